Source: an optimization exercise on an open RTL-to-GDS flow (aim: small area). Production flows keep margins and buffers that such runs may drop. The RTL was checked by simulation tests, not by an equivalence proof against the original design. The runs stand in the order in which they began. Some may have run side by side, so a run need not build on the results above it, and the first need not be the original design. Some runs may be left out. An edit can pass the tests and still lose a function that they never use. Power and IR drop assume default switching activity.

## design.v

```verilog
module k1_crc_step (
    input  wire [15:0] acc,
    input  wire [7:0]  b,
    output reg  [15:0] nxt
);
    integer k;
    always @(*) begin
        nxt = acc ^ {b, 8'h00};
        for (k = 0; k < 8; k = k + 1)
            nxt = nxt[15] ? ((nxt << 1) ^ 16'h1021) : (nxt << 1);
    end
endmodule
module k1fcb (
    input  wire        clk,
    input  wire        rst,
    input  wire        in_valid,
    input  wire [7:0]  in_byte,
    output wire        in_ready,
    output wire        ob_valid,
    output wire [7:0]  ob_byte,
    output wire        rsp_valid,
    output wire [7:0]  rsp_op,
    output wire [7:0]  rsp_status,
    output wire [15:0] rsp_acc,
    output wire [7:0]  rsp_out,
    output wire [3:0]  rsp_xpos,
    output wire [1:0]  rsp_sflags,
    output wire [6:0]  rsp_rxn,
    output wire [6:0]  rsp_consumed,
    output wire        rsp_has_start,
    output wire [6:0]  rsp_start,
    output wire        rsp_ovf,
    output wire [15:0] rsp_len,
    output wire [15:0] rsp_type,
    output wire [15:0] rsp_dlen,
    output wire [15:0] rsp_crc_rx,
    output wire [15:0] rsp_crc_calc,
    output wire        rsp_crc_ok,
    output wire        rsp_dlen_ok,
    output wire        rsp_runt,
    output wire [6:0]  rsp_passes
);
    function [7:0] key;
        input [3:0] k;
        case (k)
            4'd0:  key = 8'h16;  4'd1:  key = 8'h6C;  4'd2:  key = 8'h14;  4'd3:  key = 8'hE6;
            4'd4:  key = 8'h2E;  4'd5:  key = 8'h91;  4'd6:  key = 8'h0D;  4'd7:  key = 8'h40;
            4'd8:  key = 8'h21;  4'd9:  key = 8'h35;  4'd10: key = 8'hD5;  4'd11: key = 8'h40;
            4'd12: key = 8'h13;  4'd13: key = 8'h03;  4'd14: key = 8'hE9;  default: key = 8'h80;
        endcase
    endfunction
    localparam [4:0] S_IDLE = 5'd0,  S_ARG  = 5'd1,
                     T_IN   = 5'd2,  T_CHK  = 5'd3,  T_INC  = 5'd4,
                     T_H0   = 5'd5,  T_H1   = 5'd6,  T_H2   = 5'd7,  T_H3   = 5'd8,
                     T_R0   = 5'd9,  T_R1   = 5'd10, T_R2   = 5'd11, T_R3   = 5'd12,
                     T_DATA = 5'd13, T_PAD  = 5'd14, T_C0   = 5'd15, T_C1   = 5'd16,
                     T_E0   = 5'd17, T_E1   = 5'd18,
                     D_START= 5'd19, D_SCAN = 5'd20, D_L0   = 5'd21, D_L1   = 5'd22,
                     D_REG  = 5'd23, D_C1   = 5'd24, D_E0   = 5'd25, D_E1   = 5'd26,
                     D_DW   = 5'd27, D_MW   = 5'd28, D_OUT  = 5'd29, D_OUT2 = 5'd30,
                     D_FIN  = 5'd31;
    localparam [2:0] R_OK = 3'd0, R_WAITN = 3'd1, R_WAITS = 3'd2, R_DISC = 3'd3,
                     R_RESYNC = 3'd4, R_OVF = 3'd5, R_COMPACT = 3'd6, R_MSG = 3'd7;
    reg  [511:0] ring;
    wire [7:0]   tap = ring[7:0];
    reg  [5:0]  ph, tph;
    reg         full;
    reg  [15:0] acc;
    reg  [3:0]  xpos;
    reg  [1:0]  sflags;
    reg  [4:0]  st;
    reg  [4:0]  opr;         
    reg  [6:0]  cons, passes;
    reg  [5:0]  ist, len, j;
    reg  [15:0] crx, crc, t;
    reg         prev_ab, odd, tlong;
    reg  [2:0]  rs;
    wire s_idle = st == S_IDLE;
    wire s_arg  = st == S_ARG;
    wire a_push = opr[4];
    wire a_xor  = opr[2];
    wire a_xb   = opr[2] & opr[0];
    wire tph0 = tph == 6'd0;
    wire tphl = tph == 6'd63;
    wire is_ab = tap == 8'hAB;
    wire is_cd = tap == 8'hCD;
    wire op_stat  = in_byte == 8'h02;
    wire op_flush = in_byte == 8'h23;
    wire op_multi = in_byte == 8'h11 || in_byte == 8'h18 || in_byte == 8'h19 ||
                    in_byte == 8'h20 || in_byte == 8'h21 || in_byte == 8'h22 ||
                    in_byte == 8'h23 || in_byte == 8'h30;
    wire op_legal = op_multi || in_byte == 8'h00 || in_byte == 8'h01 || in_byte == 8'h02 ||
                    in_byte == 8'h10 || in_byte == 8'h12;
    wire t_end = t == 16'hFFFB;
    wire n_lt8 = (tph0 & ~full) | (tph[5:3] == 3'b111 & tph[2:0] != 3'b000);
    assign in_ready = (s_idle & (~(op_stat | op_flush) | tph0)) |
                      (s_arg & (~a_push | full | tph0)) |
                      (st == T_IN) |
                      (st == T_DATA & ~t_end);
    wire take = in_valid & in_ready;
    wire rx_out = (st == D_OUT) | (st == D_OUT2);
    reg  [7:0] x;
    always @(*) begin
        case (st)
            T_H0:    x = 8'hAB;
            T_H1:    x = 8'hCD;
            T_H2:    x = t[7:0];
            T_H3:    x = t[15:8];
            T_R0,
            T_R1:    x = crx[7:0];
            T_R2:    x = ~t[7:0];
            T_R3:    x = ~t[15:8];
            T_PAD:   x = 8'h00;
            T_C0:    x = crc[7:0];
            T_C1:    x = crc[15:8];
            T_E0:    x = 8'hDC;
            T_E1:    x = 8'hBA;
            D_OUT,
            D_OUT2:  x = tap;
            default: x = in_byte;
        endcase
    end
    wire t_region = (st == T_R0) | (st == T_R1) | (st == T_R2) | (st == T_R3) |
                    (st == T_DATA) | (st == T_PAD) | (st == T_C0) | (st == T_C1);
    wire kon = (s_arg & a_xb) | t_region | rx_out;
    wire [7:0] kb = key(s_arg ? xpos : j[3:0]);
    wire [7:0] ob = x ^ (kon ? kb : 8'h00);
    assign ob_byte = ob;
    assign rsp_out = ob;
    wire t_emit = (st == T_H0) | (st == T_H1) | (st == T_H2) | (st == T_H3) |
                  (st == T_R0) | (st == T_R1) | (st == T_R2) | (st == T_R3) |
                  (st == T_DATA & take) | (st == T_PAD) | (st == T_C0) | (st == T_C1) |
                  (st == T_E0) | (st == T_E1);
    assign ob_valid = rx_out | (t_emit & ~tlong);
    wire [15:0] crc_out;
    k1_crc_step u_crc (.acc(s_arg ? acc : crc), .b(rx_out ? ob : x), .nxt(crc_out));
    wire fin_go = (st == D_FIN) & (rs != R_MSG | j == 6'd60);
    assign rsp_valid = (take & ((s_idle & ~op_multi) | s_arg)) | (st == T_E1) | fin_go;
    assign rsp_op = s_idle ? in_byte : {2'b00, opr[4], opr[3], opr[2], 1'b0, opr[1], opr[0]};
    reg [7:0] status;
    always @(*) begin
        case (st)
            S_IDLE:  status = {7'd0, ~op_legal};
            S_ARG:   status = {6'd0, a_push & full, 1'b0};
            T_E1:    status = {6'd0, tlong, tlong};
            default:
                case (rs)
                    R_OK:      status = 8'h00;
                    R_WAITN,
                    R_WAITS:   status = 8'h10;
                    R_DISC:    status = 8'h11;
                    R_RESYNC,
                    R_OVF:     status = 8'h12;
                    R_COMPACT: status = 8'h13;
                    default:   status = 8'h15;
                endcase
        endcase
    end
    assign rsp_status = status;
    assign rsp_acc       = acc;
    assign rsp_xpos      = xpos;
    assign rsp_sflags    = sflags;
    assign rsp_rxn       = {full, ph};
    assign rsp_consumed  = cons;
    assign rsp_has_start = (rs == R_WAITS) | rs[2];
    assign rsp_start     = {1'b0, ist};
    assign rsp_ovf       = rs == R_OVF;
    assign rsp_passes    = passes;
    wire [15:0] m_type = {ring[47:40] ^ 8'h6C, ring[39:32] ^ 8'h16};
    wire [15:0] m_dl   = {ring[63:56] ^ 8'hE6, ring[55:48] ^ 8'h14};
    wire [15:0] m_dlen = (len[5:1] == 5'd0) ? 16'd0 : m_dl;
    assign rsp_len      = {10'd0, len};
    assign rsp_type     = m_type;
    assign rsp_dlen     = m_dlen;
    assign rsp_crc_rx   = crx;
    assign rsp_crc_calc = crc;
    assign rsp_crc_ok   = crx == crc;
    assign rsp_dlen_ok  = (m_dlen >= 16'd4) && (m_dlen <= {10'd0, len});
    assign rsp_runt     = len[5:2] == 4'd0;
    wire wr = s_arg & a_push & take & ~full;
    always @(posedge clk)
        ring <= {wr ? in_byte : tap, ring[511:8]};
    reg       drop_a, drop_b;    
    reg       short_fr;
    always @(*) begin
        drop_a = 1'b0;
        drop_b = 1'b0;
        case (st)
            D_START, D_SCAN:
                if ((st == D_SCAN || ph == 6'd0) && !(st == D_START && n_lt8) &&
                    !((st == D_SCAN) && prev_ab && is_cd) && tphl) begin
                    drop_a = is_ab;
                    drop_b = ~is_ab;
                end
            D_E1:
                drop_b = tap == 8'hBA;
            D_DW:
                if (rs == R_COMPACT) drop_a = j == 6'd60;
                else                 drop_b = j == 6'd61;
            default: ;
        endcase
    end
    wire [6:0] cons_add = cons + {1'b0, ph} + {6'd0, drop_b};
    always @(*) begin
        case (st)
            D_L0:    short_fr = tph0 | (tap > 8'd56);
            D_L1:    short_fr = tph0 | (tap != 8'd0);
            D_REG,
            D_C1:    short_fr = tph0;
            D_E0:    short_fr = tph0 | tphl;
            default: short_fr = 1'b0;
        endcase
    end
    always @(posedge clk) begin
        ph  <= ph + 6'd1;
        tph <= tph + 6'd1;
        j   <= j + 6'd1;
        if (drop_a | drop_b) begin
            ph   <= {5'd0, drop_a};
            full <= 1'b0;
            cons <= cons_add;
        end
        if (rst) begin
            st <= S_IDLE;
            ph <= 6'd0;
            tph <= 6'd0;
            full <= 1'b0;
            acc <= 16'd0;
            xpos <= 4'd0;
            sflags <= 2'd0;
        end else begin
            case (st)
                S_IDLE: if (take) begin
                    opr <= {in_byte[5], in_byte[4], in_byte[3], in_byte[1], in_byte[0]};
                    case (in_byte)
                        8'h01: begin
                            acc <= 16'd0;
                            xpos <= 4'd0;
                            sflags <= 2'd0;
                            ph <= 6'd0;
                            tph <= 6'd0;
                            full <= 1'b0;
                        end
                        8'h10: acc <= 16'd0;
                        8'h11, 8'h18, 8'h19, 8'h20: st <= S_ARG;
                        8'h21, 8'h22: begin
                            cons <= 7'd0;
                            passes <= 7'd1;
                            st <= D_START;
                        end
                        8'h23: begin
                            cons <= {full, ph};
                            ph <= 6'd1;
                            full <= 1'b0;
                            rs <= R_OK;
                            st <= D_FIN;
                        end
                        8'h30: begin
                            j <= 6'd0;
                            st <= T_IN;
                        end
                        default: ;
                    endcase
                end
                S_ARG: if (take) begin
                    st <= S_IDLE;
                    if (a_push) begin
                        if (full) begin
                            sflags[1] <= 1'b1;
                        end else begin
                            tph <= tph;
                            full <= ph == 6'd63;
                        end
                    end else if (a_xor) begin
                        xpos <= a_xb ? xpos + 4'd1 : in_byte[3:0];
                    end else begin
                        acc <= crc_out;
                    end
                end
                T_IN: begin
                    if (!take) j <= j;
                    if (take) begin
                        if (!j[1]) crx <= {ob, crx[15:8]};
                        else if (!j[0]) t[7:0] <= in_byte;
                        else begin
                            t[15:8] <= in_byte;
                            st <= T_CHK;
                        end
                    end
                end
                T_CHK: begin
                    odd <= t[0];
                    tlong <= t > 16'd65530;
                    j <= 6'd0;
                    st <= T_INC;
                end
                T_INC: begin
                    t <= t + 16'd1;
                    if ((j == 6'd3 && !odd) || j == 6'd4) st <= T_H0;
                end
                T_H0: st <= T_H1;
                T_H1: st <= T_H2;
                T_H2: st <= T_H3;
                T_H3: begin
                    t <= ~t;
                    crc <= 16'd0;
                    j <= 6'd0;
                    st <= T_R0;
                end
                T_R0: begin
                    crc <= crc_out;
                    crx <= {ob, crx[15:8]};
                    if (odd) t <= t + 16'd1;
                    st <= T_R1;
                end
                T_R1: begin crc <= crc_out; st <= T_R2; end
                T_R2: begin crc <= crc_out; st <= T_R3; end
                T_R3: begin crc <= crc_out; st <= T_DATA; end
                T_DATA: begin
                    if (t_end) begin
                        j <= j;
                        st <= j[0] ? T_PAD : T_C0;
                    end else if (take) begin
                        crc <= crc_out;
                        t <= t + 16'd1;
                    end else begin
                        j <= j;
                    end
                end
                T_PAD: begin crc <= crc_out; st <= T_C0; end
                T_C0: st <= T_C1;
                T_C1: st <= T_E0;
                T_E0: st <= T_E1;
                T_E1: st <= S_IDLE;
                D_START, D_SCAN: if (st == D_SCAN || ph == 6'd0) begin
                    if (st == D_START && n_lt8) begin
                        rs <= R_WAITN;
                        st <= D_FIN;
                    end else begin
                        prev_ab <= is_ab;
                        if (is_ab) ist <= ph;
                        if (st == D_SCAN && prev_ab && is_cd) begin
                            j <= 6'd62;
                            st <= D_L0;
                        end else if (tphl) begin
                            rs <= R_DISC;
                            st <= D_FIN;
                        end else begin
                            st <= D_SCAN;
                        end
                    end
                end
                D_L0: begin
                    len <= tap[5:0];
                    st <= D_L1;
                end
                D_L1: st <= D_REG;
                D_REG: if (j == len) st <= D_C1;
                D_C1: st <= D_E0;
                D_E0: if (tap != 8'hDC) begin
                    rs <= R_RESYNC;
                    st <= D_DW;
                end else begin
                    st <= D_E1;
                end
                D_E1: if (tap != 8'hBA) begin
                    rs <= R_RESYNC;
                    st <= D_DW;
                end else begin
                    rs <= R_MSG;
                    st <= D_MW;
                end
                D_DW: if (drop_a | drop_b) begin
                    if (rs == R_OVF) sflags[0] <= 1'b1;
                    if (opr[1]) begin
                        passes <= passes + 7'd1;
                        st <= D_START;
                    end else begin
                        st <= D_FIN;
                    end
                end
                D_MW: if (j == 6'd63) begin
                    crc <= 16'd0;
                    st <= D_OUT;
                end
                D_OUT: begin
                    crx <= {ob, crx[15:8]};
                    if (j == len) st <= D_OUT2;
                    else crc <= crc_out;
                end
                D_OUT2: begin
                    crx <= {ob, crx[15:8]};
                    st <= D_FIN;
                end
                D_FIN: if (fin_go) st <= S_IDLE;
                default: ;
            endcase
            if (short_fr) begin
                if (!full) begin
                    rs <= R_WAITS;
                    st <= D_FIN;
                end else begin
                    rs <= (ist != 6'd0) ? R_COMPACT : R_OVF;
                    st <= D_DW;
                end
            end
        end
    end
endmodule
```

## config.mk

```make
export PLATFORM = sky130hd
export DESIGN_NAME = k1fcb
export DESIGN_NICKNAME = k1fcb
export VERILOG_FILES = /design/flow/design.v
export SDC_FILE = /design/flow/constraint.sdc
export NUM_CORES = 4
export LEC_CHECK = 0
export CAP_MARGIN = 20
export CORE_MARGIN = 2
export CORE_UTILIZATION = 40
export PLACE_DENSITY = 0.6
export SLEW_MARGIN = 20
```

## constraint.sdc

```tcl
create_clock -name core_clock -period 11.0 [get_ports {clk}]
set_input_delay 2.2000 -clock core_clock [delete_from_list [all_inputs] [get_ports {clk}]]
set_output_delay 2.2000 -clock core_clock [all_outputs]
set_load 0.01 [all_outputs]
```

## run.sh

```bash
#!/bin/bash
# synth_recipe.tcl (not shown) runs the flow's synth.tcl, then flattens the netlist and writes it again
# the make line also repeats each setting of config.mk as NAME=value (left out here)
make -C /OpenROAD-flow-scripts/flow DESIGN_CONFIG=/design/flow/config.mk WORK_HOME=/design/flow/orfs CLKGATE_MAP_FILE= SYNTH_SCRIPT=/design/flow/synth_recipe.tcl finish
```

==> results of run 1 <==
worst reg2reg max path, stage by stage (launching register included):
cell	delay, ns
dfxtp_1	0.31
buf_4	0.40
or2b_1	0.50
nor2_1	0.67
nor2_1	0.10
a21o_1	0.24
ha_1	0.39
a21oi_1	0.06
o21ai_0	0.53
xnor2_1	0.19
nor2_1	0.09
xnor2_2	0.33
xnor2_1	0.21
and4_1	0.19
state kept, by name, summed over array words and instances, names as in the netlist:
register	count
ring	512
acc	16
crc	16
crx	16
t	16
cons	7
passes	7
ist	6
j	6
len	6
ph	6
tph	6
opr	5
st	5
xpos	4
rs	3
sflags	2
full	1
odd	1
prev_ab	1
tlong	1
power by group:
part / total [mW] / switching, mW / internal, mW
Combinational: 1.14 / 0.673 / 0.469
Sequential: 2.65 / 0.124 / 2.53
Clock: 2.13 / 0.888 / 1.24
Total: 5.92 / 1.68 / 4.24
worst max-delay path by stage:
stage	to	slack, ns	cells after the start
floorplan	ob_valid	5.00	9
global placement	ob_valid	3.77	10
detailed placement	ob_valid	3.71	10
CTS	ob_valid	3.70	10
global route	ob_valid	3.54	10
finish	ob_valid	3.68	10
cell usage after synthesis, drive strengths merged, types with 10 or more instances:
library cell,instances,area [um2]
dfxtp,559,11200
nand2,108,408
nor2,107,404
edfxtp,84,2520
a21oi,83,423
o21ai,66,330
buf,65,462
xnor2,62,629
nand3,55,293
inv,48,180
clkbuf,33,124
xor2,33,297
nor3,31,171
nor2b,30,188
ha,27,338
mux2i,24,240
and3,22,143
nand4,18,113
nand2b,17,106
o211ai,16,134
a31oi,15,100
and2,15,93.8
nor4,14,103
mux2,11,124
a32oi,10,87.6
o21a,10,75.1
or3,10,62.6
layer usage:
layer	up-vias	track usage, %
li1	6275	-
met1	6477	26.2
met2	510	29.9
met3	107	4.66
met4	2	6.69
met5	-	0
final cells by class:
cell class	count	area, um2
repair buffers	189	1830
clock inverters	26	303
inverters	49	184
well taps	680	851
clock buffers	88	1830
fillers	4533	26200
flip-flops and latches	643	13700
diodes	1	2.50
multi-input cells	943	6230
cell families (layout without fill, tap and decap cells):
family                   after synthesis  after routing  synth area share, %
multiplexers                          35             35                 1.76
adder cells (fa/ha/maj)               29             29                 1.83
AO/OA/AOI/OAI                        293            293                 9.74
flip-flops                           643            643                 66.4
AND/OR/NAND/NOR                      476            476                 12.0
XOR/XNOR                              95             95                 4.48
other                                  1             16               0.0182
buffers and inverters                147            352                 3.73
==> summary.md, run 1 <==
| Metric | Value |
|---|---|
| Total of max-cap violations | `0` |
| Slew HR | `around 16%` |
| Clock skew | `roughly 0.053 ns` |
| Full die area | `53,500 um2` |
| Largest vdd supply drop | `138 uV` |
| RSZ-0062 raised after global routing | `false` |
| Status | `finished clean` |
| Yosys warns | `2` |
| Hpwl dp | `~37,000 um` |
| Total wire length | `51,900 um` |
| CP top delay family | `simple AND/OR/NAND/NOR gates` |
| Crit share post-route | `66.6%` |
| Highest Clock Rate | `between 100 and 150 MHz` |
| CP max stage delay | `0.63 ns` |
| Largest net degree at the start of global routing | `63` |
| Mapped Area | `just over 20,000 um2` |
| Wire per inst | `19.8 um` |
| Die Y | `231 um` |
| Layout cell share with drive strength beyond 1 | `roughly a tenth` |
| DRT Pass-1 Iters | `6` |
| Most common cell after layout, fill and taps aside | `dfxtp_1` |
| Reg2reg setup slack | `6.51 ns` |
| TritonCTS clock tree | `built` |
| Final Wtd Congestion | `0.915` |
| Endpoint, Worst Hold | `ring[462]` |
| WP data required | `8.80 ns` |
| Final hold vios | `0` |
| Die X | `231 um` |
| Post-Synthesis Cells | `1,719` |
| Vias in the first global route | `13.0k` |
| Post-route ant nets | `0` |
| Worst Path Buf+Inv | `2` |
| R2R depth | `13` |
| CTS buffer count | `60` |
| Final net count | `1,926` |
| Number of clock sinks | `about 640` |
| Critical path fanouts, max | `7` |
| Port bufs | `165` |
| Total power draw | `5.92 mW` |
| Initial antenna violation count | `1` |
| Slew @ Worst Pin | `1.25 ns` |
| Most frequent cells in the layout | `557 x dfxtp_1, 165 x clkdlybuf4s50_1, 107 x nand2_1, 106 x nor2_1, 84 x edfxtp_1` |
| Cts hold-fix bufs | `0` |
| Min Tclk post-route | `7.32 ns` |
| Setup bufs post-CTS | `0` |
| Global-route wire length before repair | `78,700 um` |
| Leak pwr | `roughly 9.5 nW` |
| CP arrival | `5.12 ns` |
| Placed Instance Area | `22,800 um2` |
| Vias/cell | `5.11` |
| FFs w/ async S/R, synth | `0%` |
| FP Rows | `83` |
| Netlist cell types | `about 100` |
| Worst flop-to-flop path startpoint | `st[0]` |
| Cells after DPL | `2,504` |
| Worst Setup SP | `in_byte[2]` |
| Clk buf depth | `3` |
| Setup tns final | `0 ns` |
| Sequential area share after synthesis | `66.4%` |
| Fin. max-slew vios | `0` |
| Total GRT Usage | `19.2%` |
| Fin util | `48.7%` |
| Crit start category | `input port` |
| Crit Reg-Reg Endpoint | `crc[12]` |
| Slowest CP cell | `clkdlybuf4s50_1` |
| Crit end category | `output pin` |
| Grt ovf | `0` |
| Mean Syn Cell Area | `around 12 um2` |
| Worst min-delay path class | `register to register` |
| Final hold slack | `between 0.2 and 0.3 ns` |
| Area growth syn-to-layout | `20.8%` |
| Htree depth | `2` |
| EDFF count, synth | `84` |
| First DRT Iteration DRCs | `940` |
| Met2 routed WL | `22,900 um` |
| Hold_sp | `ring[470]` |
| Worst slack, placed | `3.71 ns` |
| Hold path depth | `0` |
| Power Density | `approximately 240 nW/um2` |
| Clock-pin transition on the worst setup and hold timing paths | `0.06 ns` |
| Top FF cell, synth | `dfxtp_1` |
| I/O pins | `181` |
| Via Count | `13.4k` |
| Resize count post-CTS | `0` |
| Top Metal Used | `met5` |
| Clk root buf | `clkbuf_16` |
| Drt drc | `0` |
| Setup Crit Path Kind | `input port to output pin` |
| Met3 WL | `between 3000 and 4000 um` |
| Worst skew pair latency | `0.65 ns` |
| Critical-path cell list | `clkdlybuf4s50_1, or3_1, or3_1, o21ai_1, a31oi_2, nor2_1, o21ai_0, nand3b_1, nand2_1, clkdlybuf4s50_1` |
| Final WS setup | `roughly 3.7 ns` |
| Initial core utilization | `approximately 40%` |
| Final setup violating endpoints | `0` |
| Fin area | `25,000 um2` |
| Synthesis-stage register bit count | `643` |
| Met1 WL | `23,400 um` |
| Core Box Area | `51,200 um2` |
| Fin cells | `2,619` |
==> inputs of run 2 (changes only) <==
--- a/config.mk
+++ b/config.mk
@@ -8,5 +8,7 @@
 export CAP_MARGIN = 20
 export CORE_MARGIN = 2
 export CORE_UTILIZATION = 40
+export CTS_CLUSTER_DIAMETER = 150
+export CTS_CLUSTER_SIZE = 25
 export PLACE_DENSITY = 0.6
 export SLEW_MARGIN = 20
==> summary.md, run 2 <==
| Metric | Value |
|---|---|
| Slowest CP cell | `clkdlybuf4s50_1` |
| Initial antenna violation count | `1` |
| Vias in the first global route | `approximately 13k` |
| Highest Clock Rate | `137 MHz` |
| Full die area | `53,500 um2` |
| Crit share post-route | `between 60% and 70%` |
| Cts hold-fix bufs | `0` |
| Wire per inst | `20.1 um` |
| Fin. max-slew vios | `0` |
| Synthesis-stage register bit count | `approximately 640` |
| ANT cells | `0` |
| Layout cell share with drive strength beyond 1 | `6.32%` |
| Switch Pwr | `between 1 and 1.5 mW` |
| Drt drc | `0` |
| Fill count | `about 4.7k` |
| Clk buf depth | `3` |
| WP data required | `8.80 ns` |
| RSZ-0062 raised after global routing | `false` |
| Min Tclk post-route | `7.31 ns` |
| Sequential Power Share | `between 50 and 60%` |
| Crit end category | `output pin` |
| I/O pins | `181` |
| Vias/cell | `about 5.2` |
| Top Metal Used | `met5` |
| Worst skew pair latency | `between 0.6 and 0.7 ns` |
| Core Box Area | `51,200 um2` |
| Worst Path Buf+Inv | `2` |
| Clock-pin transition on the worst setup and hold timing paths | `0.11 ns` |
| Crit start category | `input port` |
| Slew @ Worst Pin | `between 1 and 1.5 ns` |
| Mean Syn Cell Area | `12.0 um2` |
| Status | `finished clean` |
| Htree depth | `1` |
| Area growth syn-to-layout | `14.4%` |
| Reg area | `13,700 um2` |
| Critical-path cell list | `clkdlybuf4s50_1, or3_1, or3_1, o21ai_1, a31oi_2, nor2_1, o21ai_0, nand3b_1, nand2_1, clkdlybuf4s50_1` |
| Met1 WL | `23,300 um` |
| Total wire length | `51,100 um` |
| CP arrival | `slightly above 5 ns` |
| EDFF count, synth | `84` |
| Post-route ant nets | `0` |
| Final Wtd Congestion | `0.915` |
| Met2 routed WL | `22,500 um` |
| CP max stage delay | `slightly above 0.6 ns` |
| Setup tns final | `0 ns` |
| Post-synth top area share | `54.2%` |
| Setup Crit Path Kind | `input port to output pin` |
| Final net count | `1,895` |
| Synth area leader | `dfxtp_1` |
| Via Count | `13.1k` |
| TritonCTS clock tree | `built` |
| Critical path fanouts, max | `7` |
| Met3 WL | `roughly 3800 um` |
| Netlist cell types | `101` |
| Final setup violating endpoints | `0` |
| Yosys warns | `2` |
| Most common cell after layout, fill and taps aside | `dfxtp_1` |
| Resize count post-CTS | `0` |
| First DRT Iteration DRCs | `about 1.1k` |
| Slew HR | `19.9%` |
| Largest vdd supply drop | `137 uV` |
| Max FFs per register | `about 510` |
| Post-Synthesis Cells | `1,719` |
| Port bufs | `165` |
| Multi-input gate area | `6230 um2` |
| Sequential area share after synthesis | `66.4%` |
| Power Density | `roughly 210 nW/um2` |
| Initial core utilization | `about two fifths` |
| Clk root buf | `clkbuf_16` |
| Most frequent cells in the layout | `557 x dfxtp_1, 165 x clkdlybuf4s50_1, 107 x nand2_1, 106 x nor2_1, 84 x edfxtp_1` |
| CP top delay family | `simple AND/OR/NAND/NOR gates` |
| Die X | `231 um` |
| Total of max-cap violations | `0` |
| Number of clock sinks | `643` |
| DRT Pass-1 Iters | `6` |
| Worst slack, placed | `3.71 ns` |
| FFs w/ async S/R, synth | `0%` |
| Commonest cells in the netlist | `559 x dfxtp_1, 107 x nand2_1, 106 x nor2_1, 84 x edfxtp_1, 81 x a21oi_1` |
| Switching part of the total | `29.9%` |
| Clock skew | `0.0524 ns` |
| Biggest register | `ring` |
| CTS buffer count | `29` |
| Top FF cell, synth | `dfxtp_1` |
| Final WS setup | `3.69 ns` |
| Top post-synthesis cells by area | `dfxtp_1 54%, edfxtp_1 12%, xnor2_1 2.2%` |
| Hpwl dp | `36,600 um` |
| Final hold vios | `0` |
| FP Rows | `83` |
| Worst min-delay path class | `register to register` |
| Mapped Area | `20,600 um2` |
| Logic pwr share | `23.0%` |
| Setup bufs post-CTS | `0` |
| Clock power share | `23.7%` |
| Die Y | `231 um` |
| Total GRT Usage | `18.7%` |
| Int Pwr | `3.49 mW` |
| Most common cell in the netlist | `dfxtp_1` |
| Global-route wire length before repair | `76,900 um` |
| Grt ovf | `0` |
| Leak pwr | `8.85 nW` |
| Largest net degree at the start of global routing | `63` |
[run 2: cell counts after synthesis]
No cell type changed its count.
[run 2: logic make-up after synthesis]
family,share of synthesized area (%)
AND/OR/NAND/NOR,12.0
buffers and inverters,3.73
XOR/XNOR,4.48
flip-flops,66.4
other,0.0182
multiplexers,1.76
AO/OA/AOI/OAI,9.74
adder cells (fa/ha/maj),1.83
[run 2: path summary, 6_finish.rpt]
kind              slack, ns         to  cells after the start       start
setup / recovery       3.69   ob_valid                     10  in_byte[2]
hold / removal         0.31  ring[261]                      0   ring[269]
setup reg to reg       6.59    crc[12]                     13       st[0]
hold reg to reg        0.31  ring[261]                      0   ring[269]
[run 2: final cells by class]
cell class / instances / area share [%]
multi-input cells: 943 / 26.4
clock buffers: 42 / 3.28
well taps: 680 / 3.60
clock inverters: 2 / 0.122
flip-flops and latches: 643 / 58.1
inverters: 49 / 0.779
repair buffers: 189 / 7.76
[run 2: power groups by stage]
stage	clock, mW	combinational [mW]	sequential [mW]
floorplan	0	0.761	2.66
global placement	0	1.12	2.70
detailed placement	0	1.13	2.70
CTS	1.22	1.14	2.65
global route	1.31	1.23	2.67
finish	1.18	1.14	2.65
[run 2: worst reg2reg max path, cell delays in order (launching register included)]
cell     delay (ns)
dfxtp_1        0.32
buf_4          0.38
or2b_1         0.52
nor2_1         0.67
nor2_1         0.09
a21o_1         0.24
ha_1           0.39
a21oi_1        0.06
o21ai_0        0.52
xnor2_1        0.19
nor2_1         0.09
xnor2_2        0.33
xnor2_1        0.21
and4_1         0.19
[run 2: layer usage]
layer / vias up / track usage [%]
met3: 92 / 3.31
met2: 508 / 29.2
met4: 2 / 5.99
li1: 6163 / -
met5: - / 0
met1: 6379 / 26.3
[run 2: metrics by stage]
stage / power, mW / instances / utilization, % / hold slack [ns] / instance area, um2
2_1_floorplan: 3.42 / 1733 / - / 0.310 / 20700
3_5_place_dp: 3.83 / 2504 / 44.6 / 0.312 / 22800
3_3_place_gp: 3.82 / 2504 / 44.6 / 0.309 / 22800
6_report: 4.98 / 2548 / 46.1 / 0.315 / 23600
4_1_cts: 5.01 / 2548 / 46.1 / 0.322 / 23600
5_1_grt: 5.20 / 2548 / 46.1 / 0.327 / 23600
==> inputs of run 3 (changes only) <==
==> flow/run.sh (new file) <==
#!/bin/bash
# Standard ORFS layout, except that the technology mapping in synthesis uses an
# area-oriented ABC script (flow/abc_map.script) in place of ORFS's abc_speed.script.
# Everything else (the synthesis passes before and after ABC, flop mapping, floorplan,
# power grid, placement, CTS, routing) is ORFS's own, run through standard.sh.
set -euo pipefail
here=$(pwd)
rm -rf "$here/scripts"
cp -r "$FLOW_HOME/scripts" "$here/scripts"
cp "$here/flow/abc_map.script" "$here/scripts/abc_speed.script"
export SCRIPTS_DIR="$here/scripts"
bash "$here/standard.sh" > "$here/orfs_make.log" 2>&1
==> flow/abc_map.script (new file) <==
&get -n
&st
&dch -f
&nf -R 1000 -p
&st
&if -g -K 6
&synch2
&nf -R 1000 -p
&st
&dc2
&dch -f
&nf -R 1000 -p
&st
&syn2
&dch -f
&nf -R 1000 -p
&put
==> standard.sh (new file) <==
#!/bin/bash
# synth_recipe.tcl (not shown) runs the flow's synth.tcl, then flattens the netlist and writes it again
# the make line also repeats each setting of config.mk as NAME=value (left out here)
make -C /OpenROAD-flow-scripts/flow DESIGN_CONFIG=/design/flow/config.mk WORK_HOME=/design/flow/orfs CLKGATE_MAP_FILE= SYNTH_SCRIPT=/design/flow/synth_recipe.tcl "${@:-finish}"
removed: run.sh
==> summary.md, run 3 <==
| Metric | Value |
|---|---|
| First DRT Iteration DRCs | `1,040` |
| FP Rows | `80` |
| Main combinational cell family by area after synthesis | `simple AND/OR/NAND/NOR gates` |
| Highest Clock Rate | `133 MHz` |
| Crit share post-route | `68.1%` |
| Total wire length | `~50,000 um` |
| Power Density | `225 nW/um2` |
| Setup Crit Path Kind | `input port to output pin` |
| Port bufs | `165` |
| Status | `finished clean` |
| Most common cell after layout, fill and taps aside | `dfxtp_1` |
| Netlist cell types | `59` |
| Fraction of the mapped netlist area in simple logic gates | `between 10% and 20%` |
| Critical-path cell list | `clkdlybuf4s50_1, nor2_1, and4b_1, and3_1, clkinv_1, a31oi_1, nand2_1, and2_0, nor3_1, o41ai_1, clkdlybuf4s50_1` |
| Vias/cell | `around 5.2` |
| Clk buf depth | `3` |
| Slew @ Worst Pin | `1.16 ns` |
| Post-synthesis xor/xnor area fraction | `3.53%` |
| Commonest cells in the netlist | `559 x dfxtp_1, 131 x nor2_1, 130 x nand2_1, 84 x edfxtp_1, 60 x o21ai_0` |
| Worst min-delay path class | `register to register` |
| Final net count | `1,830` |
| Post-route ant nets | `0` |
| Final Wtd Congestion | `around 0.9` |
| Wire per inst | `approximately 21 um` |
| Fin area | `22,600 um2` |
| Reg area | `13,700 um2` |
| Largest vdd supply drop | `147 uV` |
| Layout cell share with drive strength beyond 1 | `3.56%` |
| Worst skew pair latency | `between 0.6 and 0.7 ns` |
| Area growth syn-to-layout | `16.8%` |
| Most frequent cells in the layout | `559 x dfxtp_1, 165 x clkdlybuf4s50_1, 131 x nor2_1, 130 x nand2_1, 84 x edfxtp_1` |
| Most common cell in the netlist | `dfxtp_1` |
| Drt drc | `0` |
| Total GRT Usage | `slightly below 20%` |
| FFs w/ async S/R, synth | `0%` |
| Die Y | `224 um` |
| Placed Instance Area | `21,800 um2` |
| Slowest CP cell | `clkdlybuf4s50_1` |
| Fin. max-slew vios | `0` |
| Crit start category | `input port` |
| Clk root buf | `clkbuf_16` |
| Clock-pin transition on the worst setup and hold timing paths | `0.12 ns` |
| Top FF cell, synth | `dfxtp_1` |
| Final hold slack | `about 0.32 ns` |
| WP data required | `roughly 8.8 ns` |
| Cts hold-fix bufs | `0` |
| Via Count | `around 13k` |
| Final setup violating endpoints | `0` |
| Biggest register | `ring` |
| Initial antenna violation count | `0` |
| Number of clock sinks | `643` |
| Multiplexer share of the synthesized area | `1.34%` |
| Min Tclk post-route | `7.49 ns` |
| Crit end category | `output pin` |
| DRT Pass-1 Iters | `6` |
| Synthesis-stage register bit count | `643` |
| Die X | `224 um` |
| Synth area leader | `dfxtp_1` |
| Yosys warns | `2` |
| Leak pwr | `8.46 nW` |
| Full die area | `approximately 50,000 um2` |
| Vias in the first global route | `roughly 12k` |
| Slew HR | `22.0%` |
| Sequential area share after synthesis | `a little over two thirds` |
| EDFF count, synth | `84` |
| Critical path fanouts, max | `11` |
| Setup bufs post-CTS | `0` |
| Post-Synthesis Cells | `1,586` |
| CP arrival | `5.29 ns` |
| CP max stage delay | `just over 0.7 ns` |
| Fraction of the mapped netlist area in adder cells | `between 1.5 and 2%` |
| I/O pins | `roughly 180` |
| Hpwl dp | `~36,000 um` |
| CTS buffer count | `29` |
| Final hold vios | `0` |
| Top post-synthesis cells by area | `dfxtp_1 58%, edfxtp_1 13%, nor2_1 2.5%` |
| Mapped Area | `about 19,000 um2` |
| Total power draw | `5.08 mW` |
| Compound-Gate Fraction of Synth Area | `8.65%` |
| Global-route wire length before repair | `between 70,000 and 80,000 um` |
| Largest net degree at the start of global routing | `34` |
| ANT cells | `0` |
| Fill count | `4,375` |
| Most frequent CP cell | `clkdlybuf4s50_1` |
| TritonCTS clock tree | `built` |
| RSZ-0062 raised after global routing | `false` |
| Htree depth | `1` |
| Clock skew | `0.0371 ns` |
| Setup tns final | `0 ns` |
| Max FFs per register | `just over 500` |
| Post-synth top area share | `57.8%` |
| Core Box Area | `47,700 um2` |
| Mean Syn Cell Area | `12.2 um2` |
| Grt ovf | `0` |
| Total of max-cap violations | `0` |
| Resize count post-CTS | `0` |
| Multi-input gate area | `5320 um2` |
| Initial core utilization | `40.6%` |
## run 3: final cells by class
type | count | area share, %
flip-flops and latches | 643 | 60.6
multi-input cells | 877 | 23.5
repair buffers | 192 | 8.20
well taps | 615 | 3.40
clock buffers | 37 | 3.34
inverters | 47 | 0.780
clock inverters | 2 | 0.127
## run 3: logic make-up after synthesis
| kind of cell | Yosys count |
|---|---|
| XOR/XNOR | 78 |
| AND/OR/NAND/NOR | 474 |
| buffers and inverters | 80 |
| AO/OA/AOI/OAI | 256 |
| flip-flops | 643 |
| other | 1 |
| adder cells (fa/ha/maj) | 29 |
| multiplexers | 25 |
## run 3: layer usage
metal	vias up	track usage, %	part of all wire, %	wire (um)
li1	5922	-	-	-
met1	6073	28.0	47	23300
met2	436	29.2	43	21200
met3	97	3.78	6.8	3370
met4	0	6.30	3.3	1610
met5	-	0	0	0
## run 3: path summary, 6_finish.rpt
kind | from | endpoint | slack [ns] | cells after the start
worst max register to register | st[0] | crc[15] | 5.77 | 16
worst min-delay path | ring[496] | ring[488] | 0.32 | 0
worst max-delay path | in_byte[3] | ob_valid | 3.51 | 11
worst min register to register | ring[496] | ring[488] | 0.32 | 0
## run 3: critical path, delay by kind of cell
kind	cells	cell delay, ns
AOI/OAI and AO/OA	2	0.52
buffers and inverters	3	1.42
and+or+nand+nor	6	1.13
## run 3: report_power, final
group	total, mW	internal [mW]	leakage, nW	switching [mW]
Clock	1.16	0.488	0.381	0.675
Combinational	1.26	0.473	2.78	0.788
Sequential	2.65	2.54	5.29	0.114
Total	5.08	3.50	8.46	1.58
## run 3: stage by stage
stage | util (%) | std cells | setup slack [ns]
after floorplan | - | 1600 | 4.94
after global placement | 45.7 | 2374 | 3.53
after detailed placement | 45.7 | 2374 | 3.48
after CTS | 47.3 | 2413 | 3.47
after global routing | 47.4 | 2413 | 3.30
final | 47.4 | 2413 | 3.51
==> inputs of run 4 (changes only) <==
--- a/design.v
+++ b/design.v
@@ -70,10 +70,9 @@
     reg  [1:0]  sflags;
     reg  [4:0]  st;
     reg  [4:0]  opr;         
-    reg  [6:0]  cons, passes;
     reg  [5:0]  ist, len, j;
     reg  [15:0] crx, crc, t;
-    reg         prev_ab, odd, tlong;
+    reg         prev_ab; wire odd = rs[0], tlong = rs[1];
     reg  [2:0]  rs;
     wire s_idle = st == S_IDLE;
     wire s_arg  = st == S_ARG;
@@ -92,6 +91,8 @@
     wire op_legal = op_multi || in_byte == 8'h00 || in_byte == 8'h01 || in_byte == 8'h02 ||
                     in_byte == 8'h10 || in_byte == 8'h12;
     wire t_end = t == 16'hFFFB;
+    wire [15:0] t_inc = t + 16'd1;
+    wire [6:0] cons = t[13:7];
     wire n_lt8 = (tph0 & ~full) | (tph[5:3] == 3'b111 & tph[2:0] != 3'b000);
     assign in_ready = (s_idle & (~(op_stat | op_flush) | tph0)) |
                       (s_arg & (~a_push | full | tph0)) |
@@ -165,7 +166,7 @@
     assign rsp_has_start = (rs == R_WAITS) | rs[2];
     assign rsp_start     = {1'b0, ist};
     assign rsp_ovf       = rs == R_OVF;
-    assign rsp_passes    = passes;
+    assign rsp_passes    = t[6:0];
     wire [15:0] m_type = {ring[47:40] ^ 8'h6C, ring[39:32] ^ 8'h16};
     wire [15:0] m_dl   = {ring[63:56] ^ 8'hE6, ring[55:48] ^ 8'h14};
     wire [15:0] m_dlen = (len[5:1] == 5'd0) ? 16'd0 : m_dl;
@@ -218,7 +219,7 @@
         if (drop_a | drop_b) begin
             ph   <= {5'd0, drop_a};
             full <= 1'b0;
-            cons <= cons_add;
+            t[13:7] <= cons_add;
         end
         if (rst) begin
             st <= S_IDLE;
@@ -244,12 +245,11 @@
                         8'h10: acc <= 16'd0;
                         8'h11, 8'h18, 8'h19, 8'h20: st <= S_ARG;
                         8'h21, 8'h22: begin
-                            cons <= 7'd0;
-                            passes <= 7'd1;
+                            t[13:0] <= 14'd1;
                             st <= D_START;
                         end
                         8'h23: begin
-                            cons <= {full, ph};
+                            t[13:7] <= {full, ph};
                             ph <= 6'd1;
                             full <= 1'b0;
                             rs <= R_OK;
@@ -289,13 +289,13 @@
                     end
                 end
                 T_CHK: begin
-                    odd <= t[0];
-                    tlong <= t > 16'd65530;
+                    rs[0] <= t[0];
+                    rs[1] <= t > 16'd65530;
                     j <= 6'd0;
                     st <= T_INC;
                 end
                 T_INC: begin
-                    t <= t + 16'd1;
+                    t <= t_inc;
                     if ((j == 6'd3 && !odd) || j == 6'd4) st <= T_H0;
                 end
                 T_H0: st <= T_H1;
@@ -310,7 +310,7 @@
                 T_R0: begin
                     crc <= crc_out;
                     crx <= {ob, crx[15:8]};
-                    if (odd) t <= t + 16'd1;
+                    if (odd) t <= t_inc;
                     st <= T_R1;
                 end
                 T_R1: begin crc <= crc_out; st <= T_R2; end
@@ -322,7 +322,7 @@
                         st <= j[0] ? T_PAD : T_C0;
                     end else if (take) begin
                         crc <= crc_out;
-                        t <= t + 16'd1;
+                        t <= t_inc;
                     end else begin
                         j <= j;
                     end
@@ -373,7 +373,7 @@
                 D_DW: if (drop_a | drop_b) begin
                     if (rs == R_OVF) sflags[0] <= 1'b1;
                     if (opr[1]) begin
-                        passes <= passes + 7'd1;
+                        t[6:0] <= t_inc[6:0];
                         st <= D_START;
                     end else begin
                         st <= D_FIN;
==> flow/abc_map.script (replaced) <==
strash
dch -f
map -a
strash
dc2
dch -f
map -a
strash
&get -n
&st
&dch -f
&nf -R 1000 -p
&put
==> summary.md, run 4 <==
| Metric | Value |
|---|---|
| EDFF count, synth | `68` |
| Hold_sp | `ring[396]` |
| Worst flop-to-flop path startpoint | `st[3]` |
| Global-route wire length before repair | `72,900 um` |
| Initial core utilization | `40.5%` |
| RSZ-0062 raised after global routing | `false` |
| Status | `finished clean` |
| Most frequent cells in the layout | `559 x dfxtp_1, 165 x clkdlybuf4s50_1, 152 x nor2_1, 140 x nand2_1` |
| CP arrival | `5.53 ns` |
| Setup Crit Path Kind | `input port to output pin` |
| Slew HR | `between 20% and 30%` |
| Total power draw | `5.38 mW` |
| Worst Setup SP | `in_byte[4]` |
| Port bufs | `~170` |
| Highest Clock Rate | `129 MHz` |
| Biggest register | `ring` |
| Final setup violating endpoints | `0` |
| Synth area leader | `dfxtp_1` |
| Total GRT Usage | `a little under 20%` |
| Slew @ Worst Pin | `1.18 ns` |
| Mapped Area | `18,800 um2` |
| Yosys warns | `2` |
| Post-Synthesis Cells | `1,570` |
| Number of clock sinks | `627` |
| Sequential area share after synthesis | `70.4%` |
| Worst min-delay path class | `register to register` |
| Resize count post-CTS | `0` |
| Core Box Area | `46,500 um2` |
| Total of max-cap violations | `0` |
| Commonest cells in the netlist | `559 x dfxtp_1, 152 x nor2_1, 140 x nand2_1, 69 x a21oi_1, 68 x edfxtp_1` |
| Slowest CP cell | `clkdlybuf4s50_1` |
| Power Density | `245 nW/um2` |
| DRT Pass-1 Iters | `6` |
| CTS buffer count | `29` |
| Final net count | `about 1.8k` |
| Vias in the first global route | `11.9k` |
| Synthesis-stage register bit count | `627` |
| Clk root buf | `clkbuf_16` |
| Fill count | `~4.3k` |
| Clock skew | `roughly 0.06 ns` |
| WP data required | `8.80 ns` |
| Setup bufs post-CTS | `0` |
| FFs w/ async S/R, synth | `0%` |
| Max FFs per register | `between 500 and 600` |
| Area growth syn-to-layout | `16.6%` |
| Total wire length | `around 48,000 um` |
| Met2 usage | `between 30% and 40%` |
| Setup tns final | `0 ns` |
| Most common cell in the netlist | `dfxtp_1` |
| Die Y | `221 um` |
| Drt drc | `0` |
| Final Wtd Congestion | `0.881` |
| Largest vdd supply drop | `162 uV` |
| Die X | `221 um` |
| Post-route ant nets | `0` |
| Full die area | `between 40,000 and 50,000 um2` |
| Crit end category | `output pin` |
| Cts hold-fix bufs | `0` |
| M1 GR Usage | `28.0%` |
| Initial antenna violation count | `3` |
| Vias/cell | `5.16` |
| TritonCTS clock tree | `built` |
| Layout cell share with drive strength beyond 1 | `under 10%` |
| Wire per inst | `20.4 um` |
| Top post-synthesis cells by area | `dfxtp_1 59%, edfxtp_1 11%, nor2_1 3.0%` |
| Via Count | `12.2k` |
| Clock-pin transition on the worst setup and hold timing paths | `roughly 0.090 ns` |
| Worst skew pair latency | `0.61 ns` |
| Top FF cell, synth | `dfxtp_1` |
| Most common cell after layout, fill and taps aside | `dfxtp_1` |
| CP max stage delay | `0.91 ns` |
| Fin. max-slew vios | `0` |
| Critical path fanouts, max | `13` |
| Netlist cell types | `60` |
| Mean Syn Cell Area | `12.0 um2` |
| Reg2reg setup slack | `5.46 ns` |
| Final hold vios | `0` |
| Grt ovf | `0` |
| Hpwl dp | `35,600 um` |
| Htree depth | `1` |
| Met3 GRT Util | `between 2 and 3%` |
| Crit start category | `input port` |
| Largest net degree at the start of global routing | `40` |
| Post-synth top area share | `between 50% and 60%` |
| Reg area | `13,200 um2` |
| Min Tclk post-route | `7.73 ns` |
| Crit share post-route | `70.3%` |
| Multi-input gate area | `5160 um2` |
| I/O pins | `181` |
| First DRT Iteration DRCs | `approximately 1.0k` |
| FP Rows | `between 70 and 80` |
| Leak pwr | `8.22 nW` |
| Clk buf depth | `3` |
| Gr busiest metal | `met2` |
| Critical-path cell list | `clkdlybuf4s50_1, nor2_1, nand3_1, nand2_1, o21ai_0, and2_0, o21ai_0, o311ai_0, clkdlybuf4s50_1` |
run 4: where the power goes:
| group | total, mW | internal, mW | leakage [nW] | switching [mW] |
|---|---|---|---|---|
| registers | 2.67 | 2.47 | 5.15 | 0.195 |
| logic | 1.58 | 0.624 | 2.70 | 0.955 |
| clock network | 1.14 | 0.487 | 0.382 | 0.649 |
run 4: metrics by stage:
stage	worst slack, ns	cell area [um2]	hold slack [ns]	cells	utilization (%)
CTS	3.35	21900	0.306	2370	47.2
finish	3.27	21900	0.316	2371	47.2
global placement	3.35	21100	0.311	2332	45.5
detailed placement	3.35	21100	0.312	2332	45.5
floorplan	4.19	18900	0.310	1584	-
global route	3.09	21900	0.314	2370	47.2
run 4: cell type report:
type | count | area share (%)
well taps | 607 | 3.46
inverters | 43 | 0.736
clock inverters | 2 | 0.177
repair buffers | 188 | 8.32
multi-input cells | 867 | 23.5
clock buffers | 36 | 3.43
diodes | 1 | 0.0114
flip-flops and latches | 627 | 60.3
run 4: path summary, 6_finish.rpt:
path         cells past startpoint        end
min                              0  ring[388]
min reg2reg                      0  ring[388]
max                              9  rsp_valid
max reg2reg                     18      st[3]
run 4: cell families (layout without fill, tap and decap cells):
kind of cell | after synthesis | count (layout) | share of synthesized area (%)
flops | 627 | 627 | 70.4
simple gates | 480 | 480 | 11.8
compound gates | 254 | 254 | 8.75
buf+inv | 90 | 269 | 2.73
xor+xnor | 63 | 63 | 2.93
fa+ha+maj | 28 | 28 | 1.94
mux | 27 | 27 | 1.50
other cells | 1 | 16 | 0.0199
run 4: metal layers:
metal  vias to the layer above  part of all wire, %
met1                      5886                   47
met4                         0                  2.6
met5                         -                    0
met2                       511                   44
met3                        78                  6.6
li1                       5761                    -
run 4: worst max-delay path, delay by kind of cell:
family / cells / cell delay (ns)
AOI/OAI and AO/OA: 3 / 0.74
buffers and inverters: 2 / 1.59
and+or+nand+nor: 4 / 1.00
==> inputs of run 5 (changes only) <==
==> design.v: back to that of run 1 <==
==> flow/abc_map.script (replaced) <==
&get -n
&st
&dch -f
&nf -R 1000 -p
&st
&if -g -K 6
&synch2
&nf -R 1000 -p
&st
&dc2
&dch -f
&nf -R 1000 -p
&st
&syn2
&dch -f
&nf -R 1000 -p
&put
--- a/config.mk
+++ b/config.mk
@@ -8,7 +8,7 @@
 export CAP_MARGIN = 20
 export CORE_MARGIN = 2
 export CORE_UTILIZATION = 40
-export CTS_CLUSTER_DIAMETER = 150
-export CTS_CLUSTER_SIZE = 25
+export CTS_CLUSTER_DIAMETER = 80
+export CTS_CLUSTER_SIZE = 30
 export PLACE_DENSITY = 0.6
 export SLEW_MARGIN = 20
==> summary.md, run 5 <==
| Metric | Value |
|---|---|
| Status | `finished clean` |
| Crit end category | `output pin` |
| Synthesis-stage register bit count | `643` |
| Fin cells | `roughly 2.4k` |
| DRT Pass-1 Iters | `5` |
| Area growth syn-to-layout | `18.0%` |
| TritonCTS clock tree | `built` |
| Slew @ Worst Pin | `1.09 ns` |
| Worst flop-to-flop path startpoint | `st[0]` |
| Crit Reg-Reg Endpoint | `crc[15]` |
| Mean Syn Cell Area | `12.2 um2` |
| Fill count | `4,363` |
| Clock power share | `25.5%` |
| Clk buf depth | `3` |
| Reg area | `roughly 14,000 um2` |
| Critical path fanouts, max | `11` |
| Total wire length | `a little under 50,000 um` |
| Biggest register | `ring` |
| Port bufs | `165` |
| Final net count | `1,832` |
| Crit start category | `input port` |
| Resize count post-CTS | `0` |
| Fin. max-slew vios | `0` |
| Hold_sp | `ring[333]` |
| Clock-pin transition on the worst setup and hold timing paths | `0.10 ns` |
| Die X | `roughly 220 um` |
| Crit share post-route | `68.4%` |
| Min Tclk post-route | `approximately 7.5 ns` |
| Netlist cell types | `around 60` |
| Logic pwr share | `24.0%` |
| First DRT Iteration DRCs | `1,033` |
| Global-route wire length before repair | `approximately 75,000 um` |
| Die Y | `between 200 and 250 um` |
| Most common cell in the netlist | `dfxtp_1` |
| ANT cells | `0` |
| Htree depth | `1` |
| Main combinational cell family by area after synthesis | `simple AND/OR/NAND/NOR gates` |
| Post-Synthesis Cells | `1,586` |
| Fin util | `47.9%` |
| Endpoint, Worst Hold | `ring[325]` |
| Fraction of the mapped netlist area in adder cells | `~2%` |
| Top FF cell, synth | `dfxtp_1` |
| Number of clock sinks | `roughly 640` |
| CP arrival | `5.32 ns` |
| Setup bufs post-CTS | `0` |
| Vias in the first global route | `12.2k` |
| Post-synth top area share | `57.8%` |
| Multiplexer share of the synthesized area | `1.34%` |
| RSZ-0062 raised after global routing | `false` |
| Total GRT Usage | `19.5%` |
| Most frequent cells in the layout | `559 x dfxtp_1, 165 x clkdlybuf4s50_1, 131 x nor2_1, 130 x nand2_1, 84 x edfxtp_1` |
| Drt drc | `0` |
| Via Count | `around 13k` |
| R2R depth | `16` |
| CTS buffer count | `31` |
| Sequential area share after synthesis | `70.8%` |
| Int Pwr | `3.57 mW` |
| Switching part of the total | `32.0%` |
| Multi-input gate area | `5320 um2` |
| Post-synthesis xor/xnor area fraction | `3.53%` |
| WP data required | `between 8 and 9 ns` |
| Cts hold-fix bufs | `0` |
| Initial antenna violation count | `0` |
| Largest net degree at the start of global routing | `34` |
| Wire per inst | `20.5 um` |
| Initial core utilization | `about two fifths` |
| EDFF count, synth | `84` |
| Leak pwr | `8.57 nW` |
| Top post-synthesis cells by area | `dfxtp_1 58%, edfxtp_1 13%, nor2_1 2.5%` |
| Clk root buf | `clkbuf_16` |
| Sequential Power Share | `50.5%` |
| Full die area | `~50,000 um2` |
| Clock skew | `0.0323 ns` |
| Total of max-cap violations | `0` |
| Worst skew pair latency | `0.63 ns` |
| Final Wtd Congestion | `0.917` |
| Switch Pwr | `1.68 mW` |
| Most common cell after layout, fill and taps aside | `dfxtp_1` |
| Yosys warns | `2` |
| Final hold vios | `0` |
| Cells after DPL | `2,374` |
| Final setup violating endpoints | `0` |
| Power Density | `around 230 nW/um2` |
| FP Rows | `80` |
| Layout cell share with drive strength beyond 1 | `between 4 and 5%` |
| Core Box Area | `47,700 um2` |
| Grt ovf | `0` |
| Setup Crit Path Kind | `input port to output pin` |
| Hold path depth | `0` |
| Commonest cells in the netlist | `559 x dfxtp_1, 131 x nor2_1, 130 x nand2_1, 84 x edfxtp_1, 60 x o21ai_0` |
| Setup tns final | `0 ns` |
| Post-route ant nets | `0` |
| Worst min-delay path class | `register to register` |
| Highest Clock Rate | `133 MHz` |
| Synth area leader | `dfxtp_1` |
| Hpwl dp | `35,700 um` |
| Largest vdd supply drop | `145 uV` |
| FFs w/ async S/R, synth | `0%` |
| Max FFs per register | `512` |
| Vias/cell | `5.21` |
| Fraction of the mapped netlist area in simple logic gates | `a little under an eighth` |
| I/O pins | `181` |
| Slew HR | `26.6%` |
| Mapped Area | `slightly below 20,000 um2` |
| Reg2reg setup slack | `5.79 ns` |
| Compound-Gate Fraction of Synth Area | `8.65%` |
run 5: worst max path at each step:
| stage | start | to | slack, ns | cells after the start |
|---|---|---|---|---|
| floorplan | st[0] | rsp_out[6] | 4.94 | 12 |
| global placement | in_byte[7] | ob_valid | 3.53 | 11 |
| detailed placement | in_byte[7] | ob_valid | 3.48 | 11 |
| CTS | in_byte[3] | ob_valid | 3.47 | 11 |
| global route | in_byte[3] | ob_valid | 3.30 | 11 |
| finish | in_byte[3] | ob_valid | 3.48 | 11 |
run 5: critical path, cell delays in order:
cell and delay [ns]:
clkdlybuf4s50_1 0.72, nor2_1 0.10, and4b_1 0.23, and3_1 0.24, clkinv_1 0.08, a31oi_1 0.07
nand2_1 0.16, and2_0 0.31, nor3_1 0.09, o41ai_1 0.48, clkdlybuf4s50_1 0.63
run 5: layer usage:
layer / share of wire [%] / GRT usage [%] / up-vias
li1: - / - / 5926
met1: 47 / 28.1 / 6153
met5: 0 / 0 / -
met3: 6.5 / 3.71 / 91
met4: 3.5 / 6.88 / 0
met2: 43 / 29.3 / 441
run 5: through the flow:
| step | hold slack, ns | power, mW | worst slack (ns) | instance area, um2 |
|---|---|---|---|---|
| 2_1_floorplan | 0.310 | 3.42 | 4.94 | 19400 |
| 3_3_place_gp | 0.310 | 3.94 | 3.53 | 21800 |
| 3_5_place_dp | 0.312 | 3.95 | 3.48 | 21800 |
| 4_1_cts | 0.319 | 5.29 | 3.47 | 22900 |
| 5_1_grt | 0.330 | 5.51 | 3.30 | 22900 |
| 6_report | 0.327 | 5.26 | 3.48 | 22900 |
run 5: power groups by stage:
stage               combinational [mW]  clock, mW  sequential, mW
floorplan                        0.735          0            2.68
CTS                               1.25       1.39            2.65
global route                      1.37       1.47            2.67
finish                            1.26       1.34            2.65
global placement                  1.24          0            2.70
detailed placement                1.24          0            2.71
run 5: cells by family after synthesis:
logic type               after synthesis
adder cells (fa/ha/maj)               29
buffers and inverters                 80
XOR/XNOR                              78
AND/OR/NAND/NOR                      474
AO/OA/AOI/OAI                        256
other                                  1
flip-flops                           643
multiplexers                          25
run 5: final cells by class:
class | count | area share, %
Sequential cell | 643 | 60.0
Multi-Input combinational cell | 877 | 23.3
Timing Repair Buffer | 192 | 8.11
Clock buffer | 34 | 3.44
Tap cell | 615 | 3.37
Clock inverter | 14 | 1.08
Inverter | 47 | 0.772
==> inputs of run 6 (changes only) <==
--- a/design.v
+++ b/design.v
@@ -69,17 +69,16 @@
     reg  [3:0]  xpos;
     reg  [1:0]  sflags;
     reg  [4:0]  st;
-    reg  [4:0]  opr;         
-    reg  [6:0]  cons, passes;
+    reg  [1:0]  sub;
     reg  [5:0]  ist, len, j;
     reg  [15:0] crx, crc, t;
-    reg         prev_ab, odd, tlong;
+    reg         prev_ab; wire odd = rs[0], tlong = rs[1];
     reg  [2:0]  rs;
     wire s_idle = st == S_IDLE;
     wire s_arg  = st == S_ARG;
-    wire a_push = opr[4];
-    wire a_xor  = opr[2];
-    wire a_xb   = opr[2] & opr[0];
+    wire a_push = sub == 2'b00;
+    wire a_xor  = sub[1];
+    wire a_xb   = sub == 2'b11;
     wire tph0 = tph == 6'd0;
     wire tphl = tph == 6'd63;
     wire is_ab = tap == 8'hAB;
@@ -92,6 +91,8 @@
     wire op_legal = op_multi || in_byte == 8'h00 || in_byte == 8'h01 || in_byte == 8'h02 ||
                     in_byte == 8'h10 || in_byte == 8'h12;
     wire t_end = t == 16'hFFFB;
+    wire [15:0] t_inc = t + 16'd1;
+    wire [6:0] cons = t[13:7];
     wire n_lt8 = (tph0 & ~full) | (tph[5:3] == 3'b111 & tph[2:0] != 3'b000);
     assign in_ready = (s_idle & (~(op_stat | op_flush) | tph0)) |
                       (s_arg & (~a_push | full | tph0)) |
@@ -136,7 +137,20 @@
     k1_crc_step u_crc (.acc(s_arg ? acc : crc), .b(rx_out ? ob : x), .nxt(crc_out));
     wire fin_go = (st == D_FIN) & (rs != R_MSG | j == 6'd60);
     assign rsp_valid = (take & ((s_idle & ~op_multi) | s_arg)) | (st == T_E1) | fin_go;
-    assign rsp_op = s_idle ? in_byte : {2'b00, opr[4], opr[3], opr[2], 1'b0, opr[1], opr[0]};
+    reg [7:0] op_r;
+    always @(*) begin
+        if (s_idle)          op_r = in_byte;
+        else if (st == T_E1) op_r = 8'h30;
+        else if (s_arg)
+            case (sub)
+                2'b01:   op_r = 8'h11;
+                2'b10:   op_r = 8'h18;
+                2'b11:   op_r = 8'h19;
+                default: op_r = 8'h20;
+            endcase
+        else                 op_r = {6'b001000, sub};
+    end
+    assign rsp_op = op_r;
     reg [7:0] status;
     always @(*) begin
         case (st)
@@ -165,7 +179,7 @@
     assign rsp_has_start = (rs == R_WAITS) | rs[2];
     assign rsp_start     = {1'b0, ist};
     assign rsp_ovf       = rs == R_OVF;
-    assign rsp_passes    = passes;
+    assign rsp_passes    = t[6:0];
     wire [15:0] m_type = {ring[47:40] ^ 8'h6C, ring[39:32] ^ 8'h16};
     wire [15:0] m_dl   = {ring[63:56] ^ 8'hE6, ring[55:48] ^ 8'h14};
     wire [15:0] m_dlen = (len[5:1] == 5'd0) ? 16'd0 : m_dl;
@@ -218,7 +232,7 @@
         if (drop_a | drop_b) begin
             ph   <= {5'd0, drop_a};
             full <= 1'b0;
-            cons <= cons_add;
+            t[13:7] <= cons_add;
         end
         if (rst) begin
             st <= S_IDLE;
@@ -231,7 +245,7 @@
         end else begin
             case (st)
                 S_IDLE: if (take) begin
-                    opr <= {in_byte[5], in_byte[4], in_byte[3], in_byte[1], in_byte[0]};
+                    sub <= {in_byte[3] | in_byte[1], in_byte[0]};
                     case (in_byte)
                         8'h01: begin
                             acc <= 16'd0;
@@ -244,12 +258,11 @@
                         8'h10: acc <= 16'd0;
                         8'h11, 8'h18, 8'h19, 8'h20: st <= S_ARG;
                         8'h21, 8'h22: begin
-                            cons <= 7'd0;
-                            passes <= 7'd1;
+                            t[13:0] <= 14'd1;
                             st <= D_START;
                         end
                         8'h23: begin
-                            cons <= {full, ph};
+                            t[13:7] <= {full, ph};
                             ph <= 6'd1;
                             full <= 1'b0;
                             rs <= R_OK;
@@ -289,13 +302,13 @@
                     end
                 end
                 T_CHK: begin
-                    odd <= t[0];
-                    tlong <= t > 16'd65530;
+                    rs[0] <= t[0];
+                    rs[1] <= t > 16'd65530;
                     j <= 6'd0;
                     st <= T_INC;
                 end
                 T_INC: begin
-                    t <= t + 16'd1;
+                    t <= t_inc;
                     if ((j == 6'd3 && !odd) || j == 6'd4) st <= T_H0;
                 end
                 T_H0: st <= T_H1;
@@ -310,7 +323,7 @@
                 T_R0: begin
                     crc <= crc_out;
                     crx <= {ob, crx[15:8]};
-                    if (odd) t <= t + 16'd1;
+                    if (odd) t <= t_inc;
                     st <= T_R1;
                 end
                 T_R1: begin crc <= crc_out; st <= T_R2; end
@@ -322,7 +335,7 @@
                         st <= j[0] ? T_PAD : T_C0;
                     end else if (take) begin
                         crc <= crc_out;
-                        t <= t + 16'd1;
+                        t <= t_inc;
                     end else begin
                         j <= j;
                     end
@@ -372,8 +385,8 @@
                 end
                 D_DW: if (drop_a | drop_b) begin
                     if (rs == R_OVF) sflags[0] <= 1'b1;
-                    if (opr[1]) begin
-                        passes <= passes + 7'd1;
+                    if (sub[1]) begin
+                        t[6:0] <= t_inc[6:0];
                         st <= D_START;
                     end else begin
                         st <= D_FIN;
==> flow/run.sh (replaced) <==
#!/bin/bash
# Standard ORFS layout through standard.sh, with two changes:
#  * technology mapping in synthesis uses an area-oriented ABC script
#    (flow/abc_map.script) in place of ORFS's abc_speed.script;
#  * every port still gets its own buffer, but buffer_ports uses the smallest buffer
#    (sky130_fd_sc_hd__buf_1) instead of the cell it picks by default.
# Everything else (the synthesis passes before and after ABC, flop mapping, floorplan,
# power grid, placement, CTS, routing) is ORFS's own.
set -euo pipefail
here=$(pwd)
rm -rf "$here/scripts"
cp -r "$FLOW_HOME/scripts" "$here/scripts"
cp "$here/flow/abc_map.script" "$here/scripts/abc_speed.script"
export SCRIPTS_DIR="$here/scripts"
export BUFFER_PORTS_ARGS="-buffer_cell sky130_fd_sc_hd__buf_1"
bash "$here/standard.sh" > "$here/orfs_make.log" 2>&1
==> flow/abc_map.script (replaced) <==
strash
dch -f
map -a
strash
dc2
dch -f
map -a
strash
&get -n
&st
&dch -f
&nf -R 1000 -p
&put
--- a/config.mk
+++ b/config.mk
@@ -8,7 +8,7 @@
 export CAP_MARGIN = 20
 export CORE_MARGIN = 2
 export CORE_UTILIZATION = 40
-export CTS_CLUSTER_DIAMETER = 80
-export CTS_CLUSTER_SIZE = 30
+export CTS_CLUSTER_DIAMETER = 150
+export CTS_CLUSTER_SIZE = 25
 export PLACE_DENSITY = 0.6
 export SLEW_MARGIN = 20
==> summary.md, run 6 <==
| Metric | Value |
|---|---|
| Clock-pin transition on the worst setup and hold timing paths | `0.10 ns` |
| Core Box Area | `between 40,000 and 50,000 um2` |
| WP data required | `8.80 ns` |
| Drt drc | `0` |
| Leak pwr | `7.69 nW` |
| Most common cell after layout, fill and taps aside | `dfxtp_1` |
| Cells after DPL | `2,328` |
| Clock skew | `between 0.05 and 0.06 ns` |
| Slowest CP cell | `or4_1` |
| Met3 GRT Util | `3.45%` |
| Crit end category | `output pin` |
| Initial antenna violation count | `1` |
| Synthesis-stage register bit count | `624` |
| Post-synth top area share | `59.7%` |
| Gr busiest metal | `met2` |
| Post-route ant nets | `0` |
| Met2 usage | `27.6%` |
| Yosys warns | `2` |
| Mapped Area | `18,800 um2` |
| RSZ-0062 raised after global routing | `false` |
| Clk buf depth | `3` |
| Full die area | `48,600 um2` |
| Netlist cell types | `54` |
| TritonCTS clock tree | `built` |
| Hpwl dp | `between 30,000 and 40,000 um` |
| CP arrival | `between 4 and 5 ns` |
| Mean Syn Cell Area | `11.9 um2` |
| Number of clock sinks | `624` |
| CTS buffer count | `28` |
| Worst skew pair latency | `between 0.6 and 0.7 ns` |
| Commonest cells in the netlist | `559 x dfxtp_1, 136 x nand2_1, 125 x nor2_1, 73 x a21oi_1, 65 x edfxtp_1` |
| Final net count | `1,790` |
| I/O pins | `181` |
| Final Wtd Congestion | `0.929` |
| Vias/cell | `5.13` |
| Total GRT Usage | `18.5%` |
| FP Rows | `79` |
| Top FF cell, synth | `dfxtp_1` |
| Cts hold-fix bufs | `0` |
| EDFF count, synth | `65` |
| Crit start category | `input port` |
| CP top delay family | `simple AND/OR/NAND/NOR gates` |
| Area growth syn-to-layout | `10.8%` |
| Critical-path cell list | `buf_1, nor3_1, and2_0, nand4_1, nand2_1, a31oi_1, or4_1, nand2_1, o21ai_0, o21a_1, buf_1` |
| Total wire length | `~46,000 um` |
| Slew @ Worst Pin | `1.14 ns` |
| Fin. max-slew vios | `0` |
| Most frequent cells in the layout | `559 x dfxtp_1, 164 x buf_1, 136 x nand2_1, 124 x nor2_1, 73 x a21oi_1` |
| Sequential area share after synthesis | `70.1%` |
| Largest vdd supply drop | `189 uV` |
| Largest net degree at the start of global routing | `42` |
| Vias in the first global route | `roughly 11k` |
| Die Y | `221 um` |
| Final setup violating endpoints | `0` |
| Total of max-cap violations | `0` |
| Fill count | `4,423` |
| Critical path fanouts, max | `11` |
| Final hold vios | `0` |
| Reg2reg setup slack | `5.91 ns` |
| Worst slack, placed | `3.91 ns` |
| Worst Path Buf+Inv | `2` |
| Setup bufs post-CTS | `0` |
| Fin cells | `2,364` |
| Status | `finished clean` |
| DRT Pass-1 Iters | `6` |
| Via Count | `12.1k` |
| ANT cells | `0` |
| Biggest register | `ring` |
| Post-Synthesis Cells | `approximately 1.6k` |
| Most common cell in the netlist | `dfxtp_1` |
| Global-route wire length before repair | `68,700 um` |
| First DRT Iteration DRCs | `943` |
| CP max stage delay | `0.65 ns` |
| Worst min-delay path class | `register to register` |
| Wire per inst | `19.4 um` |
| Slew HR | `23.2%` |
| Power Density | `246 nW/um2` |
| Min Tclk post-route | `around 7.1 ns` |
| Total power draw | `5.11 mW` |
| Crit share post-route | `64.6%` |
| Resize count post-CTS | `0` |
| Max FFs per register | `512` |
| Die X | `221 um` |
| Grt ovf | `0` |
| Synth area leader | `dfxtp_1` |
| Setup Crit Path Kind | `input port to output pin` |
| Highest Clock Rate | `141 MHz` |
| Htree depth | `1` |
| Final WS setup | `3.89 ns` |
| Top post-synthesis cells by area | `dfxtp_1 60%, edfxtp_1 10%, nand2_1 2.7%` |
| Clk root buf | `clkbuf_16` |
| Setup tns final | `0 ns` |
| FFs w/ async S/R, synth | `0%` |
| Fin util | `44.7%` |
| Port bufs | `165` |
| Initial core utilization | `40.4%` |
| Layout cell share with drive strength beyond 1 | `3.24%` |
| M1 GR Usage | `~27%` |
-- run 6: cell types whose count changed in the layout (fill, tap and decap cells not counted), sizes merged, moves of 10 or more --
cell           change
o21ai             -11
a21oi             +14
edfxtp            -19
xnor2             -11
buf              +155
inv               -10
a22oi             +11
a22o              -11
clkdlybuf4s50    -165
-- run 6: metrics by stage --
step / hold WS (ns) / area [um2]
floorplan: 0.310 / 18800
global placement: 0.310 / 20000
detailed placement: 0.312 / 20000
CTS: 0.317 / 20800
global route: 0.312 / 20800
finish: 0.317 / 20800
-- run 6: final cells by class --
cell class	count	area (um2)	area share (%)
Sequential cell	624	13100	63.2
Multi-Input combinational cell	871	5210	25.1
Tap cell	607	759	3.65
Timing Repair Buffer	183	756	3.64
Clock buffer	34	723	3.48
Inverter	43	161	0.776
Clock inverter	2	33.8	0.163
-- run 6: kinds of logic after synthesis --
group / Yosys count / share of synthesized area, %
simple gates: 488 / 12.4
compound gates: 254 / 8.63
xor+xnor: 66 / 3.08
flops: 624 / 70.1
mux: 20 / 1.11
buf+inv: 90 / 2.74
fa+ha+maj: 28 / 1.95
other cells: 1 / 0.0200
-- run 6: path summary, 6_finish.rpt --
path | to | cells past startpoint | from
max | ob_valid | 11 | in_byte[4]
min | ring[396] | 0 | ring[404]
max reg2reg | crc[12] | 13 | st[2]
min reg2reg | ring[396] | 0 | ring[404]
-- run 6: power by group --
group	switching [mW]	internal [mW]
clock	0.640	0.478
sequential	0.185	2.43
combinational	0.913	0.467
-- run 6: metal layers --
layer  share of wire, %  routed length (um)
met5                  0                   0
met4                2.4                1110
met3                7.4                3410
met2                 42               19400
met1                 48               22100
==> inputs of run 7 (changes only) <==
--- a/config.mk
+++ b/config.mk
@@ -9,6 +9,6 @@
 export CORE_MARGIN = 2
 export CORE_UTILIZATION = 40
 export CTS_CLUSTER_DIAMETER = 150
-export CTS_CLUSTER_SIZE = 25
+export CTS_CLUSTER_SIZE = 20
 export PLACE_DENSITY = 0.6
 export SLEW_MARGIN = 20
==> summary.md, run 7 <==
| Metric | Value |
|---|---|
| Final setup violating endpoints | `0` |
| Total wire length | `46,300 um` |
| Top Metal Used | `met4` |
| Mapped Area | `roughly 19,000 um2` |
| RSZ-0062 raised after global routing | `false` |
| Clock power share | `between 20% and 30%` |
| Number of clock sinks | `624` |
| Logic pwr share | `between 20% and 30%` |
| Slowest CP cell | `or4_1` |
| Most common cell in the netlist | `dfxtp_1` |
| First DRT Iteration DRCs | `roughly 1,000` |
| Die X | `221 um` |
| Core Box Area | `46,500 um2` |
| TritonCTS clock tree | `built` |
| Initial core utilization | `40.4%` |
| Min Tclk post-route | `7.15 ns` |
| ANT cells | `0` |
| Final net count | `about 1.8k` |
| Setup Crit Path Kind | `input port to output pin` |
| Switch Pwr | `1.80 mW` |
| Worst min-delay path class | `register to register` |
| Largest vdd supply drop | `~160 uV` |
| Setup bufs post-CTS | `0` |
| Commonest cells in the netlist | `559 x dfxtp_1, 136 x nand2_1, 125 x nor2_1, 73 x a21oi_1, 65 x edfxtp_1` |
| Met3 WL | `3620 um` |
| Cts hold-fix bufs | `0` |
| Worst skew pair latency | `roughly 0.60 ns` |
| Post-synth top area share | `59.7%` |
| Critical-path cell list | `buf_1, nor3_1, and2_0, nand4_1, nand2_1, a31oi_1, or4_1, nand2_1, o21ai_0, o21a_1, buf_1` |
| FFs w/ async S/R, synth | `0%` |
| Most common cell after layout, fill and taps aside | `dfxtp_1` |
| Largest net degree at the start of global routing | `42` |
| Met1 WL | `21,900 um` |
| Placed Instance Area | `20,000 um2` |
| Status | `finished clean` |
| Initial antenna violation count | `1` |
| Clock skew | `between 0.04 and 0.05 ns` |
| Port bufs | `165` |
| Total GRT Usage | `a little under a fifth` |
| Resize count post-CTS | `0` |
| Sequential area share after synthesis | `70.1%` |
| Crit start category | `input port` |
| Switching part of the total | `between 30% and 40%` |
| CP max stage delay | `0.65 ns` |
| Clk buf depth | `3` |
| CTS buffer count | `37` |
| Final WS setup | `3.85 ns` |
| Reg2reg setup slack | `between 5 and 6 ns` |
| Drt drc | `0` |
| Int Pwr | `between 3 and 4 mW` |
| Layout cell share with drive strength beyond 1 | `3.84%` |
| Synthesis-stage register bit count | `624` |
| Setup tns final | `0 ns` |
| Yosys warns | `2` |
| Hpwl dp | `33,200 um` |
| Mean Syn Cell Area | `between 10 and 15 um2` |
| Vias/cell | `5.14` |
| Hold_sp | `ring[253]` |
| Fin area | `around 21,000 um2` |
| WP data required | `between 8 and 9 ns` |
| Worst Setup SP | `in_byte[4]` |
| CP arrival | `4.95 ns` |
| Total of max-cap violations | `0` |
| Met2 routed WL | `19,400 um` |
| Crit share post-route | `65.0%` |
| Max FFs per register | `512` |
| Fin. max-slew vios | `0` |
| Full die area | `48,600 um2` |
| Fin util | `about 45%` |
| Power Density | `253 nW/um2` |
| Top post-synthesis cells by area | `dfxtp_1 60%, edfxtp_1 10%, nand2_1 2.7%` |
| Leak pwr | `7.82 nW` |
| Sequential Power Share | `49.0%` |
| Post-route ant nets | `0` |
| Synth area leader | `dfxtp_1` |
| Die Y | `221 um` |
| Slew @ Worst Pin | `1.16 ns` |
| Final hold vios | `0` |
| Hold path depth | `0` |
| Final Wtd Congestion | `a little over 0.9` |
| Clock-pin transition on the worst setup and hold timing paths | `0.07 ns` |
| Biggest register | `ring` |
| Grt ovf | `0` |
| Worst flop-to-flop path startpoint | `st[2]` |
| R2R depth | `17` |
| I/O pins | `181` |
| Wire per inst | `19.5 um` |
| Highest Clock Rate | `140 MHz` |
| DRT Pass-1 Iters | `5` |
| Worst slack, placed | `3.91 ns` |
| Critical path fanouts, max | `11` |
| Global-route wire length before repair | `69,200 um` |
| Top FF cell, synth | `dfxtp_1` |
| FP Rows | `79` |
| Via Count | `12.2k` |
| Htree depth | `2` |
| Slew HR | `21.8%` |
| Crit end category | `output pin` |
| Vias in the first global route | `11.4k` |
| Netlist cell types | `54` |
| Fill count | `4,393` |
| Area growth syn-to-layout | `12.3%` |
| Post-Synthesis Cells | `1,571` |
| Clk root buf | `clkbuf_16` |
| EDFF count, synth | `65` |
| Most frequent cells in the layout | `559 x dfxtp_1, 164 x buf_1, 136 x nand2_1, 124 x nor2_1, 73 x a21oi_1` |
-- run 7: cell counts after synthesis --
Identical to the previous run, type by type.
-- run 7: critical path, delay by kind of cell --
kind / cells / cell delay (ns)
compound gates: 3 / 0.40
buf+inv: 2 / 0.35
simple gates: 6 / 1.99
-- run 7: power groups by stage --
stage	clock network [mW]	logic [mW]	registers, mW
floorplan	0	0.967	2.59
global placement	0	1.36	2.65
detailed placement	0	1.36	2.66
CTS	1.39	1.37	2.60
global route	1.46	1.50	2.62
finish	1.33	1.38	2.61
-- run 7: final timing paths --
| check | end |
|---|---|
| worst max register to register | t[13] |
| worst min-delay path | ring[245] |
| worst max-delay path | ob_valid |
| worst min register to register | ring[245] |
-- run 7: area by class of cell --
class	count	area (um2)	share of cell area (%)
inverters	43	161	0.766
clock buffers	45	956	4.54
well taps	607	759	3.60
multi-input cells	871	5210	24.7
clock inverters	4	82.6	0.392
flip-flops and latches	624	13100	62.4
repair buffers	183	756	3.59
-- run 7: cell families after synthesis --
| family | share of synthesized area, % |
|---|---|
| flip-flops | 70.1 |
| AND/OR/NAND/NOR | 12.4 |
| AO/OA/AOI/OAI | 8.63 |
| buffers and inverters | 2.74 |
| XOR/XNOR | 3.08 |
| adder cells (fa/ha/maj) | 1.95 |
| multiplexers | 1.11 |
| other | 0.0200 |
-- run 7: layer usage --
layer / track usage [%] / vias to the layer above
li1: - / 5790
met4: 6.42 / 0
met1: 27.4 / 5903
met5: 0 / -
met3: 3.97 / 71
met2: 27.7 / 452
-- run 7: per-stage QoR --
step,cells,hold slack [ns],total power [mW]
final,2377,0.309,5.32
after global routing,2377,0.320,5.58
after CTS,2377,0.311,5.36
after detailed placement,2328,0.312,4.02
after global placement,2328,0.310,4.02
after floorplan,1585,0.310,3.55
==> inputs of run 8 (changes only) <==
--- a/config.mk
+++ b/config.mk
@@ -8,7 +8,8 @@
 export CAP_MARGIN = 20
 export CORE_MARGIN = 2
 export CORE_UTILIZATION = 40
-export CTS_CLUSTER_DIAMETER = 150
-export CTS_CLUSTER_SIZE = 20
+export CTS_BUF_LIST = sky130_fd_sc_hd__clkbuf_8
+export CTS_CLUSTER_DIAMETER = 100
+export CTS_CLUSTER_SIZE = 14
 export PLACE_DENSITY = 0.6
 export SLEW_MARGIN = 20
==> summary.md, run 8 <==
| Metric | Value |
|---|---|
| Status | `finished clean` |
| Drt drc | `0` |
| Met3 GRT Util | `4.00%` |
| Full die area | `around 50,000 um2` |
| DRT Pass-1 Iters | `5` |
| Htree depth | `2` |
| Clock-pin transition on the worst setup and hold timing paths | `approximately 0.080 ns` |
| Slew @ Worst Pin | `1.17 ns` |
| Min Tclk post-route | `between 7 and 8 ns` |
| Final hold slack | `0.314 ns` |
| Critical path fanouts, max | `11` |
| Number of clock sinks | `~620` |
| Area growth syn-to-layout | `11.1%` |
| CTS buffer count | `50` |
| Leak pwr | `slightly below 8 nW` |
| Total GRT Usage | `18.8%` |
| Post-Synthesis Cells | `1,571` |
| Largest net degree at the start of global routing | `42` |
| Slew HR | `21.5%` |
| M1 GR Usage | `27.5%` |
| ANT cells | `0` |
| Initial antenna violation count | `1` |
| WP data required | `8.80 ns` |
| Final Wtd Congestion | `0.929` |
| Crit end category | `output pin` |
| Grt ovf | `0` |
| RSZ-0062 raised after global routing | `false` |
| Top FF cell, synth | `dfxtp_1` |
| Yosys warns | `2` |
| Met2 usage | `between 20 and 30%` |
| Post-synth top area share | `59.7%` |
| I/O pins | `181` |
| Total wire length | `46,300 um` |
| Crit share post-route | `64.7%` |
| Mapped Area | `roughly 19,000 um2` |
| Initial core utilization | `40.4%` |
| FFs w/ async S/R, synth | `0%` |
| Port bufs | `165` |
| Setup Crit Path Kind | `input port to output pin` |
| Hold_sp | `ring[201]` |
| First DRT Iteration DRCs | `1,002` |
| FP Rows | `79` |
| Final net count | `between 1.5k and 2k` |
| Clk root buf | `clkbuf_8` |
| Worst min-delay path class | `register to register` |
| Resize count post-CTS | `0` |
| TritonCTS clock tree | `built` |
| Most frequent cells in the layout | `559 x dfxtp_1, 164 x buf_1, 136 x nand2_1, 124 x nor2_1, 73 x a21oi_1` |
| Netlist cell types | `54` |
| Vias/cell | `5.13` |
| Die Y | `221 um` |
| Clk buf depth | `3` |
| Synth area leader | `dfxtp_1` |
| Vias in the first global route | `11.5k` |
| Synthesis-stage register bit count | `approximately 620` |
| Gr busiest metal | `met2` |
| Final hold vios | `0` |
| CP arrival | `4.92 ns` |
| Sequential area share after synthesis | `70.1%` |
| EDFF count, synth | `65` |
| Worst flop-to-flop path startpoint | `st[2]` |
| Wire per inst | `19.4 um` |
| Total of max-cap violations | `0` |
| Top post-synthesis cells by area | `dfxtp_1 60%, edfxtp_1 10%, nand2_1 2.7%` |
| Global-route wire length before repair | `approximately 69,000 um` |
| Reg2reg setup slack | `~5.9 ns` |
| R2R depth | `17` |
| Final setup violating endpoints | `0` |
| Commonest cells in the netlist | `559 x dfxtp_1, 136 x nand2_1, 125 x nor2_1, 73 x a21oi_1, 65 x edfxtp_1` |
| Biggest register | `ring` |
| Endpoint, Worst Hold | `ring[193]` |
| Hpwl dp | `33,200 um` |
| Mean Syn Cell Area | `11.9 um2` |
| Via Count | `around 12k` |
| Clock skew | `0.0536 ns` |
| Largest vdd supply drop | `182 uV` |
| Fin. max-slew vios | `0` |
| Crit start category | `input port` |
| Power Density | `245 nW/um2` |
| Max FFs per register | `slightly above 500` |
| Setup bufs post-CTS | `0` |
| Setup tns final | `0 ns` |
| Hold path depth | `0` |
| Layout cell share with drive strength beyond 1 | `4.60%` |
| Most common cell after layout, fill and taps aside | `dfxtp_1` |
| Die X | `roughly 220 um` |
| Crit Reg-Reg Endpoint | `t[13]` |
| Post-route ant nets | `0` |
| Cts hold-fix bufs | `0` |
| Highest Clock Rate | `140 MHz` |
| Worst skew pair latency | `about 0.67 ns` |
| Core Box Area | `46,500 um2` |
| Most common cell in the netlist | `dfxtp_1` |
run 8: changes by cell type in the layout (fill, tap and decap cells not counted), sizes merged:
| cell | previous run | this run |
|---|---|---|
| clkbuf | 46 | 52 |
| bufinv | 0 | 1 |
| inv | 2 | 10 |
| clkinv | 45 | 44 |
run 8: cells by family after synthesis:
group	synth area share [%]
flip-flops	70.1
buffers and inverters	2.74
other	0.0200
AO/OA/AOI/OAI	8.63
AND/OR/NAND/NOR	12.4
adder cells (fa/ha/maj)	1.95
multiplexers	1.11
XOR/XNOR	3.08
run 8: area by class of cell:
class,instances,area [um2]
repair buffers,183,756
clock buffers,51,702
inverters,43,161
fillers,4420,25600
well taps,607,759
multi-input cells,871,5210
clock inverters,12,101
flip-flops and latches,624,13100
run 8: worst max-delay path: stages:
cell and delay [ns]:
buf_1 0.22, nor3_1 0.30, and2_0 0.20, nand4_1 0.21, nand2_1 0.19, a31oi_1 0.06
or4_1 0.65, nand2_1 0.41, o21ai_0 0.16, o21a_1 0.18, buf_1 0.13
run 8: routing by layer:
| layer | share of wire (%) | up-vias |
|---|---|---|
| li1 | - | 5807 |
| met1 | 47 | 5889 |
| met2 | 42 | 489 |
| met3 | 8.4 | 79 |
| met4 | 2.6 | 0 |
| met5 | 0 | - |
run 8: how the worst max path moves through the flow:
| stage | start | endpoint |
|---|---|---|
| 2_1_floorplan | st[0] | rsp_out[4] |
| 3_3_place_gp | in_byte[4] | ob_valid |
| 3_5_place_dp | in_byte[4] | ob_valid |
| 4_1_cts | in_byte[4] | ob_valid |
| 5_1_grt | in_byte[4] | ob_valid |
| 6_report | in_byte[4] | ob_valid |
run 8: metrics by stage:
step | instance area, um2 | utilization [%] | power, mW | std cells | setup slack, ns
after floorplan | 18800 | - | 3.55 | 1585 | 3.62
after global placement | 20000 | 43.1 | 4.02 | 2328 | 4.01
after detailed placement | 20000 | 43.1 | 4.02 | 2328 | 3.91
after CTS | 20800 | 44.8 | 5.15 | 2391 | 3.89
after global routing | 20800 | 44.8 | 5.38 | 2391 | 3.70
final | 20800 | 44.8 | 5.11 | 2391 | 3.88
run 8: power breakdown:
| part | switching (mW) | total (mW) | internal, mW |
|---|---|---|---|
| clock | 0.671 | 1.12 | 0.450 |
| combinational | 0.916 | 1.38 | 0.467 |
| sequential | 0.183 | 2.61 | 2.43 |
==> inputs of run 9 (changes only) <==
==> config.mk (replaced) <==
export PLATFORM = sky130hd
export DESIGN_NAME = k1fcb
export DESIGN_NICKNAME = k1fcb
export VERILOG_FILES = /design/flow/design.v
export SDC_FILE = /design/flow/constraint.sdc
export NUM_CORES = 4
export LEC_CHECK = 0
export CAP_MARGIN = 20
export CORE_MARGIN = 2
export CORE_UTILIZATION = 60
export CTS_CLUSTER_DIAMETER = 150
export CTS_CLUSTER_SIZE = 25
export PLACE_DENSITY = 0.75
export SLEW_MARGIN = 20
==> summary.md, run 9 <==
| Metric | Value |
|---|---|
| Cts hold-fix bufs | `0` |
| TritonCTS clock tree | `built` |
| Crit share post-route | `65.2%` |
| Htree depth | `1` |
| CTS buffer count | `28` |
| Final net count | `between 1.5k and 2k` |
| Total wire length | `47,100 um` |
| Vias in the first global route | `11.8k` |
| Core Box Area | `30,700 um2` |
| Mean Syn Cell Area | `approximately 12 um2` |
| RSZ-0062 raised after global routing | `false` |
| Synth area leader | `dfxtp_1` |
| ANT cells | `0` |
| Fin area | `about 21,000 um2` |
| Cells after DPL | `2,114` |
| Leak pwr | `7.69 nW` |
| Highest Clock Rate | `139 MHz` |
| Fin cells | `between 2k and 2.5k` |
| Reg2reg setup slack | `5.87 ns` |
| Critical path fanouts, max | `11` |
| Worst slack, placed | `3.89 ns` |
| Power Density | `around 250 nW/um2` |
| Port bufs | `165` |
| Fill count | `2,307` |
| Sequential area share after synthesis | `70.1%` |
| Area growth syn-to-layout | `9.45%` |
| Resize count post-CTS | `0` |
| Worst Path Buf+Inv | `2` |
| CP max stage delay | `0.65 ns` |
| Final Wtd Congestion | `between 1 and 1.5` |
| Hold path depth | `0` |
| Fin util | `67.0%` |
| Setup Crit Path Kind | `input port to output pin` |
| Placed Instance Area | `19,700 um2` |
| Slowest CP cell | `or4_1` |
| Total of max-cap violations | `0` |
| Hpwl dp | `32,700 um` |
| Final setup violating endpoints | `0` |
| Total GRT Usage | `between 20 and 30%` |
| CP arrival | `4.97 ns` |
| Crit start category | `input port` |
| Worst flop-to-flop path startpoint | `st[0]` |
| Mapped Area | `between 15,000 and 20,000 um2` |
| Wire per inst | `about 22 um` |
| Netlist cell types | `54` |
| Post-synth top area share | `between 50% and 60%` |
| Initial core utilization | `61.2%` |
| Setup tns final | `0 ns` |
| Global-route wire length before repair | `just over 70,000 um` |
| Clock skew | `about 0.047 ns` |
| Die X | `181 um` |
| Layout cell share with drive strength beyond 1 | `under 10%` |
| Most frequent cells in the layout | `559 x dfxtp_1, 164 x buf_1, 136 x nand2_1, 125 x nor2_1, 73 x a21oi_1` |
| Clk buf depth | `3` |
| Commonest cells in the netlist | `559 x dfxtp_1, 136 x nand2_1, 125 x nor2_1, 73 x a21oi_1, 65 x edfxtp_1` |
| Full die area | `32,700 um2` |
| Max FFs per register | `approximately 510` |
| EDFF count, synth | `65` |
| Initial antenna violation count | `1` |
| First DRT Iteration DRCs | `1,343` |
| Status | `finished clean` |
| Most common cell in the netlist | `dfxtp_1` |
| FP Rows | `64` |
| Synthesis-stage register bit count | `624` |
| Hold_sp | `ring[286]` |
| Yosys warns | `2` |
| Fin. max-slew vios | `0` |
| Top FF cell, synth | `dfxtp_1` |
| DRT Pass-1 Iters | `6` |
| Crit Reg-Reg Endpoint | `crc[5]` |
| Clk root buf | `clkbuf_16` |
| Slew @ Worst Pin | `between 1 and 1.5 ns` |
| R2R depth | `15` |
| Top post-synthesis cells by area | `dfxtp_1 60%, edfxtp_1 10%, nand2_1 2.7%` |
| FFs w/ async S/R, synth | `0%` |
| Number of clock sinks | `between 600 and 700` |
| Post-route ant nets | `0` |
| Worst min-delay path class | `register to register` |
| I/O pins | `181` |
| Via Count | `12.4k` |
| Min Tclk post-route | `7.17 ns` |
| CP top delay family | `simple AND/OR/NAND/NOR gates` |
| Crit path depth | `11` |
| Final hold vios | `0` |
| Setup bufs post-CTS | `0` |
| Post-Synthesis Cells | `1,571` |
| Critical-path cell list | `buf_1, nor3_1, and2_0, nand4_1, nand2_1, a31oi_1, or4_1, nand2_1, o21ai_0, o21a_1, buf_1` |
| Crit end category | `output pin` |
| Biggest register | `ring` |
| Slew HR | `26.8%` |
| Drt drc | `0` |
| Grt ovf | `0` |
| Vias/cell | `5.79` |
| WP data required | `8.80 ns` |
| Worst skew pair latency | `0.59 ns` |
| Largest net degree at the start of global routing | `42` |
| Die Y | `181 um` |
| Endpoint, Worst Hold | `ring[278]` |
| Most common cell after layout, fill and taps aside | `dfxtp_1` |
| Final WS setup | `3.83 ns` |
| Clock-pin transition on the worst setup and hold timing paths | `0.09 ns` |
| Largest vdd supply drop | `195 uV` |
## run 9: per-stage QoR
step	hold WS [ns]	power, mW
final	0.311	5.13
after global routing	0.326	5.33
after CTS	0.313	5.11
after detailed placement	0.312	3.99
after global placement	0.310	3.98
after floorplan	0.310	3.55
## run 9: worst max path at each step
stage	startpoint	endpoint	slack (ns)
detailed placement	in_byte[7]	ob_valid	3.89
finish	in_byte[7]	ob_valid	3.83
CTS	in_byte[7]	ob_valid	3.88
floorplan	st[0]	rsp_out[4]	3.62
global route	in_byte[7]	ob_valid	3.63
global placement	in_byte[4]	ob_valid	3.94
## run 9: cell type report
cell class	instances	area, um2	share of cell area (%)
Clock buffer	36	752	3.66
Sequential cell	624	13100	64.0
Inverter	43	161	0.786
Multi-Input combinational cell	871	5230	25.5
Clock inverter	1	17.5	0.0853
Tap cell	396	495	2.41
Timing Repair Buffer	180	733	3.57
## run 9: cells by family (layout without fill, tap and decap cells)
logic type / Yosys count / in the layout / synth area share [%]
flip-flops: 624 / 624 / 70.1
multiplexers: 20 / 20 / 1.11
XOR/XNOR: 66 / 66 / 3.08
buffers and inverters: 90 / 260 / 2.74
other: 1 / 15 / 0.0200
adder cells (fa/ha/maj): 28 / 28 / 1.95
AO/OA/AOI/OAI: 254 / 254 / 8.63
AND/OR/NAND/NOR: 488 / 488 / 12.4
## run 9: power breakdown
| part | internal (mW) | switching, mW | total, mW |
|---|---|---|---|
| registers | 2.43 | 0.181 | 2.61 |
| logic | 0.465 | 0.923 | 1.39 |
| clock network | 0.492 | 0.638 | 1.13 |
| total | 3.38 | 1.74 | 5.13 |
## run 9: routing by layer
metal | global-route usage [%] | vias up | wire, um
li1 | - | 5749 | -
met1 | 40.7 | 5950 | 19900
met2 | 44.7 | 655 | 21500
met3 | 4.76 | 93 | 4430
met4 | 6.94 | 0 | 1280
met5 | 0 | - | 0
==> inputs of run 10 (changes only) <==
==> config.mk (replaced) <==
export PLATFORM = sky130hd
export DESIGN_NAME = k1fcb
export DESIGN_NICKNAME = k1fcb
export VERILOG_FILES = /design/flow/design.v
export SDC_FILE = /design/flow/constraint.sdc
export NUM_CORES = 4
export LEC_CHECK = 0
export CAP_MARGIN = 0
export CORE_MARGIN = 2
export CORE_UTILIZATION = 40
export CTS_CLUSTER_DIAMETER = 150
export CTS_CLUSTER_SIZE = 22
export PLACE_DENSITY = 0.6
export SLEW_MARGIN = 0
==> summary.md, run 10 <==
| Metric | Value |
|---|---|
| Leak pwr | `7.77 nW` |
| Netlist cell types | `54` |
| Highest Clock Rate | `140 MHz` |
| Mapped Area | `18,800 um2` |
| Most common cell in the netlist | `dfxtp_1` |
| Final net count | `roughly 1.8k` |
| Total of max-cap violations | `0` |
| Top post-synthesis cells by area | `dfxtp_1 60%, edfxtp_1 10%, nand2_1 2.7%` |
| CP arrival | `4.93 ns` |
| Biggest register | `ring` |
| Setup bufs post-CTS | `0` |
| Reg2reg setup slack | `about 5.8 ns` |
| Most frequent cells in the layout | `559 x dfxtp_1, 164 x buf_1, 136 x nand2_1, 124 x nor2_1, 73 x a21oi_1` |
| Worst flop-to-flop path startpoint | `st[2]` |
| Final setup violating endpoints | `0` |
| Crit Reg-Reg Endpoint | `t[4]` |
| Vias in the first global route | `about 12k` |
| Setup tns final | `0 ns` |
| Wire per inst | `19.5 um` |
| Global-route wire length before repair | `69,400 um` |
| Die X | `between 200 and 250 um` |
| EDFF count, synth | `65` |
| Setup Crit Path Kind | `input port to output pin` |
| Layout cell share with drive strength beyond 1 | `under 10%` |
| Critical path fanouts, max | `11` |
| Core Box Area | `46,500 um2` |
| Slew HR | `7.89%` |
| Power Density | `250 nW/um2` |
| Slew @ Worst Pin | `1.38 ns` |
| RSZ-0062 raised after global routing | `false` |
| Commonest cells in the netlist | `559 x dfxtp_1, 136 x nand2_1, 125 x nor2_1, 73 x a21oi_1, 65 x edfxtp_1` |
| Post-synth top area share | `roughly 60%` |
| Fin cells | `2,373` |
| Cells after DPL | `2,328` |
| Cts hold-fix bufs | `0` |
| Clk root buf | `clkbuf_16` |
| Full die area | `48,600 um2` |
| Sequential area share after synthesis | `a little over two thirds` |
| First DRT Iteration DRCs | `1,007` |
| Final hold vios | `0` |
| CTS buffer count | `34` |
| Crit start category | `input port` |
| Clock skew | `0.0465 ns` |
| Port bufs | `165` |
| Die Y | `around 220 um` |
| Fin. max-slew vios | `0` |
| Grt ovf | `0` |
| Final hold slack | `roughly 0.31 ns` |
| Initial antenna violation count | `1` |
| Crit share post-route | `64.8%` |
| Largest net degree at the start of global routing | `42` |
| Total wire length | `46,300 um` |
| Most common cell after layout, fill and taps aside | `dfxtp_1` |
| I/O pins | `181` |
| R2R depth | `11` |
| Drt drc | `0` |
| Status | `finished clean` |
| Clk buf depth | `3` |
| Synth area leader | `dfxtp_1` |
| Vias/cell | `5.14` |
| Post-Synthesis Cells | `1,571` |
| Hold_sp | `ring[211]` |
| Mean Syn Cell Area | `11.9 um2` |
| FFs w/ async S/R, synth | `0%` |
| Final Wtd Congestion | `0.929` |
| WP data required | `slightly below 9 ns` |
| Total GRT Usage | `18.8%` |
| Hpwl dp | `33,200 um` |
| Resize count post-CTS | `0` |
| Top FF cell, synth | `dfxtp_1` |
| Via Count | `12.2k` |
| Endpoint, Worst Hold | `ring[203]` |
| Largest vdd supply drop | `189 uV` |
| Min Tclk post-route | `7.13 ns` |
| Max FFs per register | `slightly above 500` |
| Number of clock sinks | `624` |
| Area growth syn-to-layout | `11.7%` |
| ANT cells | `0` |
| Worst skew pair latency | `0.58 ns` |
| Post-route ant nets | `0` |
| TritonCTS clock tree | `built` |
| Htree depth | `2` |
| Clock-pin transition on the worst setup and hold timing paths | `~0.080 ns` |
| FP Rows | `79` |
| Crit end category | `output pin` |
| DRT Pass-1 Iters | `7` |
| Worst min-delay path class | `register to register` |
| Initial core utilization | `40.4%` |
| Hold path depth | `0` |
| Synthesis-stage register bit count | `roughly 620` |
| Yosys warns | `2` |
==> run 10: per-layer routing <==
metal | share of wire, % | GRT usage (%) | vias up | routed length, um
li1 | - | - | 5771 | -
met1 | 47 | 27.3 | 5872 | 21800
met2 | 42 | 27.7 | 485 | 19400
met3 | 8.6 | 4.84 | 78 | 4000
met4 | 2.4 | 5.11 | 0 | 1100
met5 | 0 | 0 | - | 0
==> run 10: cell families (layout without fill, tap and decap cells) <==
family | count (synthesis) | count (layout) | share of synthesized area (%)
adder cells (fa/ha/maj) | 28 | 28 | 1.95
buffers and inverters | 90 | 271 | 2.74
XOR/XNOR | 66 | 66 | 3.08
AND/OR/NAND/NOR | 488 | 488 | 12.4
AO/OA/AOI/OAI | 254 | 254 | 8.63
other | 1 | 15 | 0.0200
flip-flops | 624 | 624 | 70.1
multiplexers | 20 | 20 | 1.11
==> run 10: worst max-delay path by stage <==
stage | end | start | cells past startpoint
floorplan | rsp_out[4] | st[0] | 10
global placement | ob_valid | in_byte[4] | 11
detailed placement | ob_valid | in_byte[4] | 11
CTS | ob_valid | in_byte[4] | 11
global route | ob_valid | in_byte[4] | 11
finish | ob_valid | in_byte[7] | 11
==> run 10: cell type report <==
type,instances,area [um2]
tap,607,759
timing repair buffer,183,756
clock inverter,4,50.0
clock buffer,41,877
multi-input combinational,871,5210
fill,4380,25500
sequential,624,13100
inverter,43,161
==> run 10: stage by stage <==
stage               setup slack (ns)  power (mW)  utilization [%]  instance area [um2]
floorplan                       3.62        3.55                -                18800
global placement                4.01        4.02             43.1                20000
detailed placement              3.91        4.02             43.1                20000
CTS                             3.90        5.28             45.1                21000
global route                    3.71        5.51             45.1                21000
finish                          3.87        5.25             45.1                21000
==> run 10: power by group <==
part | leakage (nW) | switching, mW | internal [mW]
Combinational | 2.21 | 0.915 | 0.467
Sequential | 5.12 | 0.184 | 2.43
Clock | 0.451 | 0.679 | 0.574
==> run 10: critical path, stage by stage <==
cell,delay (ns)
buf_1,0.23
nor3_1,0.29
and2_0,0.19
nand4_1,0.23
nand2_1,0.20
a31oi_1,0.06
or4_1,0.66
nand2_1,0.41
o21ai_0,0.15
o21a_1,0.17
buf_1,0.13
==> inputs of run 11 (changes only) <==
==> config.mk (replaced) <==
export PLATFORM = sky130hd
export DESIGN_NAME = k1fcb
export DESIGN_NICKNAME = k1fcb
export VERILOG_FILES = /design/flow/design.v
export SDC_FILE = /design/flow/constraint.sdc
export NUM_CORES = 4
export LEC_CHECK = 0
export CAP_MARGIN = 20
export CORE_MARGIN = 2
export CORE_UTILIZATION = 40
export CTS_BUF_LIST = sky130_fd_sc_hd__clkbuf_4 sky130_fd_sc_hd__clkbuf_8 sky130_fd_sc_hd__clkbuf_16
export CTS_CLUSTER_DIAMETER = 150
export CTS_CLUSTER_SIZE = 25
export PLACE_DENSITY = 0.6
export SLEW_MARGIN = 20
==> summary.md, run 11 <==
| Metric | Value |
|---|---|
| Status | `finished clean` |
| Clk buf depth | `3` |
| Full die area | `approximately 50,000 um2` |
| Power Density | `246 nW/um2` |
| Yosys warns | `2` |
| Worst flop-to-flop path startpoint | `st[2]` |
| Die X | `221 um` |
| Number of clock sinks | `about 620` |
| Area growth syn-to-layout | `10.9%` |
| Vias in the first global route | `11.3k` |
| FP Rows | `79` |
| Cts hold-fix bufs | `0` |
| Core Box Area | `46,500 um2` |
| Clock power share | `around 22%` |
| Crit start category | `input port` |
| Final Wtd Congestion | `0.929` |
| CP arrival | `4.92 ns` |
| Leak pwr | `7.72 nW` |
| FFs w/ async S/R, synth | `0%` |
| Initial core utilization | `between 40% and 50%` |
| Post-route ant nets | `0` |
| Largest vdd supply drop | `around 190 uV` |
| Logic pwr share | `27.0%` |
| Grt ovf | `0` |
| Fill count | `4,425` |
| Top FF cell, synth | `dfxtp_1` |
| Highest Clock Rate | `140 MHz` |
| Worst skew pair latency | `0.61 ns` |
| Port bufs | `165` |
| Critical path fanouts, max | `11` |
| Setup tns final | `0 ns` |
| Via Count | `12.1k` |
| DRT Pass-1 Iters | `6` |
| Max FFs per register | `512` |
| Min Tclk post-route | `7.12 ns` |
| First DRT Iteration DRCs | `a little over 1k` |
| Biggest register | `ring` |
| Most frequent cells in the layout | `559 x dfxtp_1, 164 x buf_1, 136 x nand2_1, 124 x nor2_1, 73 x a21oi_1` |
| Post-Synthesis Cells | `1,571` |
| Global-route wire length before repair | `68,700 um` |
| Reg2reg setup slack | `5.92 ns` |
| Fin. max-slew vios | `0` |
| Hold_sp | `ring[404]` |
| I/O pins | `around 180` |
| RSZ-0062 raised after global routing | `false` |
| Drt drc | `0` |
| Most common cell after layout, fill and taps aside | `dfxtp_1` |
| Worst min-delay path class | `register to register` |
| Final hold vios | `0` |
| Sequential area share after synthesis | `70.1%` |
| Resize count post-CTS | `0` |
| Largest net degree at the start of global routing | `42` |
| Post-synth top area share | `59.7%` |
| Vias/cell | `5.12` |
| Commonest cells in the netlist | `559 x dfxtp_1, 136 x nand2_1, 125 x nor2_1, 73 x a21oi_1, 65 x edfxtp_1` |
| Netlist cell types | `between 50 and 60` |
| Crit share post-route | `64.7%` |
| Switching part of the total | `33.9%` |
| Cells after DPL | `2,328` |
| Hpwl dp | `33,200 um` |
| Setup Crit Path Kind | `input port to output pin` |
| Total GRT Usage | `a little under a fifth` |
| Clock-pin transition on the worst setup and hold timing paths | `approximately 0.10 ns` |
| Synthesis-stage register bit count | `624` |
| Crit end category | `output pin` |
| Sequential Power Share | `about 51%` |
| Total wire length | `45,900 um` |
| Die Y | `221 um` |
| Fin cells | `~2.4k` |
| Wire per inst | `19.4 um` |
| CTS buffer count | `28` |
| Initial antenna violation count | `1` |
| WP data required | `about 8.8 ns` |
| Slew @ Worst Pin | `~1.2 ns` |
| Synth area leader | `dfxtp_1` |
| Layout cell share with drive strength beyond 1 | `3.59%` |
| EDFF count, synth | `65` |
| Htree depth | `1` |
| Final net count | `1,790` |
| Clock skew | `0.0502 ns` |
| Final setup violating endpoints | `0` |
| Most common cell in the netlist | `dfxtp_1` |
| Mapped Area | `18,800 um2` |
| Clk root buf | `clkbuf_16` |
| Total of max-cap violations | `0` |
| Int Pwr | `3.39 mW` |
| Top post-synthesis cells by area | `dfxtp_1 60%, edfxtp_1 10%, nand2_1 2.7%` |
| Mean Syn Cell Area | `around 12 um2` |
| Setup bufs post-CTS | `0` |
| Switch Pwr | `1.74 mW` |
| Worst Setup SP | `in_byte[4]` |
| TritonCTS clock tree | `built` |
| Slew HR | `22.2%` |
[run 11: cell families after synthesis]
logic type / after synthesis / synth area share, %
DFF: 624 / 70.1
and+or+nand+nor: 488 / 12.4
AOI/OAI and AO/OA: 254 / 8.63
buffers and inverters: 90 / 2.74
xor gates and xnor gates: 66 / 3.08
adders and majority gates: 28 / 1.95
muxes: 20 / 1.11
other: 1 / 0.0200
[run 11: layout make-up]
type                            instances  area (um2)  area share (%)
Multi-Input combinational cell        871        5210            25.0
Clock buffer                           34         746            3.58
Clock inverter                          2        33.8           0.162
Tap cell                              607         759            3.65
Antenna cell                            1        2.50          0.0120
Timing Repair Buffer                  183         756            3.63
Inverter                               43         161           0.775
Sequential cell                       624       13100            63.1
[run 11: through the flow]
| stage | setup slack, ns | hold slack, ns | utilization [%] | total power [mW] | area, um2 |
|---|---|---|---|---|---|
| 6_report | 3.88 | 0.316 | 44.8 | 5.12 | 20800 |
| 3_3_place_gp | 4.01 | 0.310 | 43.1 | 4.02 | 20000 |
| 2_1_floorplan | 3.62 | 0.310 | - | 3.55 | 18800 |
| 4_1_cts | 3.89 | 0.317 | 44.8 | 5.15 | 20800 |
| 3_5_place_dp | 3.91 | 0.312 | 43.1 | 4.02 | 20000 |
| 5_1_grt | 3.69 | 0.312 | 44.8 | 5.38 | 20800 |
[run 11: layer usage]
| layer | global-route usage [%] | vias to the layer above | wire [um] |
|---|---|---|---|
| li1 | - | 5763 | - |
| met1 | 27.4 | 5845 | 22200 |
| met2 | 27.7 | 430 | 19300 |
| met3 | 3.45 | 79 | 3250 |
| met4 | 4.73 | 0 | 1190 |
| met5 | 0 | - | 0 |
[run 11: power groups by stage]
stage               Sequential, mW  Combinational [mW]  Clock (mW)
floorplan                     2.59               0.967           0
global placement              2.65                1.36           0
detailed placement            2.66                1.36           0
CTS                           2.60                1.37        1.18
global route                  2.62                1.50        1.25
finish                        2.61                1.38        1.13
[run 11: worst max-delay path, stage by stage]
cell and delay [ns]:
buf_1 0.22, nor3_1 0.30, and2_0 0.20, nand4_1 0.22, nand2_1 0.19, a31oi_1 0.06, or4_1 0.65, nand2_1 0.41
o21ai_0 0.16, o21a_1 0.18, buf_1 0.13
[run 11: worst paths after layout]
kind | endpoint | cells past startpoint
setup reg to reg | t[13] | 17
hold / removal | ring[396] | 0
setup / recovery | ob_valid | 11
hold reg to reg | ring[396] | 0
==> inputs of run 12 (changes only) <==
--- a/config.mk
+++ b/config.mk
@@ -8,8 +8,7 @@
 export CAP_MARGIN = 20
 export CORE_MARGIN = 2
 export CORE_UTILIZATION = 40
-export CTS_BUF_LIST = sky130_fd_sc_hd__clkbuf_4 sky130_fd_sc_hd__clkbuf_8 sky130_fd_sc_hd__clkbuf_16
-export CTS_CLUSTER_DIAMETER = 150
+export CTS_CLUSTER_DIAMETER = 100
 export CTS_CLUSTER_SIZE = 25
 export PLACE_DENSITY = 0.6
 export SLEW_MARGIN = 20
==> summary.md, run 12 <==
| Metric | Value |
|---|---|
| Status | `finished clean` |
| Worst min-delay path class | `register to register` |
| Met2 routed WL | `19,200 um` |
| Area growth syn-to-layout | `11.0%` |
| Vias/cell | `5.13` |
| RSZ-0062 raised after global routing | `false` |
| Clock skew | `0.0168 ns` |
| Logic pwr share | `26.8%` |
| Mapped Area | `18,800 um2` |
| Most common cell in the netlist | `dfxtp_1` |
| Die Y | `221 um` |
| TritonCTS clock tree | `built` |
| Highest Clock Rate | `about 140 MHz` |
| Crit start category | `input port` |
| WP data required | `8.80 ns` |
| Resize count post-CTS | `0` |
| Switch Pwr | `1.75 mW` |
| Fin. max-slew vios | `0` |
| Core Box Area | `46,500 um2` |
| Final Wtd Congestion | `0.929` |
| Met1 WL | `22,200 um` |
| CP top delay family | `simple AND/OR/NAND/NOR gates` |
| EDFF count, synth | `65` |
| Vias in the first global route | `11.3k` |
| Post-synth top area share | `59.7%` |
| Fin util | `44.8%` |
| Power Density | `247 nW/um2` |
| Clock-pin transition on the worst setup and hold timing paths | `0.09 ns` |
| CP max stage delay | `0.66 ns` |
| Most common cell after layout, fill and taps aside | `dfxtp_1` |
| Worst slack, placed | `3.91 ns` |
| Most frequent cells in the layout | `559 x dfxtp_1, 164 x buf_1, 136 x nand2_1, 124 x nor2_1, 73 x a21oi_1` |
| Worst flop-to-flop path startpoint | `st[2]` |
| Setup tns final | `0 ns` |
| Grt ovf | `0` |
| CTS buffer count | `29` |
| Total of max-cap violations | `0` |
| Crit path depth | `11` |
| Placed Instance Area | `20,000 um2` |
| Sequential area share after synthesis | `70.1%` |
| Synthesis-stage register bit count | `624` |
| Commonest cells in the netlist | `559 x dfxtp_1, 136 x nand2_1, 125 x nor2_1, 73 x a21oi_1, 65 x edfxtp_1` |
| FP Rows | `79` |
| Largest vdd supply drop | `around 190 uV` |
| Met3 WL | `3300 um` |
| FFs w/ async S/R, synth | `0%` |
| Netlist cell types | `54` |
| Worst Setup SP | `in_byte[4]` |
| Max FFs per register | `512` |
| I/O pins | `181` |
| Total wire length | `about 46,000 um` |
| Biggest register | `ring` |
| Switching part of the total | `34.1%` |
| First DRT Iteration DRCs | `approximately 960` |
| Synth area leader | `dfxtp_1` |
| Reg2reg setup slack | `5.93 ns` |
| Top FF cell, synth | `dfxtp_1` |
| DRT Pass-1 Iters | `7` |
| Total power draw | `slightly above 5 mW` |
| Layout cell share with drive strength beyond 1 | `between 3 and 4%` |
| Largest net degree at the start of global routing | `42` |
| Worst skew pair latency | `0.59 ns` |
| Critical-path cell list | `buf_1, nor3_1, and2_0, nand4_1, nand2_1, a31oi_1, or4_1, nand2_1, o21ai_0, o21a_1, buf_1` |
| Clock power share | `22.3%` |
| Mean Syn Cell Area | `11.9 um2` |
| Number of clock sinks | `624` |
| Critical path fanouts, max | `11` |
| Worst setup endpoint | `ob_valid` |
| Post-Synthesis Cells | `~1.6k` |
| Top post-synthesis cells by area | `dfxtp_1 60%, edfxtp_1 10%, nand2_1 2.7%` |
| Slew @ Worst Pin | `1.12 ns` |
| Top Metal Used | `met4` |
| Setup Crit Path Kind | `input port to output pin` |
| CP arrival | `a little under 5 ns` |
| Slowest CP cell | `or4_1` |
| Slew HR | `24.7%` |
| Leak pwr | `between 7 and 8 nW` |
| Htree depth | `1` |
| Total GRT Usage | `a little under a fifth` |
| Crit share post-route | `65.0%` |
| Fin area | `20,800 um2` |
| Final net count | `1,791` |
| Min Tclk post-route | `roughly 7.1 ns` |
| Hpwl dp | `33,200 um` |
| Crit Reg-Reg Endpoint | `t[13]` |
| Wire per inst | `19.4 um` |
| Clk buf depth | `3` |
| Full die area | `48,600 um2` |
| Drt drc | `0` |
| Final hold vios | `0` |
| ANT cells | `0` |
| Int Pwr | `3.39 mW` |
| Clk root buf | `clkbuf_16` |
| Sequential Power Share | `50.8%` |
| Port bufs | `165` |
| Initial core utilization | `40.4%` |
| Cts hold-fix bufs | `0` |
| Die X | `221 um` |
| Global-route wire length before repair | `68,500 um` |
| Final WS setup | `3.85 ns` |
| Setup bufs post-CTS | `0` |
| Yosys warns | `2` |
| Post-route ant nets | `0` |
| R2R depth | `17` |
| Final setup violating endpoints | `0` |
| Initial antenna violation count | `1` |
| Via Count | `approximately 12k` |
| Worst Path Buf+Inv | `2` |
| Crit end category | `output pin` |
run 12: cells by family after synthesis:
logic type      count (synthesis)  share of synthesized area [%]
flops                         624                           70.1
simple gates                  488                           12.4
compound gates                254                           8.63
buf+inv                        90                           2.74
xor+xnor                       66                           3.08
fa+ha+maj                      28                           1.95
mux                            20                           1.11
other cells                     1                         0.0200
run 12: worst min path at each step:
stage	startpoint	endpoint	slack, ns	depth (start not counted)
finish	ring[404]	ring[396]	0.32	0
floorplan	ring[8]	ring[0]	0.31	0
CTS	ring[404]	ring[396]	0.33	0
global route	ring[211]	ring[203]	0.33	0
global placement	ring[179]	ring[171]	0.31	0
detailed placement	ring[176]	ring[168]	0.31	0
run 12: cell type report:
cell class / count / area, um2
Clock buffer: 35 / 758
Clock inverter: 3 / 37.5
Fill cell: 4419 / 25600
Inverter: 43 / 161
Multi-Input combinational cell: 871 / 5210
Sequential cell: 624 / 13100
Tap cell: 607 / 759
Timing Repair Buffer: 183 / 756
run 12: power groups by stage:
stage	clock network, mW	logic [mW]	registers [mW]
after floorplan	0	0.967	2.59
after global placement	0	1.36	2.65
after detailed placement	0	1.36	2.66
after CTS	1.19	1.37	2.61
after global routing	1.26	1.50	2.62
final	1.15	1.38	2.61
run 12: per-layer routing:
| layer | up-vias | GRT usage, % |
|---|---|---|
| met4 | 0 | 5.02 |
| met3 | 73 | 3.46 |
| met5 | - | 0 |
| met1 | 5861 | 27.3 |
| li1 | 5764 | - |
| met2 | 434 | 27.5 |
run 12: through the flow:
step / instances / hold WS (ns)
2_1_floorplan: 1585 / 0.310
3_3_place_gp: 2328 / 0.310
3_5_place_dp: 2328 / 0.312
4_1_cts: 2366 / 0.328
5_1_grt: 2366 / 0.330
6_report: 2366 / 0.323
==> inputs of run 13 (changes only) <==
--- a/config.mk
+++ b/config.mk
@@ -8,7 +8,7 @@
 export CAP_MARGIN = 20
 export CORE_MARGIN = 2
 export CORE_UTILIZATION = 40
-export CTS_CLUSTER_DIAMETER = 100
-export CTS_CLUSTER_SIZE = 25
+export CTS_CLUSTER_DIAMETER = 110
+export CTS_CLUSTER_SIZE = 35
 export PLACE_DENSITY = 0.6
 export SLEW_MARGIN = 20
==> summary.md, run 13 <==
| Metric | Value |
|---|---|
| Status | `finished clean` |
| Mean Syn Cell Area | `11.9 um2` |
| Worst skew pair latency | `0.59 ns` |
| RSZ-0062 raised after global routing | `false` |
| Synthesis-stage register bit count | `624` |
| Vias/cell | `5.14` |
| Clk root buf | `clkbuf_16` |
| Sequential area share after synthesis | `70.1%` |
| Post-synth top area share | `59.7%` |
| Die X | `221 um` |
| Fin util | `44.6%` |
| Global-route wire length before repair | `68,500 um` |
| Fin. max-slew vios | `0` |
| FP Rows | `slightly below 80` |
| Port bufs | `about 170` |
| Layout cell share with drive strength beyond 1 | `3.25%` |
| Final WS setup | `3.87 ns` |
| Final Wtd Congestion | `0.929` |
| Hpwl dp | `33,200 um` |
| DRT Pass-1 Iters | `6` |
| Top FF cell, synth | `dfxtp_1` |
| Worst min-delay path class | `register to register` |
| Final setup violating endpoints | `0` |
| Highest Clock Rate | `approximately 140 MHz` |
| Clock skew | `0.0265 ns` |
| WP data required | `between 8 and 9 ns` |
| Top post-synthesis cells by area | `dfxtp_1 60%, edfxtp_1 10%, nand2_1 2.7%` |
| I/O pins | `181` |
| Mapped Area | `about 19,000 um2` |
| Slew HR | `19.9%` |
| Post-Synthesis Cells | `1,571` |
| Area growth syn-to-layout | `10.4%` |
| Total wire length | `45,800 um` |
| TritonCTS clock tree | `built` |
| Synth area leader | `dfxtp_1` |
| Min Tclk post-route | `7.13 ns` |
| Core Box Area | `approximately 46,000 um2` |
| Commonest cells in the netlist | `559 x dfxtp_1, 136 x nand2_1, 125 x nor2_1, 73 x a21oi_1, 65 x edfxtp_1` |
| CP arrival | `4.93 ns` |
| Most common cell after layout, fill and taps aside | `dfxtp_1` |
| Final net count | `1,785` |
| Cts hold-fix bufs | `0` |
| Via Count | `~12k` |
| Total power draw | `5.06 mW` |
| Clock-pin transition on the worst setup and hold timing paths | `0.13 ns` |
| Most common cell in the netlist | `dfxtp_1` |
| Largest vdd supply drop | `195 uV` |
| Total of max-cap violations | `0` |
| Total GRT Usage | `between 10% and 20%` |
| Grt ovf | `0` |
| Max FFs per register | `just over 500` |
| First DRT Iteration DRCs | `995` |
| Leak pwr | `7.66 nW` |
| Most frequent cells in the layout | `559 x dfxtp_1, 164 x buf_1, 136 x nand2_1, 124 x nor2_1, 73 x a21oi_1` |
| Full die area | `48,600 um2` |
| Crit end category | `output pin` |
| ANT cells | `0` |
| Wire per inst | `about 20 um` |
| Htree depth | `1` |
| Initial antenna violation count | `1` |
| Resize count post-CTS | `0` |
| FFs w/ async S/R, synth | `0%` |
| Netlist cell types | `54` |
| Initial core utilization | `40.4%` |
| Setup Crit Path Kind | `input port to output pin` |
| Vias in the first global route | `11.3k` |
| Die Y | `221 um` |
| Number of clock sinks | `624` |
| Yosys warns | `2` |
| Clk buf depth | `3` |
| Largest net degree at the start of global routing | `42` |
| Crit share post-route | `64.8%` |
| Critical path fanouts, max | `11` |
| Setup tns final | `0 ns` |
| CTS buffer count | `23` |
| Worst slack, placed | `3.91 ns` |
| EDFF count, synth | `65` |
| Slew @ Worst Pin | `1.19 ns` |
| Biggest register | `ring` |
| Post-route ant nets | `0` |
| Final hold vios | `0` |
| Setup bufs post-CTS | `0` |
| Crit start category | `input port` |
| Drt drc | `0` |
| Power Density | `244 nW/um2` |
## run 13: final timing paths
check / start / end / slack (ns) / cells past startpoint
hold / removal: ring[149] / ring[141] / 0.32 / 0
setup reg to reg: st[2] / t[13] / 5.96 / 17
setup / recovery: in_byte[4] / ob_valid / 3.87 / 11
hold reg to reg: ring[149] / ring[141] / 0.32 / 0
## run 13: cell families after synthesis
logic type      count (synthesis)  share of synthesized area [%]
buf+inv                        90                           2.74
xor+xnor                       66                           3.08
fa+ha+maj                      28                           1.95
flops                         624                           70.1
simple gates                  488                           12.4
mux                            20                           1.11
other cells                     1                         0.0200
compound gates                254                           8.63
## run 13: per-stage QoR
step / std cells / cell area [um2] / hold WS, ns
after global routing: 2360 / 20700 / 0.339
after global placement: 2328 / 20000 / 0.310
after CTS: 2360 / 20700 / 0.329
after detailed placement: 2328 / 20000 / 0.312
final: 2360 / 20700 / 0.321
after floorplan: 1585 / 18800 / 0.310
## run 13: cell type report
cell class | instances | area [um2]
Sequential cell | 624 | 13100
Clock buffer | 25 | 583
Multi-Input combinational cell | 871 | 5210
Timing Repair Buffer | 183 | 756
Tap cell | 607 | 759
Fill cell | 4427 | 25700
Inverter | 43 | 161
Clock inverter | 7 | 98.8
## run 13: per-layer routing
metal	share of wire [%]	wire length, um	vias up	global-route usage (%)
met1	48	21800	5856	27.3
met4	2.9	1310	0	5.04
met5	0	0	-	0
met3	7.8	3570	73	3.51
li1	-	-	5755	-
met2	42	19200	439	27.5
## run 13: critical path, cell delays in order
cell and delay (ns):
buf_1 0.23, nor3_1 0.31, and2_0 0.19, nand4_1 0.22, nand2_1 0.19, a31oi_1 0.06, or4_1 0.66, nand2_1 0.41
o21ai_0 0.16, o21a_1 0.18, buf_1 0.13
## run 13: report_power, final
group | internal (mW) | switching, mW | leakage (nW)
sequential | 2.43 | 0.184 | 5.12
clock | 0.404 | 0.658 | 0.333
combinational | 0.467 | 0.915 | 2.21
==> inputs of run 14 (changes only) <==
--- a/config.mk
+++ b/config.mk
@@ -8,7 +8,7 @@
 export CAP_MARGIN = 20
 export CORE_MARGIN = 2
 export CORE_UTILIZATION = 40
-export CTS_CLUSTER_DIAMETER = 110
-export CTS_CLUSTER_SIZE = 35
+export CTS_CLUSTER_DIAMETER = 120
+export CTS_CLUSTER_SIZE = 30
 export PLACE_DENSITY = 0.6
 export SLEW_MARGIN = 20
==> summary.md, run 14 <==
| Metric | Value |
|---|---|
| FP Rows | `slightly below 80` |
| Via Count | `12.2k` |
| Worst flop-to-flop path startpoint | `st[2]` |
| Highest Clock Rate | `around 140 MHz` |
| I/O pins | `181` |
| Mean Syn Cell Area | `11.9 um2` |
| Hold_sp | `ring[149]` |
| RSZ-0062 raised after global routing | `false` |
| Reg2reg setup slack | `5.86 ns` |
| Most common cell after layout, fill and taps aside | `dfxtp_1` |
| Layout cell share with drive strength beyond 1 | `3.19%` |
| Setup Crit Path Kind | `input port to output pin` |
| Netlist cell types | `54` |
| ANT cells | `0` |
| Initial antenna violation count | `1` |
| Htree depth | `1` |
| CTS buffer count | `25` |
| CP arrival | `roughly 5 ns` |
| Vias in the first global route | `11.3k` |
| Setup tns final | `0 ns` |
| EDFF count, synth | `65` |
| R2R depth | `17` |
| Cts hold-fix bufs | `0` |
| Min Tclk post-route | `7.13 ns` |
| Endpoint, Worst Hold | `ring[141]` |
| Max FFs per register | `512` |
| Post-Synthesis Cells | `1,571` |
| Yosys warns | `2` |
| Total of max-cap violations | `0` |
| Synthesis-stage register bit count | `624` |
| Worst min-delay path class | `register to register` |
| Clock skew | `around 0.019 ns` |
| First DRT Iteration DRCs | `around 1.1k` |
| Largest vdd supply drop | `183 uV` |
| Hpwl dp | `33,200 um` |
| Fill count | `between 4k and 5k` |
| Switching part of the total | `about 34%` |
| Total GRT Usage | `18.5%` |
| DRT Pass-1 Iters | `7` |
| Top FF cell, synth | `dfxtp_1` |
| Final net count | `1,787` |
| Slew @ Worst Pin | `1.13 ns` |
| Post-synth top area share | `59.7%` |
| Int Pwr | `3.34 mW` |
| Number of clock sinks | `between 600 and 700` |
| Critical-path cell list | `buf_1, nor3_1, and2_0, nand4_1, nand2_1, a31oi_1, or4_1, nand2_1, o21ai_0, o21a_1, buf_1` |
| Crit end category | `output pin` |
| Switch Pwr | `1.75 mW` |
| Core Box Area | `46,500 um2` |
| Status | `finished clean` |
| Slew HR | `24.1%` |
| Biggest register | `ring` |
| Crit start category | `input port` |
| Die Y | `221 um` |
| Final Wtd Congestion | `about 0.93` |
| Top post-synthesis cells by area | `dfxtp_1 60%, edfxtp_1 10%, nand2_1 2.7%` |
| Fin. max-slew vios | `0` |
| Total power draw | `5.08 mW` |
| Clock power share | `21.4%` |
| Commonest cells in the netlist | `559 x dfxtp_1, 136 x nand2_1, 125 x nor2_1, 73 x a21oi_1, 65 x edfxtp_1` |
| Most common cell in the netlist | `dfxtp_1` |
| Resize count post-CTS | `0` |
| Grt ovf | `0` |
| Clk root buf | `clkbuf_16` |
| Setup bufs post-CTS | `0` |
| Clk buf depth | `3` |
| Final hold vios | `0` |
| Vias/cell | `5.15` |
| Sequential area share after synthesis | `70.1%` |
| Full die area | `48,600 um2` |
| Hold path depth | `0` |
| Power Density | `245 nW/um2` |
| Most frequent cells in the layout | `559 x dfxtp_1, 164 x buf_1, 136 x nand2_1, 124 x nor2_1, 73 x a21oi_1` |
| Leak pwr | `7.67 nW` |
| Slowest CP cell | `or4_1` |
| Worst Setup SP | `in_byte[4]` |
| Global-route wire length before repair | `68,600 um` |
| Port bufs | `165` |
| Sequential Power Share | `51.4%` |
| CP max stage delay | `0.66 ns` |
| WP data required | `~9 ns` |
| Logic pwr share | `a little over a quarter` |
| Critical path fanouts, max | `11` |
| Synth area leader | `dfxtp_1` |
| Fin util | `44.7%` |
| TritonCTS clock tree | `built` |
| Worst skew pair latency | `0.59 ns` |
| Initial core utilization | `40.4%` |
| Largest net degree at the start of global routing | `42` |
| Crit Reg-Reg Endpoint | `t[13]` |
| Post-route ant nets | `0` |
| Clock-pin transition on the worst setup and hold timing paths | `roughly 0.11 ns` |
| Wire per inst | `19.5 um` |
| Mapped Area | `18,800 um2` |
| Final setup violating endpoints | `0` |
| Drt drc | `0` |
| Total wire length | `46,000 um` |
| Crit share post-route | `around two thirds` |
| FFs w/ async S/R, synth | `0%` |
| Area growth syn-to-layout | `10.6%` |
| Die X | `221 um` |
run 14: cell counts after synthesis:
Identical to the previous run, type by type.
run 14: critical path, delay by kind of cell:
family,cells,cell delay [ns]
AND/OR/NAND/NOR,6,1.97
AO/OA/AOI/OAI,3,0.40
buffers and inverters,2,0.35
run 14: power by group through the flow:
stage	Clock, mW	Combinational [mW]	Sequential, mW
2_1_floorplan	0	0.967	2.59
3_3_place_gp	0	1.36	2.65
3_5_place_dp	0	1.36	2.66
4_1_cts	1.13	1.37	2.61
5_1_grt	1.21	1.50	2.62
6_report	1.09	1.38	2.61
run 14: per-layer routing:
layer | vias up | track usage (%) | part of all wire [%]
li1 | 5753 | - | -
met3 | 68 | 3.45 | 7.1
met1 | 5866 | 27.4 | 48
met5 | - | 0 | 0
met2 | 470 | 27.5 | 42
met4 | 0 | 4.98 | 2.7
run 14: logic make-up (layout without fill, tap and decap cells):
group / Yosys count / count (layout) / synth area share, %
xor+xnor: 66 / 66 / 3.08
flops: 624 / 624 / 70.1
mux: 20 / 20 / 1.11
buf+inv: 90 / 260 / 2.74
compound gates: 254 / 254 / 8.63
fa+ha+maj: 28 / 28 / 1.95
simple gates: 488 / 488 / 12.4
other cells: 1 / 15 / 0.0200
run 14: cell type report:
cell class / count / area [um2] / share of cell area, %
well taps: 607 / 759 / 3.66
flip-flops and latches: 624 / 13100 / 63.3
inverters: 43 / 161 / 0.778
repair buffers: 183 / 756 / 3.64
clock inverters: 3 / 55.1 / 0.265
multi-input cells: 871 / 5210 / 25.1
clock buffers: 31 / 669 / 3.23
run 14: how the worst max path moves through the flow:
| stage | endpoint | depth (start not counted) |
|---|---|---|
| final | ob_valid | 11 |
| after CTS | ob_valid | 11 |
| after floorplan | rsp_out[4] | 10 |
| after detailed placement | ob_valid | 11 |
| after global placement | ob_valid | 11 |
| after global routing | ob_valid | 11 |
run 14: per-stage QoR:
step                area [um2]  hold WS, ns  std cells  setup slack (ns)
finish                   20800        0.318       2362              3.87
global route             20800        0.333       2362              3.70
CTS                      20800        0.324       2362              3.89
detailed placement       20000        0.312       2328              3.91
global placement         20000        0.310       2328              4.01
floorplan                18800        0.310       1585              3.62

[afterwards: timing with drivers on the ports]
Ports are ideal in the flow. The routed layouts listed here were re-timed in OpenROAD. Step 1: set_driving_cell puts a clkbuf_16 on clk and a buf_2 on each other input, an assumption about the parent block. Step 2 moves the port delays by t, midway between the first and last clock arrival at a register: inputs arrive t later, outputs are due t later. That takes back most of the time a late clock gives input paths. a / b / c = ideal / step 1 / step 2; a / b = the first two.
run | t, ns | setup WS [ns] | pins driven straight from the clock port
run 1 | 0.673 | 3.677 / 3.653 / 3.653 | 1
run 2 | 0.666 | 3.686 / 3.660 / 3.660 | 1
run 3 | 0.650 | 3.509 / 3.478 / 3.478 | 1
run 4 | 0.628 | 3.272 / 3.248 / 3.248 | 1
run 5 | 0.665 | 3.479 / 3.448 / 3.448 | 1
run 6 | 0.632 | 3.895 / 3.866 / 3.866 | 1
run 7 | 0.627 | 3.850 / 3.817 / 3.817 | 1
run 8 | 0.689 | 3.881 / 3.845 / 3.845 | 1
run 9 | 0.619 | 3.826 / 3.806 / 3.806 | 1
run 10 | 0.607 | 3.868 / 3.829 / 3.829 | 1
run 11 | 0.632 | 3.880 / 3.848 / 3.848 | 1
run 12 | 0.631 | 3.854 / 3.817 / 3.817 | 1
run 13 | 0.621 | 3.868 / 3.848 / 3.848 | 1
run 14 | 0.627 | 3.868 / 3.843 / 3.843 | 1
After both steps every run listed still meets setup and hold. For run 10, which loses most, drivers alone change the setup slack by -0.039 ns; drivers and shift together by -0.039 ns.
